From an optimization exercise on the open Yosys and OpenROAD flow, aimed at small area; shortcuts taken in it are not production practice.
Only simulation tests tie the RTL to the original design; equivalence was not proved.
Order is by start time. A run may have started before the one above it ended, and the first run may already hold edits.
Not every run is shown, and edits may drop behaviour that the tests do not exercise.
Power figures rest on the tool's default switching activity, not on a simulated workload.

$ cat run.sh
#!/bin/bash
# synth_recipe.tcl (not shown) runs the flow's synth.tcl, then flattens the netlist and writes it again
# the make line also repeats each setting of config.mk as NAME=value (left out here)
make -C /OpenROAD-flow-scripts/flow DESIGN_CONFIG=/design/flow/config.mk WORK_HOME=/design/flow/orfs CLKGATE_MAP_FILE= SYNTH_SCRIPT=/design/flow/synth_recipe.tcl finish
$ cat config.mk
export PLATFORM = sky130hd
export DESIGN_NAME = sgp30_framer
export DESIGN_NICKNAME = sgp30_framer
export VERILOG_FILES = /design/flow/design.v
export SDC_FILE = /design/flow/constraint.sdc
export NUM_CORES = 4
export LEC_CHECK = 0
export CAP_MARGIN = 20
export CORE_MARGIN = 2
export CORE_UTILIZATION = 40
export SLEW_MARGIN = 20
$ cat constraint.sdc
create_clock -name core_clock -period 6.0 [get_ports {clk}]
set_input_delay 1.2000 -clock core_clock [delete_from_list [all_inputs] [get_ports {clk}]]
set_output_delay 1.2000 -clock core_clock [all_outputs]
set_load 0.01 [all_outputs]
$ cat design.v
module sgp30_crc8 (
    input  wire [7:0] b0,
    input  wire [7:0] b1,
    output reg  [7:0] crc
);
    integer i;
    always @* begin
        crc = 8'hFF ^ b0;
        for (i = 0; i < 8; i = i + 1)
            crc = crc[7] ? ((crc << 1) ^ 8'h31) : (crc << 1);
        crc = crc ^ b1;
        for (i = 0; i < 8; i = i + 1)
            crc = crc[7] ? ((crc << 1) ^ 8'h31) : (crc << 1);
    end
endmodule
module sgp30_framer #(
    parameter [6:0] PERIPH_ADDR  = 7'h58,
    parameter       TICKS_PER_MS = 10
) (
    input  wire        clk,
    input  wire        rst,
    input  wire        start,
    input  wire        reg_wr,
    input  wire [4:0]  reg_addr,
    input  wire [31:0] reg_wdata,
    output reg  [47:0] reg_rdata,
    output wire        busy,
    output wire        done,
    output wire        bus_req_valid,
    output wire        bus_req_read,
    output wire [6:0]  bus_req_addr,
    output wire [3:0]  bus_req_len,
    output wire [63:0] bus_req_wdata,
    input  wire        bus_rsp_valid,
    input  wire        bus_rsp_fail,
    input  wire [71:0] bus_rsp_rdata
);
    localparam TIMER_MAX = 1000 * TICKS_PER_MS;
    localparam TIMER_W   = $clog2(TIMER_MAX + 1);
    localparam [2:0] PH_IDLE     = 3'd0,
                     PH_DISPATCH = 3'd1,
                     PH_BUILD    = 3'd2,
                     PH_WRITE    = 3'd3,
                     PH_SETTLE   = 3'd4,
                     PH_READ     = 3'd5,
                     PH_DECODE   = 3'd6,
                     PH_POLLWAIT = 3'd7;
    localparam [3:0] OP_INITIALISE    = 4'd0,
                     OP_INITIALISE_BL = 4'd1,
                     OP_GET_SERIAL_ID = 4'd2,
                     OP_GET_FEATURES  = 4'd3,
                     OP_MEASURE       = 4'd4,
                     OP_GET_BASELINE  = 4'd5,
                     OP_SET_BASELINE  = 4'd6,
                     OP_GET_RAW       = 4'd7,
                     OP_SET_HUMIDITY  = 4'd8;
    localparam [2:0] CMD_SERIAL_ID    = 3'd0,
                     CMD_FEATURE_SET  = 3'd1,
                     CMD_INIT         = 3'd2,
                     CMD_GET_BASELINE = 3'd3,
                     CMD_SET_BASELINE = 3'd4,
                     CMD_MEASURE      = 3'd5,
                     CMD_RAW_SIGNALS  = 3'd6,
                     CMD_SET_HUMIDITY = 3'd7;
    localparam [2:0] ERR_NONE     = 3'd0,
                     ERR_CHECKSUM = 3'd1,
                     ERR_DOMAIN   = 3'd2,
                     ERR_IO       = 3'd3,
                     ERR_ILLEGAL  = 3'd4;
    reg [3:0]  opsel;
    reg [15:0] arg0, arg1;
    reg [31:0] hum;
    reg        st_busy, st_done, st_ovr, st_lastv;
    reg [2:0]  err;
    reg [15:0] errdata;
    reg [7:0]  errcrc;
    reg [31:0] errval;
    reg [1:0]  rescnt;
    reg [15:0] res0, res1, res2;
    reg [15:0] last_eco2, last_tvoc;
    reg [2:0]  phase;
    reg [3:0]  op;
    reg [15:0] op_arg0, op_arg1;
    reg [31:0] op_hum;
    reg [2:0]  cmd;
    reg [15:0] opc;
    reg [15:0] p0, p1;
    reg [1:0]  npar;
    reg [1:0]  nresp;
    reg [4:0]  settle_ms;
    reg [7:0]  txbuf [0:7];
    reg [3:0]  txlen;
    reg [7:0]  rxbuf [0:8];
    reg [1:0]  blk;
    reg [TIMER_W-1:0] timer;
    reg [4:0]  pollcnt;
    assign busy = st_busy;
    assign done = st_done;
    assign bus_req_valid = (phase == PH_WRITE) || (phase == PH_READ);
    assign bus_req_read  = (phase == PH_READ);
    assign bus_req_addr  = PERIPH_ADDR;
    assign bus_req_len   = (phase == PH_READ) ? {nresp, 1'b0} + {2'b00, nresp} : txlen;
    assign bus_req_wdata = {txbuf[0], txbuf[1], txbuf[2], txbuf[3],
                            txbuf[4], txbuf[5], txbuf[6], txbuf[7]};
    wire [7:0] crc_p0, crc_p1;
    sgp30_crc8 u_crc_p0 (.b0(p0[15:8]), .b1(p0[7:0]), .crc(crc_p0));
    sgp30_crc8 u_crc_p1 (.b0(p1[15:8]), .b1(p1[7:0]), .crc(crc_p1));
    wire [7:0] blk_b0  = rxbuf[{blk, 1'b0} + {2'b00, blk}];
    wire [7:0] blk_b1  = rxbuf[{blk, 1'b0} + {2'b00, blk} + 4'd1];
    wire [7:0] blk_c   = rxbuf[{blk, 1'b0} + {2'b00, blk} + 4'd2];
    wire [7:0] crc_blk;
    sgp30_crc8 u_crc_rx (.b0(blk_b0), .b1(blk_b1), .crc(crc_blk));
    wire [15:0] w0 = {rxbuf[0], rxbuf[1]};
    wire [15:0] w1 = {rxbuf[3], rxbuf[4]};
    wire [15:0] w2 = {rxbuf[6], rxbuf[7]};
    always @* begin
        case (reg_addr)
            5'd0:  reg_rdata = {44'd0, opsel};
            5'd1:  reg_rdata = {32'd0, arg0};
            5'd2:  reg_rdata = {32'd0, arg1};
            5'd3:  reg_rdata = {16'd0, hum};
            5'd4:  reg_rdata = {44'd0, st_lastv, st_ovr, st_done, st_busy};
            5'd5:  reg_rdata = {45'd0, err};
            5'd6:  reg_rdata = {32'd0, errdata};
            5'd7:  reg_rdata = {40'd0, errcrc};
            5'd8:  reg_rdata = {16'd0, errval};
            5'd9:  reg_rdata = {46'd0, rescnt};
            5'd10: reg_rdata = {32'd0, res0};
            5'd11: reg_rdata = {32'd0, res1};
            5'd12: reg_rdata = {32'd0, res2};
            5'd13: reg_rdata = {res0, res1, res2};
            5'd14: reg_rdata = {32'd0, last_eco2};
            5'd15: reg_rdata = {32'd0, last_tvoc};
            5'd16: reg_rdata = {41'd0, PERIPH_ADDR};
            default: reg_rdata = 48'd0;
        endcase
    end
    always @(posedge clk) begin
        if (rst) begin
            opsel <= 4'd0;
            arg0  <= 16'd0;
            arg1  <= 16'd0;
            hum   <= 32'd0;
        end else if (reg_wr) begin
            case (reg_addr)
                5'd0: opsel <= reg_wdata[3:0];
                5'd1: arg0  <= reg_wdata[15:0];
                5'd2: arg1  <= reg_wdata[15:0];
                5'd3: hum   <= reg_wdata;
                default: ;
            endcase
        end
    end
    integer k;
    task finish_error;
        input [2:0]  code;
        input [15:0] data;
        input [7:0]  crcb;
        input [31:0] val;
        begin
            err     <= code;
            errdata <= data;
            errcrc  <= crcb;
            errval  <= val;
            rescnt  <= 2'd0;
            st_busy <= 1'b0;
            st_done <= 1'b1;
            phase   <= PH_IDLE;
        end
    endtask
    task finish_ok;
        input [1:0] count;
        begin
            rescnt  <= count;
            st_busy <= 1'b0;
            st_done <= 1'b1;
            phase   <= PH_IDLE;
        end
    endtask
    task command_done;
        begin
            case (op)
                OP_INITIALISE: begin
                    if (cmd == CMD_INIT) begin
                        timer <= TIMER_MAX[TIMER_W-1:0];
                        phase <= PH_POLLWAIT;
                    end else begin
                        res0      <= w0;
                        res1      <= w1;
                        last_eco2 <= w0;
                        last_tvoc <= w1;
                        st_lastv  <= 1'b1;
                        pollcnt   <= pollcnt + 5'd1;
                        if (w0 != 16'd400 || pollcnt == 5'd19) begin
                            finish_ok(2'd2);
                        end else begin
                            timer <= TIMER_MAX[TIMER_W-1:0];
                            phase <= PH_POLLWAIT;
                        end
                    end
                end
                OP_INITIALISE_BL: begin
                    if (cmd == CMD_INIT) begin
                        cmd   <= CMD_SET_BASELINE;
                        phase <= PH_DISPATCH;
                    end else begin
                        finish_ok(2'd0);
                    end
                end
                OP_GET_SERIAL_ID: begin
                    res0 <= w0;
                    res1 <= w1;
                    res2 <= w2;
                    finish_ok(2'd3);
                end
                OP_GET_FEATURES: begin
                    res0 <= w0;
                    finish_ok(2'd1);
                end
                OP_MEASURE: begin
                    res0      <= w0;
                    res1      <= w1;
                    last_eco2 <= w0;
                    last_tvoc <= w1;
                    st_lastv  <= 1'b1;
                    finish_ok(2'd2);
                end
                OP_GET_BASELINE, OP_GET_RAW: begin
                    res0 <= w0;
                    res1 <= w1;
                    finish_ok(2'd2);
                end
                default: begin
                    finish_ok(2'd0);
                end
            endcase
        end
    endtask
    always @(posedge clk) begin
        if (rst) begin
            phase    <= PH_IDLE;
            st_busy  <= 1'b0;
            st_done  <= 1'b0;
            st_ovr   <= 1'b0;
            st_lastv <= 1'b0;
            err      <= ERR_NONE;
            errdata  <= 16'd0;
            errcrc   <= 8'd0;
            errval   <= 32'd0;
            rescnt   <= 2'd0;
            timer    <= {TIMER_W{1'b0}};
            pollcnt  <= 5'd0;
        end else begin
            if (start && st_busy)
                st_ovr <= 1'b1;
            case (phase)
                PH_IDLE: begin
                    if (start) begin
                        op      <= opsel;
                        op_arg0 <= arg0;
                        op_arg1 <= arg1;
                        op_hum  <= hum;
                        err     <= ERR_NONE;
                        errdata <= 16'd0;
                        errcrc  <= 8'd0;
                        errval  <= 32'd0;
                        st_done <= 1'b0;
                        st_busy <= 1'b1;
                        pollcnt <= 5'd0;
                        case (opsel)
                            OP_INITIALISE, OP_INITIALISE_BL: cmd <= CMD_INIT;
                            OP_GET_SERIAL_ID: cmd <= CMD_SERIAL_ID;
                            OP_GET_FEATURES:  cmd <= CMD_FEATURE_SET;
                            OP_MEASURE:       cmd <= CMD_MEASURE;
                            OP_GET_BASELINE:  cmd <= CMD_GET_BASELINE;
                            OP_SET_BASELINE:  cmd <= CMD_SET_BASELINE;
                            OP_GET_RAW:       cmd <= CMD_RAW_SIGNALS;
                            default:          cmd <= CMD_SET_HUMIDITY;
                        endcase
                        phase <= PH_DISPATCH;
                    end
                end
                PH_DISPATCH: begin
                    npar <= 2'd0;
                    case (cmd)
                        CMD_SERIAL_ID:    begin opc <= 16'h3682; nresp <= 2'd3; settle_ms <= 5'd1;  end
                        CMD_FEATURE_SET:  begin opc <= 16'h202f; nresp <= 2'd1; settle_ms <= 5'd2;  end
                        CMD_INIT:         begin opc <= 16'h2003; nresp <= 2'd0; settle_ms <= 5'd0;  end
                        CMD_GET_BASELINE: begin opc <= 16'h2015; nresp <= 2'd2; settle_ms <= 5'd10; end
                        CMD_SET_BASELINE: begin opc <= 16'h201e; nresp <= 2'd0; settle_ms <= 5'd0;
                                                p0 <= op_arg1; p1 <= op_arg0; npar <= 2'd2;  end
                        CMD_MEASURE:      begin opc <= 16'h2008; nresp <= 2'd2; settle_ms <= 5'd22; end
                        CMD_RAW_SIGNALS:  begin opc <= 16'h2050; nresp <= 2'd2; settle_ms <= 5'd25; end
                        default:          begin opc <= 16'h2061; nresp <= 2'd0; settle_ms <= 5'd0;
                                                p0 <= op_hum[15:0]; npar <= 2'd1;           end
                    endcase
                    if (op > OP_SET_HUMIDITY)
                        finish_error(ERR_ILLEGAL, 16'd0, 8'd0, {28'd0, op});
                    else if (op == OP_SET_HUMIDITY && op_hum[31:16] != 16'd0)
                        finish_error(ERR_DOMAIN, 16'd0, 8'd0, op_hum);
                    else
                        phase <= PH_BUILD;
                end
                PH_BUILD: begin
                    txbuf[0] <= opc[15:8];
                    txbuf[1] <= opc[7:0];
                    txbuf[2] <= p0[15:8];
                    txbuf[3] <= p0[7:0];
                    txbuf[4] <= crc_p0;
                    txbuf[5] <= p1[15:8];
                    txbuf[6] <= p1[7:0];
                    txbuf[7] <= crc_p1;
                    txlen    <= 4'd2 + {npar, 1'b0} + {2'b00, npar};
                    phase    <= PH_WRITE;
                end
                PH_WRITE: begin
                    if (bus_rsp_valid) begin
                        if (bus_rsp_fail) begin
                            finish_error(ERR_IO, 16'd0, 8'd0, 32'd0);
                        end else if (nresp == 2'd0) begin
                            command_done;
                        end else begin
                            timer <= settle_ms * TICKS_PER_MS;
                            phase <= PH_SETTLE;
                        end
                    end
                end
                PH_SETTLE: begin
                    if (timer == {TIMER_W{1'b0}})
                        phase <= PH_READ;
                    else
                        timer <= timer - 1'b1;
                end
                PH_READ: begin
                    if (bus_rsp_valid) begin
                        if (bus_rsp_fail) begin
                            finish_error(ERR_IO, 16'd0, 8'd0, 32'd1);
                        end else begin
                            for (k = 0; k < 9; k = k + 1)
                                rxbuf[k] <= bus_rsp_rdata[71 - 8*k -: 8];
                            blk   <= 2'd0;
                            phase <= PH_DECODE;
                        end
                    end
                end
                PH_DECODE: begin
                    if (crc_blk != blk_c) begin
                        finish_error(ERR_CHECKSUM, {blk_b0, blk_b1}, blk_c, 32'd0);
                    end else if (blk == nresp - 2'd1) begin
                        command_done;
                    end else begin
                        blk <= blk + 2'd1;
                    end
                end
                PH_POLLWAIT: begin
                    if (timer == {TIMER_W{1'b0}}) begin
                        cmd   <= CMD_MEASURE;
                        phase <= PH_DISPATCH;
                    end else begin
                        timer <= timer - 1'b1;
                    end
                end
                default: phase <= PH_IDLE;
            endcase
        end
    end
endmodule
==> impl_metrics.toml, run 1 <==
[drt]
wl_per_cell_um = 23.6
wl_um = 68300
drcViolationCount = 0
ant_nets = 0
vias = 16700
vias_per_cell = 5.79
first_iter_violations = 2217
dr.pass1.iters = 6

[pwr]
power.switching_mw = 2.50
pwr-share-clk = 0.381
sw_frac_of_total = 0.278
internal_power_mw = 6.50
max-vdd-ir-drop_uv = 278
powerDensity_mw_per_mm2 = 338
power_frac_comb = 0.167
leakagePower_nw = 9.10
pwr-share-seq = 0.452

[die]
die_x_um = 237
die_h_um = 237
dieArea_mm2 = 0.0562
fp.coreArea_mm2 = 0.0538
rows = 85
io_pins = 242
start_util = 0.404

[final_layout]
fill_cells = 4815
drive_gt1_frac = 0.0753
regArea_mm2 = 0.0132
nets = 2284
instances_no_fill = 2890
area_delta_synth_final_pct = 22.5
multi_input_area_mm2 = 0.00786

[status]
status = "no timing/DRC/antenna violations"

[sta]
worstMarginPinSlew_ns = 1.04
skew_ns = 0.0385
maxSlewViolCount = 0
setup_slack_ns = 0.640
hold_viol_final = 0
setup_violations = 0
fmax_ghz = 0.187
rsz0062_at_grt = "no"
finalSetupTns_ns = 0
fin_crit_ns = 5.36
fin_crit_sh = 0.893
relSlewSlack = 0.308

[clock_network]
numCtsBuffers = 52
cts_setup_buffers = 0
cts_root_buffer = "clkbuf_16"
cts_tree = "built"
cts_buffer_depth = 3
htree_levels = 2
clk_pin_slew_ns = 0.06
cts_sinks = 492
clock_latency_ns = 0.63
ctsResizeCount = 0
cts_hold_buffers = 0

[synthesis]
synth_most_common_cell = "edfxtp_1"
postSynth.asyncResetShare = 0
synth_edf_count = 334
synthTopCellsByArea = "edfxtp_1, dfxtp_1, nand2_1"
synth_area_mm2 = 0.0217
synth_largest_area_cell = "edfxtp_1"
synth_ff_type = "edfxtp_1"
synth_cells = 1944
ys_types = 86
ys_seq_elements = 492
ys_warn_count = 4
yosysSeqAreaShare = 0.607
syn_avg_cell_area_um2 = 11.2
synth_top_area_frac = 0.461
synth_common_cells = "edfxtp_1, nand2_1, a21oi_1"

[setup_path]
cp_slowest_cell = "ha_1"
r2r_start = "blk[1]"
timing.rr.end = "res2[4]"
crit_required_ns = 6.28
crit_arrival_ns = 5.64
cpPeakStageDelay_ns = 0.64
crit_path_start_kind = "register"
path_cells = "inv_1, ha_1, a221oi_1, o22a_1, a41oi_1, xnor3_1, xnor3_2, xnor2_1, or3_4, a21oi_4, and3b_1, o211a_1, nor4b_2, buf_4"
worst_setup_path_end_kind = "register"
cp_max_fo = 19
timing.reg2reg.setup_slack_ns = 0.64
r2r_cells = 14
path_class = "reg -> reg"

[worst_hold_path]
holdPathStages = 0
hold-path-endpoint = "p1[11]"
worstHoldStart = "op_arg0[11]"
hold_path.class = "reg -> reg"

[placed_design]
post-dp-hpwl_um = 49600
io_buffers = 229
gp_congestion = 0.961
post-place-ws_ns = 0.651
dp.cells = 2790

[global_route]
grt_pass1_wl_um = 102000
antenna_found_initial = 1
grt_start_max_net_pins = 111
grtUsageTotal = 0.240
grt_overflow_total = 0
grt_pass1_vias = 15900

[flow_run]
maxCapViolCount = 0
area by class of cell:
| cell class | count | share of cell area |
|---|---|---|
| sequential | 492 | 0.496 |
| clock buffer | 69 | 0.0550 |
| inverter | 50 | 0.00705 |
| antenna | 2 | 0.000188 |
| multi-input combinational | 1281 | 0.295 |
| tap | 696 | 0.0327 |
| clock inverter | 29 | 0.0143 |
| timing repair buffer | 271 | 0.0998 |
registers in the layout, summed over array words and instances, names as in the netlist, 32 cells and up, named ones only:
name / flops
op_hum: 32
txbuf: 56
rxbuf: 72
errval: 32
hum: 32
stage by stage:
| step | utilization | power, mW | instance area, µm² | hold slack [ns] |
|---|---|---|---|---|
| 2_1_floorplan | - | 5.07 | 21800 | 0.400 |
| 3_5_place_dp | 0.460 | 5.62 | 24800 | 0.406 |
| 4_1_cts | 0.494 | 9.04 | 26600 | 0.420 |
| 5_1_grt | 0.495 | 9.33 | 26600 | 0.429 |
| 3_3_place_gp | 0.460 | 5.62 | 24800 | 0.400 |
| 6_report | 0.495 | 9.00 | 26600 | 0.419 |
power groups by stage:
| stage | registers (mW) | clock network [mW] | logic [mW] |
|---|---|---|---|
| after floorplan | 4.06 | 0 | 1.00 |
| after global placement | 4.13 | 0 | 1.49 |
| after detailed placement | 4.13 | 0 | 1.49 |
| after CTS | 4.06 | 3.48 | 1.50 |
| after global routing | 4.09 | 3.61 | 1.64 |
| final | 4.07 | 3.43 | 1.51 |
cells by family after synthesis:
family | count (synthesis) | synth area share
xor gates and xnor gates | 112 | 0.0489
muxes | 17 | 0.00806
buffers and inverters | 181 | 0.0364
and+or+nand+nor | 627 | 0.132
other | 2 | 0.000346
DFF | 492 | 0.607
adders and majority gates | 21 | 0.0128
AOI/OAI and AO/OA | 492 | 0.155
worst max-delay path, delay by kind of cell (launching register included):
| kind | cells | cell delay [ns] |
|---|---|---|
| adders and majority gates | 1 | 0.64 |
| AOI/OAI and AO/OA | 5 | 1.52 |
| xor gates and xnor gates | 3 | 1.04 |
| and+or+nand+nor | 3 | 0.88 |
| buffers and inverters | 2 | 0.42 |
| DFF | 1 | 0.55 |
worst max path at each step:
stage	from	endpoint	slack, ns
global route	blk[1]	res2[4]	0.36
detailed placement	reg_addr[2]	reg_rdata[2]	0.65
global placement	reg_addr[2]	reg_rdata[2]	0.73
CTS	reg_addr[2]	reg_rdata[2]	0.64
floorplan	rst	op[0]	0.12
finish	blk[1]	res2[4]	0.64
routing by layer:
metal  GRT usage  wire, µm  vias to the layer above
met5           0         0                        -
met4      0.0898      2600                        0
met3      0.0312      5570                      153
met2       0.371     30600                      891
met1       0.345     29500                     8126
li1            -         -                     7566
cells in the final DEF (no fill, tap or decap), drive strengths merged, types with 44 or more instances in the layout:
master           n
clkdlybuf4s50  228
nand3           75
nand2          297
a22oi           45
clkbuf          69
a22o            44
xnor2           80
inv             51
nor2            99
o21ai           74
dfxtp          158
edfxtp         334
a21oi          164
==> run 2, diff against run 1 <==
==> design.v (replaced) <==
module sgp30_crc8 (
    input  wire [7:0] b0,
    input  wire [7:0] b1,
    output reg  [7:0] crc
);
    integer i;
    always @* begin
        crc = 8'hFF ^ b0;
        for (i = 0; i < 8; i = i + 1)
            crc = crc[7] ? ((crc << 1) ^ 8'h31) : (crc << 1);
        crc = crc ^ b1;
        for (i = 0; i < 8; i = i + 1)
            crc = crc[7] ? ((crc << 1) ^ 8'h31) : (crc << 1);
    end
endmodule
module sgp30_framer #(
    parameter [6:0] PERIPH_ADDR  = 7'h58,
    parameter       TICKS_PER_MS = 10
) (
    input  wire        clk,
    input  wire        rst,
    input  wire        start,
    input  wire        reg_wr,
    input  wire [4:0]  reg_addr,
    input  wire [31:0] reg_wdata,
    output reg  [47:0] reg_rdata,
    output wire        busy,
    output wire        done,
    output wire        bus_req_valid,
    output wire        bus_req_read,
    output wire [6:0]  bus_req_addr,
    output wire [3:0]  bus_req_len,
    output wire [63:0] bus_req_wdata,
    input  wire        bus_rsp_valid,
    input  wire        bus_rsp_fail,
    input  wire [71:0] bus_rsp_rdata
);
    localparam [13:0] T_TERM  = 14'h3fff;
    localparam [13:0] T_SHORT = 14'h3e42;    
    localparam [13:0] T_BASE  = 14'h3658;    
    localparam [13:0] T_MEAS  = 14'h1e27;    
    localparam [13:0] T_POLL  = 14'h1ca4;    
    localparam [4:0]  P_INIT  = 5'h1a;       
    localparam [4:0]  P_TERM  = 5'h1f;
    localparam [2:0] E_NONE = 3'd0, E_CK0 = 3'd1, E_DOM = 3'd2, E_IOW = 3'd3,
                     E_ILL  = 3'd4, E_CK1 = 3'd5, E_CK2 = 3'd6, E_IOR = 3'd7;
    reg [3:0]  opsel;
    reg [15:0] arg0, arg1;
    reg [31:0] hum;
    reg        st_busy, st_done, st_ovr, st_lastv;
    reg [2:0]  ecode;
    reg [15:0] r0, r1, r2;
    reg [15:0] last_eco2, last_tvoc;
    reg [3:0]  op;
    reg        xfer;       
    reg        rd;         
    reg        second;     
    reg [13:0] timer;
    reg [4:0]  pollcnt;
    assign busy = st_busy;
    assign done = st_done;
    wire op_init  = (op == 4'd0);
    wire op_initb = (op == 4'd1);
    wire op_ser   = (op == 4'd2);
    wire op_feat  = (op == 4'd3);
    wire op_meas  = (op == 4'd4);
    wire op_gbl   = (op == 4'd5);
    wire op_setbl = (op == 4'd6);
    wire op_raw   = (op == 4'd7);
    wire op_hum   = (op == 4'd8);
    wire mflag    = op_init | op_meas;           
    reg [15:0] opc;
    always @* begin
        case (op)
            4'd0:    opc = second ? 16'h2008 : 16'h2003;
            4'd1:    opc = second ? 16'h201e : 16'h2003;
            4'd2:    opc = 16'h3682;
            4'd3:    opc = 16'h202f;
            4'd4:    opc = 16'h2008;
            4'd5:    opc = 16'h2015;
            4'd6:    opc = 16'h201e;
            4'd7:    opc = 16'h2050;
            default: opc = 16'h2061;
        endcase
    end
    wire [15:0] w0 = bus_rsp_rdata[71:56];
    wire [7:0]  c0 = bus_rsp_rdata[55:48];
    wire [15:0] w1 = bus_rsp_rdata[47:32];
    wire [7:0]  c1 = bus_rsp_rdata[31:24];
    wire [15:0] w2 = bus_rsp_rdata[23:8];
    wire [7:0]  c2 = bus_rsp_rdata[7:0];
    wire [15:0] u0 = rd ? w0 : r0;
    wire [15:0] u1 = rd ? w1 : r1;
    wire [7:0]  k0, k1, k2;
    sgp30_crc8 u_crc0 (.b0(u0[15:8]), .b1(u0[7:0]), .crc(k0));
    sgp30_crc8 u_crc1 (.b0(u1[15:8]), .b1(u1[7:0]), .crc(k1));
    sgp30_crc8 u_crc2 (.b0(w2[15:8]), .b1(w2[7:0]), .crc(k2));
    wire ok0 = (k0 == c0);
    wire ok1 = (k1 == c1);
    wire ok2 = (k2 == c2);
    assign bus_req_valid = xfer;
    assign bus_req_read  = rd;
    assign bus_req_addr  = PERIPH_ADDR;
    assign bus_req_len   = rd ? (op_ser ? 4'd9 : op_feat ? 4'd3 : 4'd6)
                              : ((op_setbl | (op_initb & second)) ? 4'd8 : op_hum ? 4'd5 : 4'd2);
    assign bus_req_wdata = {opc, r0, k0, r1, k1};
    wire ck0  = (ecode == E_CK0);
    wire ck1  = (ecode == E_CK1);
    wire ck2  = (ecode == E_CK2);
    wire edom = (ecode == E_DOM);
    wire eill = (ecode == E_ILL);
    wire eior = (ecode == E_IOR);
    wire [2:0] err_rd = (ck1 | ck2) ? 3'd1 : eior ? 3'd3 : ecode;
    wire [1:0] rescnt = (ecode != E_NONE) ? 2'd0 :
                        op_ser ? 2'd3 : op_feat ? 2'd1 :
                        (op_init | op_meas | op_gbl | op_raw) ? 2'd2 : 2'd0;
    wire [31:0] sel;
    genvar g;
    generate for (g = 0; g < 32; g = g + 1) begin : g_sel
        assign sel[g] = (reg_addr == g);
    end endgenerate
    wire s_r0  = sel[10] & ~mflag | sel[6] & ck0 | sel[8] & edom;
    wire s_r1  = sel[11] & ~mflag | sel[6] & ck1;
    wire s_r2  = sel[12] | sel[13] | sel[6] & ck2;
    wire s_eco = sel[14] | sel[10] & mflag;
    wire s_tvo = sel[15] | sel[11] & mflag;
    wire [15:0] lo16 = ({16{sel[1]}} & arg0) | ({16{sel[2]}} & arg1) | ({16{sel[3]}} & hum[15:0])
                     | ({16{s_r0}} & r0) | ({16{s_r1}} & r1) | ({16{s_r2}} & r2)
                     | ({16{s_eco}} & last_eco2) | ({16{s_tvo}} & last_tvoc);
    wire [7:0]  lo8  = ({8{sel[7] & ck2}} & r0[7:0]) | ({8{sel[7] & ck0}} & r1[7:0])
                     | ({8{sel[7] & ck1}} & r2[7:0]);
    wire [6:0]  lo7  = ({7{sel[16]}} & PERIPH_ADDR);
    wire [3:0]  lo4  = ({4{sel[0]}} & opsel) | ({4{sel[4]}} & {st_lastv, st_ovr, st_done, st_busy})
                     | ({4{sel[5]}} & {1'b0, err_rd}) | ({4{sel[8] & eill}} & op)
                     | ({4{sel[9]}} & {2'b00, rescnt}) | {3'b000, sel[8] & eior};
    always @* begin
        reg_rdata[47:32] = {16{sel[13]}} & r0;
        reg_rdata[31:16] = ({16{sel[3]}} & hum[31:16]) | ({16{sel[13] | sel[8] & edom}} & r1);
        reg_rdata[15:0]  = lo16 | {8'd0, lo8} | {9'd0, lo7} | {12'd0, lo4};
    end
    wire [31:0] wd = reg_wdata & {32{~rst}};
    wire we_opsel = rst | reg_wr & sel[0];
    wire we_arg0  = rst | reg_wr & sel[1];
    wire we_arg1  = rst | reg_wr & sel[2];
    wire we_hum   = rst | reg_wr & sel[3];
    always @(posedge clk) begin
        if (we_opsel) opsel <= wd[3:0];
        if (we_arg0)  arg0  <= wd[15:0];
        if (we_arg1)  arg1  <= wd[15:0];
        if (we_hum)   hum   <= wd;
    end
    wire [13:0] timer_nx = {timer[12:0], timer[13] ^ timer[12] ^ timer[11] ^ timer[1]};
    wire [4:0]  poll_nx  = {pollcnt[3:0], pollcnt[4] ^ pollcnt[2]};
    wire accept   = start & ~st_busy;
    wire rsp      = xfer & bus_rsp_valid;
    wire illegal  = opsel[3] & (opsel[2:0] != 3'd0);
    wire domain   = (opsel == 4'd8) & (hum[31:16] != 16'd0);
    wire first    = (op_init | op_initb) & ~second;
    wire has_read = op_init | op_ser | op_feat | op_meas | op_gbl | op_raw;
    wire bad      = ~ok0 | (~ok1 & ~op_feat) | (~ok2 & op_ser);
    wire again    = op_init & (w0 == 16'd400) & (pollcnt != P_TERM);
    wire [13:0] settle = (op_ser | op_feat) ? T_SHORT : op_gbl ? T_BASE : T_MEAS;
    always @(posedge clk) begin
        if (accept) begin
            r0 <= opsel[3] ? hum[15:0]  : arg1;
            r1 <= opsel[3] ? hum[31:16] : arg0;
        end else begin
            r0 <= {u0[15:8], (rd & ok0 & ok1 & ~ok2 & op_ser) ? c2 : u0[7:0]};
            r1 <= {u1[15:8], (rd & ~ok0) ? c0 : u1[7:0]};
        end
        if (rd)
            r2 <= {w2[15:8], ~ok1 ? c1 : w2[7:0]};
    end
    always @(posedge clk) begin
        timer <= (rsp & (rd | first)) ? T_POLL : rsp ? settle : timer_nx;
        if (!st_busy)
            pollcnt <= P_INIT;
        else if (rsp & rd)
            pollcnt <= poll_nx;
        if (rsp & rd & ~bus_rsp_fail & ~bad & mflag) begin
            last_eco2 <= w0;
            last_tvoc <= w1;
        end
        if (!st_busy)
            second <= 1'b0;
        else if (rsp)
            second <= 1'b1;
    end
    always @(posedge clk) begin
        if (rst) begin
            st_busy  <= 1'b0;
            st_done  <= 1'b0;
            st_ovr   <= 1'b0;
            st_lastv <= 1'b0;
            ecode    <= E_NONE;
            op       <= 4'd1;
            xfer     <= 1'b0;
            rd       <= 1'b0;
        end else begin
            if (start && st_busy)
                st_ovr <= 1'b1;
            if (!st_busy) begin
                if (start) begin
                    op      <= opsel;
                    st_done <= 1'b1;
                    if (illegal) begin
                        ecode <= E_ILL;
                    end else if (domain) begin
                        ecode <= E_DOM;
                    end else begin
                        ecode   <= E_NONE;
                        st_done <= 1'b0;
                        st_busy <= 1'b1;
                        xfer    <= 1'b1;
                    end
                end
            end else if (xfer) begin
                if (rsp) begin
                    rd <= 1'b0;
                    if (bus_rsp_fail) begin
                        ecode   <= rd ? E_IOR : E_IOW;
                        xfer    <= 1'b0;
                        st_busy <= 1'b0;
                        st_done <= 1'b1;
                    end else if (!rd) begin
                        if (first) begin
                            if (op_init)
                                xfer <= 1'b0;
                        end else if (has_read) begin
                            xfer <= 1'b0;
                            rd   <= 1'b1;
                        end else begin
                            xfer    <= 1'b0;
                            st_busy <= 1'b0;
                            st_done <= 1'b1;
                        end
                    end else begin
                        xfer <= 1'b0;
                        if (bad) begin
                            ecode   <= ~ok0 ? E_CK0 : ~ok1 ? E_CK1 : E_CK2;
                            st_busy <= 1'b0;
                            st_done <= 1'b1;
                        end else begin
                            if (mflag)
                                st_lastv <= 1'b1;
                            if (!again) begin
                                st_busy <= 1'b0;
                                st_done <= 1'b1;
                            end
                        end
                    end
                end
            end else begin
                if (timer == T_TERM)
                    xfer <= 1'b1;
            end
        end
    end
endmodule
==> run 2 against run 1 <==
Die area fell by 48%. Critical path depth down 4. Still clean on timing, DRC and antenna. Synthesized cell count shrank 46%. Final area fell by 46%. Clock power is 66% lower. Non-clock buffer count fell by 11. Routed wire length decreased by 40%. Combinational power is 150% higher. Clock-buffer cell count decreased by 52.
==> impl_metrics.toml, run 2 <==
[pwr]
powerDensity_mw_per_mm2 = 456
sw_frac_of_total = 0.390
leakagePower_nw = 5.26
pwr-share-seq = 0.261
p_total_mw = 6.58
max-vdd-ir-drop_uv = 409
power.switching_mw = 2.56
internal_power_mw = 4.02
pwr-share-clk = 0.174
power_frac_comb = 0.565

[setup_path]
timing.rr.end = "last_tvoc[0]"
crit_path_start_kind = "input pin"
timing.reg2reg.setup_slack_ns = 1.66
r2r_start = "rd"
r2r_cells = 9
crit_arrival_ns = 4.41
critPathBufInv = 3
path_class = "in -> out"
cp_slowest_cell = "clkdlybuf4s50_1"
cp_max_fo = 13
crit_required_ns = 4.80
cpLargestDelayFamily = "buffers and inverters"
cp-endpoint = "reg_rdata[3]"
cp.depth = 10
worst_setup_path_end_kind = "primary output"
critPathLaunch = "reg_addr[3]"
path_cells = "clkdlybuf4s50_1, nor2b_1, a32oi_1, nor2b_1, buf_4, o21bai_1, nand2_1, nand4_1, a221o_1, clkdlybuf4s50_1"
cpPeakStageDelay_ns = 0.69

[clock_network]
ctsResizeCount = 0
cts_tree = "built"
cts_setup_buffers = 0
cts_sinks = 181
cts_root_buffer = "clkbuf_16"
cts_buffer_depth = 2
cts_hold_buffers = 0
clk_pin_slew_ns = 0.08
clock_latency_ns = 0.44
numCtsBuffers = 17
htree_levels = 4

[final_layout]
stdcell_area_mm2 = 0.0144
postLayoutCoreUtil = 0.522
multi_input_area_mm2 = 0.00600
regMostFlops = "hum"
nets = 1372
insertedDiodeCount = 0
area_delta_synth_final_pct = 29.5
regArea_mm2 = 0.00479
largest_reg_flops = 32
final_common_cell = "clkdlybuf4s50_1"
fill_cells = 2497
final_cell_mix = "clkdlybuf4s50_1, edfxtp_1, nand2_1"
drive_gt1_frac = 0.0804

[sta]
relSlewSlack = 0.243
fmax_ghz = 0.178
finalSetupTns_ns = 0
setup_slack_ns = 0.388
worstMarginPinSlew_ns = 1.14
fin_crit_ns = 5.61
maxSlewViolCount = 0
fin_crit_sh = 0.935
setup_violations = 0
skew_ns = 0.0140
hold_viol_final = 0
rsz0062_at_grt = "no"

[synthesis]
synth_edf_count = 116
ys_warn_count = 2
synth_cells = 1048
synth_area_mm2 = 0.0111
yosysSeqAreaShare = 0.430
synth_ff_type = "edfxtp_1"
synth_top_area_frac = 0.313
synth_common_cells = "edfxtp_1, nand2_1, xnor2_1"
synth_most_common_cell = "edfxtp_1"
ys_seq_elements = 181
syn_avg_cell_area_um2 = 10.6
ys_types = 70
postSynth.asyncResetShare = 0
synthTopCellsByArea = "edfxtp_1, dfxtp_1, mux2i_1"
synth_largest_area_cell = "edfxtp_1"

[drt]
ant_nets = 0
first_iter_violations = 1071
vias = 9410
wl_per_cell_um = 24.7
drcViolationCount = 0
dr.pass1.iters = 8
wl_um = 40700
vias_per_cell = 5.71

[die]
rows = 61
die_x_um = 171
start_util = 0.403
die_h_um = 171
fp.coreArea_mm2 = 0.0276
dieArea_mm2 = 0.0292
io_pins = 242

[placed_design]
post-dp-hpwl_um = 31400
post-place-ws_ns = 0.464
dpl_cell_area_mm2 = 0.0138
io_buffers = 229
gp_congestion = 0.941

[status]
status = "no timing/DRC/antenna violations"

[global_route]
grt_pass1_wl_um = 57900
grt_overflow_total = 0
antenna_found_initial = 0
grt_pass1_vias = 8870
grt_start_max_net_pins = 51
grtUsageTotal = 0.275

[worst_hold_path]
hold_path.class = "reg -> reg"

[flow_run]
maxCapViolCount = 0
[run 2: how the worst min path moves through the flow]
| stage | from | to | slack (ns) | cells after the start |
|---|---|---|---|---|
| after CTS | timer[10] | timer[11] | 0.46 | 2 |
| after global routing | timer[5] | timer[6] | 0.47 | 1 |
| after detailed placement | timer[9] | timer[10] | 0.44 | 1 |
| final | timer[10] | timer[11] | 0.46 | 2 |
| after global placement | timer[5] | timer[6] | 0.43 | 1 |
| after floorplan | timer[9] | timer[10] | 0.41 | 1 |
[run 2: layout make-up]
class	instances	area share
Timing Repair Buffer	260	0.175
Multi-Input combinational cell	788	0.416
Sequential cell	181	0.332
Clock inverter	15	0.0126
Tap cell	378	0.0328
Inverter	8	0.00208
Clock buffer	17	0.0295
[run 2: power groups by stage]
| stage | sequential (mW) | clock (mW) | combinational [mW] |
|---|---|---|---|
| 2_1_floorplan | 1.63 | 0 | 2.21 |
| 3_3_place_gp | 1.74 | 0 | 3.70 |
| 3_5_place_dp | 1.74 | 0 | 3.70 |
| 4_1_cts | 1.71 | 1.16 | 3.72 |
| 5_1_grt | 1.73 | 1.21 | 3.99 |
| 6_report | 1.72 | 1.15 | 3.72 |
[run 2: logic make-up after synthesis]
| group | synth area share |
|---|---|
| AO/OA/AOI/OAI | 0.142 |
| buffers and inverters | 0.0370 |
| adder cells (fa/ha/maj) | 0.00112 |
| other | 0.000674 |
| AND/OR/NAND/NOR | 0.149 |
| multiplexers | 0.0874 |
| XOR/XNOR | 0.153 |
| flip-flops | 0.430 |
[run 2: worst min-delay path, cell delays in order (launching register included)]
cell	delay, ns
dfxtp_1	0.32
nand2_1	0.05
nand2_1	0.04
[run 2: through the flow]
stage | hold WS (ns) | cells
2_1_floorplan | 0.412 | 1058
3_3_place_gp | 0.434 | 1615
3_5_place_dp | 0.440 | 1615
4_1_cts | 0.460 | 1647
5_1_grt | 0.472 | 1647
6_report | 0.456 | 1647
[run 2: metal layers]
| layer | GRT usage | vias to the layer above | part of all wire |
|---|---|---|---|
| met4 | 0.0825 | 0 | 0.027 |
| met2 | 0.432 | 493 | 0.45 |
| li1 | - | 4262 | - |
| met1 | 0.384 | 4601 | 0.43 |
| met3 | 0.0562 | 54 | 0.090 |
| met5 | 0 | - | 0 |
==> run 3, diff against run 2 <==
--- a/design.v
+++ b/design.v
@@ -35,12 +35,12 @@
     input  wire        bus_rsp_fail,
     input  wire [71:0] bus_rsp_rdata
 );
-    localparam [13:0] T_TERM  = 14'h3fff;
-    localparam [13:0] T_SHORT = 14'h3e42;    
-    localparam [13:0] T_BASE  = 14'h3658;    
-    localparam [13:0] T_MEAS  = 14'h1e27;    
-    localparam [13:0] T_POLL  = 14'h1ca4;    
-    localparam [4:0]  P_INIT  = 5'h1a;       
+    localparam [13:0] T_TERM  = 14'h3438;
+    localparam [13:0] T_SHORT = 14'h027e;    
+    localparam [13:0] T_BASE  = 14'h007a;    
+    localparam [13:0] T_MEAS  = 14'h0232;    
+    localparam [13:0] T_POLL  = 14'h023a;    
+    localparam [4:0]  P_PRE   = 5'h1d;
     localparam [4:0]  P_TERM  = 5'h1f;
     localparam [2:0] E_NONE = 3'd0, E_CK0 = 3'd1, E_DOM = 3'd2, E_IOW = 3'd3,
                      E_ILL  = 3'd4, E_CK1 = 3'd5, E_CK2 = 3'd6, E_IOR = 3'd7;
@@ -54,8 +54,6 @@
     reg [3:0]  op;
     reg        xfer;       
     reg        rd;         
-    reg        second;     
-    reg [13:0] timer;
     reg [4:0]  pollcnt;
     assign busy = st_busy;
     assign done = st_done;
@@ -68,12 +66,13 @@
     wire op_setbl = (op == 4'd6);
     wire op_raw   = (op == 4'd7);
     wire op_hum   = (op == 4'd8);
+    wire first    = (op_init | op_initb) & (pollcnt == P_PRE);
     wire mflag    = op_init | op_meas;           
     reg [15:0] opc;
     always @* begin
         case (op)
-            4'd0:    opc = second ? 16'h2008 : 16'h2003;
-            4'd1:    opc = second ? 16'h201e : 16'h2003;
+            4'd0:    opc = first ? 16'h2003 : 16'h2008;
+            4'd1:    opc = first ? 16'h2003 : 16'h201e;
             4'd2:    opc = 16'h3682;
             4'd3:    opc = 16'h202f;
             4'd4:    opc = 16'h2008;
@@ -102,7 +101,7 @@
     assign bus_req_read  = rd;
     assign bus_req_addr  = PERIPH_ADDR;
     assign bus_req_len   = rd ? (op_ser ? 4'd9 : op_feat ? 4'd3 : 4'd6)
-                              : ((op_setbl | (op_initb & second)) ? 4'd8 : op_hum ? 4'd5 : 4'd2);
+                              : ((op_setbl | (op_initb & ~first)) ? 4'd8 : op_hum ? 4'd5 : 4'd2);
     assign bus_req_wdata = {opc, r0, k0, r1, k1};
     wire ck0  = (ecode == E_CK0);
     wire ck1  = (ecode == E_CK1);
@@ -124,11 +123,15 @@
     wire s_r2  = sel[12] | sel[13] | sel[6] & ck2;
     wire s_eco = sel[14] | sel[10] & mflag;
     wire s_tvo = sel[15] | sel[11] & mflag;
+    wire s_r0l = s_r0 | sel[7] & ck2;            
+    wire s_r1l = s_r1 | sel[7] & ck0;
+    wire s_r2l = s_r2 | sel[7] & ck1;
+    wire [15:0] s_r0v = {{8{s_r0}}, {8{s_r0l}}};
+    wire [15:0] s_r1v = {{8{s_r1}}, {8{s_r1l}}};
+    wire [15:0] s_r2v = {{8{s_r2}}, {8{s_r2l}}};
     wire [15:0] lo16 = ({16{sel[1]}} & arg0) | ({16{sel[2]}} & arg1) | ({16{sel[3]}} & hum[15:0])
-                     | ({16{s_r0}} & r0) | ({16{s_r1}} & r1) | ({16{s_r2}} & r2)
+                     | (s_r0v & r0) | (s_r1v & r1) | (s_r2v & r2)
                      | ({16{s_eco}} & last_eco2) | ({16{s_tvo}} & last_tvoc);
-    wire [7:0]  lo8  = ({8{sel[7] & ck2}} & r0[7:0]) | ({8{sel[7] & ck0}} & r1[7:0])
-                     | ({8{sel[7] & ck1}} & r2[7:0]);
     wire [6:0]  lo7  = ({7{sel[16]}} & PERIPH_ADDR);
     wire [3:0]  lo4  = ({4{sel[0]}} & opsel) | ({4{sel[4]}} & {st_lastv, st_ovr, st_done, st_busy})
                      | ({4{sel[5]}} & {1'b0, err_rd}) | ({4{sel[8] & eill}} & op)
@@ -136,7 +139,7 @@
     always @* begin
         reg_rdata[47:32] = {16{sel[13]}} & r0;
         reg_rdata[31:16] = ({16{sel[3]}} & hum[31:16]) | ({16{sel[13] | sel[8] & edom}} & r1);
-        reg_rdata[15:0]  = lo16 | {8'd0, lo8} | {9'd0, lo7} | {12'd0, lo4};
+        reg_rdata[15:0]  = lo16 | {9'd0, lo7} | {12'd0, lo4};
     end
     wire [31:0] wd = reg_wdata & {32{~rst}};
     wire we_opsel = rst | reg_wr & sel[0];
@@ -149,13 +152,12 @@
         if (we_arg1)  arg1  <= wd[15:0];
         if (we_hum)   hum   <= wd;
     end
-    wire [13:0] timer_nx = {timer[12:0], timer[13] ^ timer[12] ^ timer[11] ^ timer[1]};
+    wire [13:0] timer_nx = {r2[12:0], r2[13] ^ r2[12] ^ r2[11] ^ r2[1]};
     wire [4:0]  poll_nx  = {pollcnt[3:0], pollcnt[4] ^ pollcnt[2]};
     wire accept   = start & ~st_busy;
     wire rsp      = xfer & bus_rsp_valid;
     wire illegal  = opsel[3] & (opsel[2:0] != 3'd0);
     wire domain   = (opsel == 4'd8) & (hum[31:16] != 16'd0);
-    wire first    = (op_init | op_initb) & ~second;
     wire has_read = op_init | op_ser | op_feat | op_meas | op_gbl | op_raw;
     wire bad      = ~ok0 | (~ok1 & ~op_feat) | (~ok2 & op_ser);
     wire again    = op_init & (w0 == 16'd400) & (pollcnt != P_TERM);
@@ -168,23 +170,24 @@
             r0 <= {u0[15:8], (rd & ok0 & ok1 & ~ok2 & op_ser) ? c2 : u0[7:0]};
             r1 <= {u1[15:8], (rd & ~ok0) ? c0 : u1[7:0]};
         end
-        if (rd)
-            r2 <= {w2[15:8], ~ok1 ? c1 : w2[7:0]};
-    end
-    always @(posedge clk) begin
-        timer <= (rsp & (rd | first)) ? T_POLL : rsp ? settle : timer_nx;
+        if (st_busy) begin
+            if (xfer & rd)
+                r2 <= {op_init ? {2'b00, T_POLL[13:8]} : w2[15:8], ~ok1 ? c1 : op_init ? T_POLL[7:0] : w2[7:0]};
+            else if (xfer)
+                r2 <= {2'b00, first ? T_POLL : settle};
+            else
+                r2 <= {2'b00, timer_nx};
+        end
+    end
+    always @(posedge clk) begin
         if (!st_busy)
-            pollcnt <= P_INIT;
-        else if (rsp & rd)
+            pollcnt <= P_PRE;
+        else if (rsp & (rd | first))
             pollcnt <= poll_nx;
         if (rsp & rd & ~bus_rsp_fail & ~bad & mflag) begin
             last_eco2 <= w0;
             last_tvoc <= w1;
         end
-        if (!st_busy)
-            second <= 1'b0;
-        else if (rsp)
-            second <= 1'b1;
     end
     always @(posedge clk) begin
         if (rst) begin
@@ -251,7 +254,7 @@
                     end
                 end
             end else begin
-                if (timer == T_TERM)
+                if (r2[13:0] == T_TERM)
                     xfer <= 1'b1;
             end
         end
==> flow/run.sh (new file) <==
#!/bin/bash
# Own layout flow: the standard flow (standard.sh) with three changes:
#  - synthesis is the standard flow's synthesis script with ABC's mapping run for area
#    (flow/area_synth.tcl, flow/area.script); flip-flop mapping is unchanged;
#  - the port buffers use the smallest buffer cell;
#  - the clock tree uses clkbuf_8 without dummy loads.
set -euo pipefail
cd "$(dirname "$0")/.."
W=$(pwd)
export AREA_ABC_SCRIPT="$W/flow/area.script"
export BUFFER_PORTS_ARGS="-buffer_cell sky130_fd_sc_hd__buf_1"
export CTS_ARGS="-sink_clustering_enable -repair_clock_nets -buf_list sky130_fd_sc_hd__clkbuf_8 -dont_use_dummy_load"
sed "s#$W/synth_recipe.tcl#$W/flow/area_synth.tcl#" standard.sh > flow_standard.sh
grep -q "flow/area_synth.tcl" flow_standard.sh
bash flow_standard.sh > flow_standard.log 2>&1
==> flow/area.script (new file) <==
strash
dc2
dc2
dch -f
amap -F 10
==> flow/area_synth.tcl (new file) <==
# The standard flow's synthesis script, with ABC's technology mapping run for area
proc synth {args} { yosys synth -nofsm -noshare {*}$args }
proc abc {args} {
  set i [lsearch -exact $args -script]
  if {$i >= 0} {
    set args [lreplace $args $i [expr {$i + 1}] -script $::env(AREA_ABC_SCRIPT)]
  }
  yosys abc {*}$args
}
source $::env(SCRIPTS_DIR)/synth.tcl
# left out here: clear keep_hierarchy, flatten, clean up, hide names made inside functions, write 1_2_yosys.v
==> standard.sh (new file) <==
#!/bin/bash
# synth_recipe.tcl (not shown) runs the flow's synth.tcl, then flattens the netlist and writes it again
# the make line also repeats each setting of config.mk as NAME=value (left out here)
make -C /OpenROAD-flow-scripts/flow DESIGN_CONFIG=/design/flow/config.mk WORK_HOME=/design/flow/orfs CLKGATE_MAP_FILE= SYNTH_SCRIPT=/design/flow/synth_recipe.tcl "${@:-finish}"
--- a/config.mk
+++ b/config.mk
@@ -7,5 +7,5 @@
 export LEC_CHECK = 0
 export CAP_MARGIN = 20
 export CORE_MARGIN = 2
-export CORE_UTILIZATION = 40
+export CORE_UTILIZATION = 50
 export SLEW_MARGIN = 20
removed: run.sh
==> run 3 against run 2 <==
Still clean on timing, DRC and antenna. Clock-buffer cell count unchanged. Setup slack improved by 0.13 ns. Routed wire length decreased by 11%. Final cell count decreased by 7.8%. Global-route usage increased by 9.6 points. Clock power decreased by 47%. Clock skew increased by 0.026 ns. Sequential power decreased by 15%. Synthesized cell count decreased by 5.2%. Area after synthesis decreased by 19%. Register-to-register slack got worse by 0.96 ns. Worst hold slack improved by 0.033 ns. Critical endpoint is now st_done. Highest routed layer unchanged.
==> impl_metrics.toml, run 3 <==
[status]
status = "no timing/DRC/antenna violations"

[die]
die_h_um = 138
rows = 49
start_util = 0.505
die_x_um = 138
dieArea_mm2 = 0.0190
io_pins = 242
fp.coreArea_mm2 = 0.0178

[global_route]
grt_pass1_vias = 8862
grt_overflow_total = 0
grtUsageTotal = 0.371
grt_pass1_wl_um = 53800
grt_start_max_net_pins = 42
antenna_found_initial = 0

[clock_network]
clk_pin_slew_ns = 0.08
cts_sinks = 166
htree_levels = 4
cts_tree = "built"
numCtsBuffers = 17
cts_buffer_depth = 2
cts_root_buffer = "clkbuf_8"
clock_latency_ns = 0.46

[setup_path]
path_common_cell = "nor2_1"
worst_setup_path_end_kind = "register"
critPathLaunch = "bus_rsp_rdata[47]"
r2r_start = "rd"
timing.rr.end = "r0[0]"
crit_arrival_ns = 5.80
cp_slowest_cell = "a2111oi_0"
cp_max_fo = 5
timing.reg2reg.setup_slack_ns = 0.70
crit_required_ns = 6.32
cp.depth = 27
critPathBufInv = 6
crit_path_start_kind = "input pin"
cpPeakStageDelay_ns = 0.40
cpLargestDelayFamily = "compound AO/OA/AOI/OAI gates"
path_class = "in -> reg"
r2r_cells = 25

[pwr]
pwr-share-clk = 0.171
power_frac_comb = 0.422
power.switching_mw = 1.45
max-vdd-ir-drop_uv = 195
sw_frac_of_total = 0.405
leakagePower_nw = 3.59
internal_power_mw = 2.13
powerDensity_mw_per_mm2 = 332
pwr-share-seq = 0.407

[worst_hold_path]
hold-path-endpoint = "pollcnt[1]"
holdPathStages = 2
worstHoldStart = "pollcnt[0]"
hold_path.class = "reg -> reg"

[placed_design]
dp.cells = 1502
gp_congestion = 0.974
post-dp-hpwl_um = 27600
io_buffers = 229

[synthesis]
synth_area_mm2 = 0.00898
synth_edf_count = 116
synth_largest_area_cell = "edfxtp_1"
ys_seq_elements = 166
synth_ff_type = "edfxtp_1"
yosysSeqAreaShare = 0.499
ys_types = 42
ys_warn_count = 2
synthTopCellsByArea = "edfxtp_1, dfxtp_1, o22ai_1"
postSynth.asyncResetShare = 0
synth_common_cells = "nor2_1, edfxtp_1, clkinv_1, o22ai_1, nand2_1"
synth_most_common_cell = "nor2_1"
syn_avg_cell_area_um2 = 9.04
synth_cells = 993
synth_top_area_frac = 0.388

[sta]
worstMarginPinSlew_ns = 1.18
fin_crit_sh = 0.913
fmax_ghz = 0.183
rsz0062_at_grt = "no"
skew_ns = 0.0396
maxSlewViolCount = 0
setup_violations = 0
relSlewSlack = 0.203
finalSetupTns_ns = 0
fin_crit_ns = 5.48
hold_viol_final = 0

[drt]
vias_per_cell = 6.34
wl_per_cell_um = 23.9
ant_nets = 0
drcViolationCount = 0
first_iter_violations = 1265
wl_um = 36300
vias = 9627
dr.pass1.iters = 8

[final_layout]
area_delta_synth_final_pct = 20.1
insertedDiodeCount = 0
largest_reg_flops = 32
regMostFlops = "hum"
final_common_cell = "buf_1"
instances_no_fill = 1519
final_cell_mix = "buf_1, nor2_1, edfxtp_1"
fill_cells = 1647
drive_gt1_frac = 0.0659
nets = 1408

[flow_run]
maxCapViolCount = 0
[run 3: worst max path at each step]
stage	endpoint	slack, ns
CTS	bus_req_wdata[5]	0.56
finish	st_done	0.52
detailed placement	st_done	0.15
global placement	st_done	0.22
floorplan	st_done	0.04
global route	r0[7]	0.02
[run 3: cells by family after synthesis]
family / share of synthesized area
flops: 0.499
xor+xnor: 0.00195
fa+ha+maj: 0.00139
other cells: 0.000836
simple gates: 0.151
buf+inv: 0.0573
compound gates: 0.288
[run 3: worst min-delay path: stages, from the launching register on]
cell	delay [ns]
dfxtp_1	0.32
clkinv_1	0.05
a221oi_1	0.06
[run 3: final cells by class]
| cell class | instances | area, µm² | area share |
|---|---|---|---|
| Clock buffer | 17 | 234 | 0.0217 |
| Tap cell | 229 | 287 | 0.0266 |
| Multi-Input combinational cell | 715 | 4080 | 0.378 |
| Timing Repair Buffer | 285 | 1290 | 0.120 |
| Inverter | 107 | 407 | 0.0377 |
| Sequential cell | 166 | 4490 | 0.416 |
[run 3: power by group through the flow]
stage	logic [mW]	clock network, mW	registers [mW]
after floorplan	0.863	0	1.46
after global placement	1.46	0	1.48
after global routing	1.65	0.655	1.47
after CTS	1.48	0.616	1.45
after detailed placement	1.47	0	1.47
final	1.51	0.610	1.46
[run 3: stage by stage]
step	hold WS (ns)	cell area [µm²]	setup slack [ns]	power, mW	util
4_1_cts	0.489	10800	0.560	3.54	0.606
3_3_place_gp	0.464	10500	0.221	2.93	0.593
6_report	0.489	10800	0.521	3.58	0.607
3_5_place_dp	0.471	10500	0.152	2.94	0.593
2_1_floorplan	0.436	9070	0.0355	2.32	-
5_1_grt	0.524	10800	0.0222	3.77	0.607
[run 3: what timing repair did]
| item | 4_1_cts | 5_1_grt |
|---|---|---|
| hold buffers | 0 | 0 |
| resized for setup | 0 | 3 |
| setup endpoints to repair | 0 | 8 |
| endpoints found under the hold margin | 0 | 0 |
| setup buffers | 0 | 0 |
[run 3: layer usage]
layer / vias to the layer above / track usage / part of all wire
met1: 4411 / 0.487 / 0.38
met2: 703 / 0.603 / 0.46
li1: 4429 / - / -
met4: 0 / 0.148 / 0.039
met5: - / 0 / 0
met3: 84 / 0.0790 / 0.12
==> run 4, diff against run 3 <==
--- a/design.v
+++ b/design.v
@@ -54,6 +54,7 @@
     reg [3:0]  op;
     reg        xfer;       
     reg        rd;         
+    reg        chk;        
     reg [4:0]  pollcnt;
     assign busy = st_busy;
     assign done = st_done;
@@ -159,8 +160,9 @@
     wire illegal  = opsel[3] & (opsel[2:0] != 3'd0);
     wire domain   = (opsel == 4'd8) & (hum[31:16] != 16'd0);
     wire has_read = op_init | op_ser | op_feat | op_meas | op_gbl | op_raw;
-    wire bad      = ~ok0 | (~ok1 & ~op_feat) | (~ok2 & op_ser);
-    wire again    = op_init & (w0 == 16'd400) & (pollcnt != P_TERM);
+    wire [2:0] badv = {~ok2 & op_ser, ~ok1 & ~op_feat, ~ok0};
+    wire bad      = ecode != 3'd0;
+    wire again    = op_init & (r0 == 16'd400) & (pollcnt != P_TERM);
     wire [13:0] settle = (op_ser | op_feat) ? T_SHORT : op_gbl ? T_BASE : T_MEAS;
     always @(posedge clk) begin
         if (accept) begin
@@ -170,7 +172,7 @@
             r0 <= {u0[15:8], (rd & ok0 & ok1 & ~ok2 & op_ser) ? c2 : u0[7:0]};
             r1 <= {u1[15:8], (rd & ~ok0) ? c0 : u1[7:0]};
         end
-        if (st_busy) begin
+        if (st_busy & ~chk) begin
             if (xfer & rd)
                 r2 <= {op_init ? {2'b00, T_POLL[13:8]} : w2[15:8], ~ok1 ? c1 : op_init ? T_POLL[7:0] : w2[7:0]};
             else if (xfer)
@@ -182,11 +184,11 @@
     always @(posedge clk) begin
         if (!st_busy)
             pollcnt <= P_PRE;
-        else if (rsp & (rd | first))
+        else if ((rsp & first) | chk)
             pollcnt <= poll_nx;
-        if (rsp & rd & ~bus_rsp_fail & ~bad & mflag) begin
-            last_eco2 <= w0;
-            last_tvoc <= w1;
+        if (chk & ~bad & mflag) begin
+            last_eco2 <= r0;
+            last_tvoc <= r1;
         end
     end
     always @(posedge clk) begin
@@ -199,6 +201,7 @@
             op       <= 4'd1;
             xfer     <= 1'b0;
             rd       <= 1'b0;
+            chk      <= 1'b0;
         end else begin
             if (start && st_busy)
                 st_ovr <= 1'b1;
@@ -238,19 +241,23 @@
                             st_done <= 1'b1;
                         end
                     end else begin
-                        xfer <= 1'b0;
-                        if (bad) begin
-                            ecode   <= ~ok0 ? E_CK0 : ~ok1 ? E_CK1 : E_CK2;
-                            st_busy <= 1'b0;
-                            st_done <= 1'b1;
-                        end else begin
-                            if (mflag)
-                                st_lastv <= 1'b1;
-                            if (!again) begin
-                                st_busy <= 1'b0;
-                                st_done <= 1'b1;
-                            end
-                        end
+                        xfer  <= 1'b0;
+                        chk   <= 1'b1;
+                        ecode <= badv;
+                    end
+                end
+            end else if (chk) begin
+                chk <= 1'b0;
+                if (bad) begin
+                    ecode   <= ecode[0] ? E_CK0 : ecode[1] ? E_CK1 : E_CK2;
+                    st_busy <= 1'b0;
+                    st_done <= 1'b1;
+                end else begin
+                    if (mflag)
+                        st_lastv <= 1'b1;
+                    if (!again) begin
+                        st_busy <= 1'b0;
+                        st_done <= 1'b1;
                     end
                 end
             end else begin
==> run 4 against run 3 <==
Critical path depth is 11 lower. Highest routed layer unchanged. Clock power is 0.8% higher. Die area is 1.4% higher. Synthesized cell count is 3.3% higher. First-iteration DRC count is 4.8% lower. Final area is 0.32% lower. Clock skew is 0.0040 ns lower. Worst hold slack worse by 0.0038 ns. Clock-buffer cell count stayed put. Sequential power hardly changed. Sequential share of layout area is 0.34 points higher. Critical path type is now reg -> out. Non-clock buffer count is 22 lower.
==> impl_metrics.toml, run 4 <==
[synthesis]
yosysSeqAreaShare = 0.494
postSynth.asyncResetShare = 0
synth_ff_type = "edfxtp_1"
synth_area_mm2 = 0.00911
synth_most_common_cell = "nor2_1"
synth_largest_area_cell = "edfxtp_1"
synth_edf_count = 116
synthTopCellsByArea = "edfxtp_1, dfxtp_1, o22ai_1"
synthXorXnorAreaFrac = 0.00769
synth_fa_ha_area_frac = 0.00137
synth_compound_area_frac = 0.279
synth_cells = 1026
syn_avg_cell_area_um2 = 8.88
synth_comb_area_leader = "compound AO/OA/AOI/OAI gates"
synthSimpleGateAreaFrac = 0.156
synth_common_cells = "nor2_1, clkinv_1, edfxtp_1"
synthMuxAreaShare = 0
ys_warn_count = 2
ys_seq_elements = 167
synth_top_area_frac = 0.382
ys_types = 42

[status]
status = "no timing/DRC/antenna violations"

[die]
start_util = 0.509
io_pins = 242
dieArea_mm2 = 0.0193
rows = 49
die_x_um = 139
die_h_um = 139
fp.coreArea_mm2 = 0.0179

[global_route]
grt_pass1_vias = 8671
grt_overflow_total = 0
grtUsageTotal = 0.371
grt_pass1_wl_um = 53800
grt_start_max_net_pins = 43
antenna_found_initial = 0

[sta]
setup_violations = 0
rsz0062_at_grt = "no"
hold_viol_final = 0
fin_crit_sh = 0.921
maxSlewViolCount = 0
setup_slack_ns = 0.474
worstMarginPinSlew_ns = 1.16
whs_ns = 0.485
skew_ns = 0.0356
relSlewSlack = 0.226
finalSetupTns_ns = 0
fin_crit_ns = 5.53
fmax_ghz = 0.181

[worst_hold_path]
holdPathStages = 2
hold-path-endpoint = "pollcnt[1]"
worstHoldStart = "pollcnt[0]"
hold_path.class = "reg -> reg"

[pwr]
powerDensity_mw_per_mm2 = 314
p_total_mw = 3.37
max-vdd-ir-drop_uv = 251
leakagePower_nw = 3.51

[setup_path]
path_cells = "clkinv_4, buf_4, o22ai_1, nor2_1, a21oi_1, nand2_1, o21ai_0, clkinv_1, o22ai_1, nor2_1, a21oi_1, nor2_1, a21oi_1, clkinv_1, a21oi_1, buf_1"
cp_max_fo = 22
timing.rr.end = "r2[0]"
crit_required_ns = 4.80
crit_arrival_ns = 4.33
path_class = "reg -> out"
crit_path_start_kind = "register"
r2r_cells = 23
cp_slowest_cell = "dfxtp_4"
timing.reg2reg.setup_slack_ns = 0.52
cpLargestDelayFamily = "compound AO/OA/AOI/OAI gates"
worst_setup_path_end_kind = "primary output"
critPathBufInv = 5
cpPeakStageDelay_ns = 0.49
r2r_start = "rd"
path_common_cell = "a21oi_1"

[flow_run]
maxCapViolCount = 0

[clock_network]
cts_tree = "built"
cts_root_buffer = "clkbuf_8"
ctsResizeCount = 0
cts_hold_buffers = 0
htree_levels = 4
clk_pin_slew_ns = 0.09
numCtsBuffers = 17
clock_latency_ns = 0.48
cts_setup_buffers = 0
cts_sinks = 167
cts_buffer_depth = 2

[placed_design]
gp_congestion = 0.972
io_buffers = 229
post-dp-hpwl_um = 27100
dp.cells = 1513
dpl_cell_area_mm2 = 0.0105
post-place-ws_ns = -0.0421

[final_layout]
stdcell_area_mm2 = 0.0107
insertedDiodeCount = 0
area_delta_synth_final_pct = 18.0
nets = 1419
regMostFlops = "hum"
final_common_cell = "buf_1"
fill_cells = 1667
final_cell_mix = "buf_1, nor2_1, clkinv_1, edfxtp_1, nand2_1"
drive_gt1_frac = 0.0523
instances_no_fill = 1530
largest_reg_flops = 32
postLayoutCoreUtil = 0.600
regArea_mm2 = 0.00451
multi_input_area_mm2 = 0.00416

[drt]
drcViolationCount = 0
first_iter_violations = 1204
ant_nets = 0
vias = 9714
vias_per_cell = 6.35
wl_um = 36500
wl_per_cell_um = 23.8
dr.pass1.iters = 9
[run 4: cell types whose count changed in the layout (fill, tap and decap cells not counted), moves of 6 or more]
cell       previous run  this run
buf_4                55        34
o21ai_0              69        86
a222oi_1             33        22
nor2_1              135       121
a21oi_1              81        67
clkinv_1            106       116
o2111ai_1            14         4
a22o_1               15         9
nor3_1                9        19
nand2_1              86       104
o221ai_1              6        14
[run 4: cell type report]
| class | instances | area share |
|---|---|---|
| Clock buffer | 17 | 0.0218 |
| Timing Repair Buffer | 263 | 0.104 |
| Multi-Input combinational cell | 736 | 0.387 |
| Tap cell | 229 | 0.0267 |
| Sequential cell | 167 | 0.419 |
| Inverter | 118 | 0.0417 |
[run 4: power breakdown]
group	leakage [nW]	switching [mW]	internal, mW
Combinational	1.87	0.863	0.431
Sequential	1.52	0.119	1.34
Clock	0.122	0.364	0.250
Total	3.51	1.35	2.02
[run 4: worst max path at each step]
stage / end / slack [ns] / from / cells past startpoint
after floorplan: r0[6] / 0.13 / bus_rsp_rdata[47] / 21
after global placement: r0[7] / 0.12 / bus_rsp_rdata[47] / 21
after detailed placement: r0[6] / -0.04 / bus_rsp_rdata[45] / 19
after CTS: r0[7] / 0.25 / rd / 19
after global routing: bus_req_wdata[28] / 0.07 / rd / 16
final: bus_req_wdata[28] / 0.47 / rd / 16
[run 4: worst min-delay path, cell delays in order, from the launching register on]
cell	delay, ns
dfxtp_1	0.32
clkinv_1	0.06
a221oi_1	0.06
[run 4: cells by family after synthesis]
logic type	Yosys count
other	2
buffers and inverters	133
DFF	167
xor gates and xnor gates	8
AOI/OAI and AO/OA	391
and+or+nand+nor	324
adders and majority gates	1
[run 4: routing by layer]
metal  track usage  share of wire  vias to the layer above  wire, µm
li1              -              -                     4443         -
met1         0.540           0.41                     4469     14900
met2         0.539           0.43                      725     15600
met3        0.0894           0.13                       77      4750
met4         0.135          0.034                        0      1230
met5             0              0                        -         0
==> run 5, diff against run 4 <==
==> flow/area.script (replaced) <==
strash
dc2
dc2
dc2
dc2
dch -f
amap -F 10
--- a/config.mk
+++ b/config.mk
@@ -7,5 +7,5 @@
 export LEC_CHECK = 0
 export CAP_MARGIN = 20
 export CORE_MARGIN = 2
-export CORE_UTILIZATION = 50
+export CORE_UTILIZATION = 65
 export SLEW_MARGIN = 20
==> run 5 against run 4 <==
Worst hold slack gained 0.0049 ns. Via count up 3.6%. Largest power group unchanged. Combinational power is essentially flat. Largest cell class unchanged. Area after synthesis fell by 0.89%. Critical path type is now in -> reg. Utilization grew 17 points. Register-to-register slack lost 0.05 ns.
==> impl_metrics.toml, run 5 <==
[status]
status = "no timing/DRC/antenna violations"

[sta]
fin_crit_ns = 5.59
fin_crit_sh = 0.932
rsz0062_at_grt = "no"
finalSetupTns_ns = 0
maxSlewViolCount = 0
fmax_ghz = 0.179
setup_violations = 0
worstMarginPinSlew_ns = 1.14
relSlewSlack = 0.238
skew_ns = 0.0391
hold_viol_final = 0

[drt]
ant_nets = 0
vias = 10100
first_iter_violations = 2017
dr.pass1.iters = 6
wl_per_cell_um = 24.2
wl_um = 34800
vias_per_cell = 7.00
drcViolationCount = 0

[final_layout]
final_common_cell = "buf_1"
nets = 1375
largest_reg_flops = 32
final_cell_mix = "buf_1, nor2_1, edfxtp_1"
fill_cells = 1035
regMostFlops = "hum"
area_delta_synth_final_pct = 16.5
insertedDiodeCount = 0
drive_gt1_frac = 0.0438

[synthesis]
yosysSeqAreaShare = 0.499
synth_cells = 990
ys_types = 44
synth_top_area_frac = 0.386
synth_edf_count = 116
synth_ff_type = "edfxtp_1"
synth_largest_area_cell = "edfxtp_1"
postSynth.asyncResetShare = 0
syn_avg_cell_area_um2 = 9.12
synth_most_common_cell = "nor2_1"
ys_warn_count = 2
synthTopCellsByArea = "edfxtp_1, dfxtp_1, o22ai_1"
ys_seq_elements = 167
synth_area_mm2 = 0.00903
synth_common_cells = "nor2_1, edfxtp_1, o22ai_1"

[pwr]
pwr-share-clk = 0.180
leakagePower_nw = 3.41
p_total_mw = 3.35
sw_frac_of_total = 0.408
pwr-share-seq = 0.438
powerDensity_mw_per_mm2 = 319
power.switching_mw = 1.37
power_frac_comb = 0.382
internal_power_mw = 1.99
max-vdd-ir-drop_uv = 233

[clock_network]
cts_sinks = 167
clk_pin_slew_ns = 0.08
cts_hold_buffers = 0
cts_root_buffer = "clkbuf_8"
cts_buffer_depth = 2
cts_setup_buffers = 0
htree_levels = 4
numCtsBuffers = 17
cts_tree = "built"
clock_latency_ns = 0.47

[global_route]
grt_start_max_net_pins = 45
grt_pass1_vias = 9008
grt_pass1_wl_um = 51000
grt_overflow_total = 0
grtUsageTotal = 0.469
antenna_found_initial = 0

[setup_path]
timing.rr.end = "r0[2]"
timing.reg2reg.setup_slack_ns = 0.47
r2r_cells = 20
worst_setup_path_end_kind = "register"
crit_required_ns = 6.30
r2r_start = "rd"
cp_max_fo = 8
crit_arrival_ns = 5.89
crit_path_start_kind = "input pin"
path_class = "in -> reg"

[worst_hold_path]
holdPathStages = 2
hold_path.class = "reg -> reg"
hold-path-endpoint = "pollcnt[1]"
worstHoldStart = "pollcnt[0]"

[die]
start_util = 0.658
fp.coreArea_mm2 = 0.0137
die_h_um = 122
dieArea_mm2 = 0.0149
io_pins = 242
rows = 43
die_x_um = 122

[flow_run]
maxCapViolCount = 0

[placed_design]
post-dp-hpwl_um = 25500
io_buffers = 229
gp_congestion = 1.05
==> run 5: changes by cell type in the layout (fill, tap and decap cells not counted), sizes merged, moves of 6 or more <==
cell	change
nand2	-35
o21ai	-23
o2111ai	+10
clkinv	-9
buf	-8
nor2	+8
a22o	+7
nor3	-7
o22ai	+7
a22oi	+6
o221ai	-6
==> run 5: repair_timing <==
action | 4_1_cts | 5_1_grt
endpoints found under the setup margin | 0 | 8
resized for setup | 0 | 5
endpoints found under the hold margin | 0 | 0
==> run 5: worst max-delay path, stage by stage <==
cell and delay, ns:
buf_1 0.08, o22ai_1 0.34, nor2_1 0.10, a21oi_1 0.22
nor2_1 0.07, a21oi_1 0.21, clkinv_1 0.16, a21oi_1 0.29
nor2_1 0.09, a21oi_1 0.25, xor2_1 0.28, clkinv_1 0.17
o22ai_1 0.32, a21oi_1 0.11, or4_1 0.47, nor4_1 0.37
clkinv_1 0.24, nor4_4 0.35, clkinv_1 0.27, o22ai_1 0.21
o22ai_1 0.09
==> run 5: how the worst max path moves through the flow <==
stage | from | endpoint | slack, ns | cells after the start
6_report | bus_rsp_rdata[71] | r0[2] | 0.41 | 21
3_3_place_gp | bus_rsp_rdata[43] | r0[5] | 0.37 | 22
3_5_place_dp | bus_rsp_rdata[71] | r0[5] | 0.18 | 22
2_1_floorplan | rd | r0[0] | 0.12 | 20
5_1_grt | bus_rsp_rdata[47] | r0[1] | 0.01 | 20
4_1_cts | rd | r0[5] | 0.40 | 22
==> run 5: final cells by class <==
cell class / count / area (µm²) / area share
clock buffers: 17 / 234 / 0.0222
repair buffers: 255 / 1060 / 0.101
flip-flops and latches: 167 / 4510 / 0.428
well taps: 180 / 225 / 0.0214
multi-input cells: 709 / 4080 / 0.388
inverters: 109 / 412 / 0.0391
==> run 5: cells by family (layout without fill, tap and decap cells) <==
kind of cell / Yosys count / after routing / share of synthesized area
xor gates and xnor gates: 10 / 10 / 0.00970
AOI/OAI and AO/OA: 389 / 389 / 0.284
other: 2 / 12 / 0.000832
adders and majority gates: 1 / 1 / 0.00139
DFF: 167 / 167 / 0.499
buffers and inverters: 124 / 381 / 0.0578
and+or+nand+nor: 297 / 297 / 0.147
==> run 5: stage by stage <==
step | utilization | area, µm² | std cells | hold WS [ns] | setup WS [ns]
final | 0.767 | 10500 | 1437 | 0.490 | 0.409
after global routing | 0.767 | 10500 | 1437 | 0.511 | 0.0137
after CTS | 0.766 | 10500 | 1437 | 0.492 | 0.399
after detailed placement | 0.749 | 10300 | 1420 | 0.473 | 0.176
after global placement | 0.749 | 10300 | 1420 | 0.459 | 0.371
after floorplan | - | 9090 | 1000 | 0.437 | 0.118
==> run 5: power groups by stage <==
stage	Combinational (mW)	Clock [mW]	Sequential [mW]
floorplan	0.777	0	1.46
global placement	1.21	0	1.48
detailed placement	1.22	0	1.48
CTS	1.23	0.599	1.46
global route	1.38	0.637	1.48
finish	1.28	0.604	1.47
==> run 5: metal layers <==
| layer | vias to the layer above | part of all wire | track usage |
|---|---|---|---|
| met4 | 0 | 0.072 | 0.269 |
| met2 | 1042 | 0.43 | 0.712 |
| met1 | 4436 | 0.33 | 0.596 |
| met3 | 229 | 0.17 | 0.148 |
| met5 | - | 0 | 0 |
| li1 | 4356 | - | - |
==> run 6, diff against run 5 <==
--- a/config.mk
+++ b/config.mk
@@ -7,5 +7,5 @@
 export LEC_CHECK = 0
 export CAP_MARGIN = 20
 export CORE_MARGIN = 2
-export CORE_UTILIZATION = 65
+export CORE_UTILIZATION = 50
 export SLEW_MARGIN = 20
==> run 6 against run 5 <==
Still clean on timing, DRC and antenna. First-iteration DRC count fell by 32%. Clock skew fell by 0.012 ns. Power rose by 0.24%. Via count fell by 4.4%. Synthesized cell count did not move. Critical path type unchanged.
==> impl_metrics.toml, run 6 <==
[pwr]
pwr-share-clk = 0.183
max-vdd-ir-drop_uv = 341
pwr-share-seq = 0.438
leakagePower_nw = 3.47
internal_power_mw = 2.00
sw_frac_of_total = 0.404
power_frac_comb = 0.379
powerDensity_mw_per_mm2 = 315
power.switching_mw = 1.36

[drt]
ant_nets = 0
vias_per_cell = 6.42
dr.pass1.iters = 6
wl_um = 36100
drcViolationCount = 0
vias = 9624
first_iter_violations = 1375
wl_per_cell_um = 24.1

[setup_path]
timing.rr.end = "r0[7]"
r2r_start = "rd"
worst_setup_path_end_kind = "register"
crit_path_start_kind = "input pin"
path_class = "in -> reg"
crit_required_ns = 6.30
r2r_cells = 22
timing.reg2reg.setup_slack_ns = 0.61
cp_max_fo = 8
crit_arrival_ns = 5.77

[sta]
fin_crit_sh = 0.912
skew_ns = 0.0273
fmax_ghz = 0.183
relSlewSlack = 0.233
whs_ns = 0.489
maxSlewViolCount = 0
setup_slack_ns = 0.527
setup_violations = 0
worstMarginPinSlew_ns = 1.15
rsz0062_at_grt = "no"
fin_crit_ns = 5.47
hold_viol_final = 0

[placed_design]
gp_congestion = 1.03
post-place-ws_ns = -0.0306
dpl_cell_area_mm2 = 0.0104
post-dp-hpwl_um = 27000
dp.cells = 1481
io_buffers = 229

[clock_network]
clk_pin_slew_ns = 0.08
clock_latency_ns = 0.47
cts_tree = "built"
htree_levels = 4
cts_buffer_depth = 2
cts_hold_buffers = 0
cts_root_buffer = "clkbuf_8"
numCtsBuffers = 17
cts_sinks = 167

[final_layout]
instances_no_fill = 1498
stdcell_area_mm2 = 0.0107
largest_reg_flops = 32
final_cell_mix = "buf_1, nor2_1, edfxtp_1"
drive_gt1_frac = 0.0528
final_common_cell = "buf_1"
area_delta_synth_final_pct = 18.4
nets = 1387
regMostFlops = "hum"
insertedDiodeCount = 0

[die]
die_x_um = 138
rows = 49
die_h_um = 138
io_pins = 242
dieArea_mm2 = 0.0192
fp.coreArea_mm2 = 0.0178
start_util = 0.506

[worst_hold_path]
hold-path-endpoint = "pollcnt[1]"
holdPathStages = 2
hold_path.class = "reg -> reg"
worstHoldStart = "pollcnt[0]"

[synthesis]
ys_warn_count = 2
syn_avg_cell_area_um2 = 9.12
synth_ff_type = "edfxtp_1"
synth_most_common_cell = "nor2_1"
synth_common_cells = "nor2_1, edfxtp_1, o22ai_1"
synth_top_area_frac = 0.386
yosysSeqAreaShare = 0.499
synth_area_mm2 = 0.00903
synthTopCellsByArea = "edfxtp_1, dfxtp_1, o22ai_1"
postSynth.asyncResetShare = 0
synth_edf_count = 116
synth_largest_area_cell = "edfxtp_1"
ys_types = 44
ys_seq_elements = 167
synth_cells = 990

[global_route]
grt_pass1_vias = 8513
use_met2 = 0.538
grtUsageTotal = 0.365
gr-usage-met1 = 0.525
grt_pass1_wl_um = 52700
antenna_found_initial = 0
grt-busiest-layer = "met2"
grt_start_max_net_pins = 45
grt_overflow_total = 0
grt_use_met3 = 0.0831

[status]
status = "no timing/DRC/antenna violations"

[flow_run]
maxCapViolCount = 0
==> run 6: cell counts after synthesis <==
Identical to the previous run, type by type.
==> run 6: cell type report <==
class | count | area (µm²)
flip-flops and latches | 167 | 4510
repair buffers | 267 | 1160
inverters | 109 | 412
clock buffers | 17 | 234
fillers | 1742 | 7150
well taps | 229 | 287
multi-input cells | 709 | 4090
==> run 6: worst max path at each step <==
| stage | start | to | slack (ns) |
|---|---|---|---|
| after global placement | bus_rsp_rdata[47] | r0[2] | 0.07 |
| after floorplan | rd | r0[0] | 0.12 |
| after CTS | rd | r0[2] | 0.30 |
| after detailed placement | bus_rsp_rdata[47] | r0[2] | -0.03 |
| after global routing | bus_rsp_rdata[69] | r0[4] | 0.13 |
| final | bus_rsp_rdata[71] | r0[7] | 0.53 |
==> run 6: routing by layer <==
layer	routed length, µm	vias up
met1	14400	4444
met2	15400	709
met4	1560	0
li1	-	4381
met3	4740	90
met5	0	-
==> run 6: timing repair <==
action	CTS	global route
setup buffers	0	0
resized for setup	0	5
setup endpoints to repair	0	8
==> run 6: through the flow <==
step / utilization / power (mW) / setup TNS [ns]
CTS: 0.598 / 3.32 / 0
global placement: 0.585 / 2.72 / 0
finish: 0.599 / 3.36 / 0
detailed placement: 0.585 / 2.73 / -0.0574
global route: 0.599 / 3.53 / 0
floorplan: - / 2.24 / 0
==> run 6: critical path, cell delays in order <==
cell      delay [ns]
buf_1           0.07
o22ai_1         0.11
buf_4           0.17
nor2_1          0.05
a21oi_1         0.28
nand2_1         0.08
o21ai_0         0.17
nor2_1          0.09
a21oi_1         0.25
nor2_1          0.08
a21oi_1         0.21
clkinv_1        0.16
a21oi_1         0.34
clkinv_1        0.20
o22ai_1         0.28
a21oi_1         0.10
or4_1           0.42
nor4_2          0.34
clkinv_1        0.25
nor4_4          0.34
clkinv_1        0.28
o22ai_1         0.20
o22ai_1         0.09
==> run 6: cell families after synthesis <==
family                   Yosys count  share of synthesized area
AO/OA/AOI/OAI                    389                      0.284
AND/OR/NAND/NOR                  297                      0.147
flip-flops                       167                      0.499
buffers and inverters            124                     0.0578
XOR/XNOR                          10                    0.00970
other                              2                   0.000832
adder cells (fa/ha/maj)            1                    0.00139
==> run 6: power by group through the flow <==
stage | logic (mW) | registers (mW) | clock network (mW)
after floorplan | 0.777 | 1.46 | 0
after global placement | 1.23 | 1.49 | 0
after detailed placement | 1.24 | 1.49 | 0
after CTS | 1.24 | 1.47 | 0.614
after global routing | 1.39 | 1.48 | 0.660
final | 1.27 | 1.47 | 0.614
==> run 7, diff against run 6 <==
--- a/design.v
+++ b/design.v
@@ -169,7 +169,7 @@
             r0 <= opsel[3] ? hum[15:0]  : arg1;
             r1 <= opsel[3] ? hum[31:16] : arg0;
         end else begin
-            r0 <= {u0[15:8], (rd & ok0 & ok1 & ~ok2 & op_ser) ? c2 : u0[7:0]};
+            r0 <= {u0[15:8], (rd & ok0 & ~ok2 & op_ser) ? c2 : u0[7:0]};
             r1 <= {u1[15:8], (rd & ~ok0) ? c0 : u1[7:0]};
         end
         if (st_busy & ~chk) begin
--- a/config.mk
+++ b/config.mk
@@ -7,5 +7,5 @@
 export LEC_CHECK = 0
 export CAP_MARGIN = 20
 export CORE_MARGIN = 2
-export CORE_UTILIZATION = 50
+export CORE_UTILIZATION = 65
 export SLEW_MARGIN = 20
==> run 7 against run 6 <==
Die area decreased by 22%. Routed wire length is 2.6% lower. Setup slack worse by 0.15 ns. Area after synthesis barely moved. Final area decreased by 1.6%. Final cell count fell by 3.7%. Worst hold slack got worse by 0.0088 ns. Via count increased by 6.4%. Sequential share of layout area increased by 0.67 points. Flip-flop and latch count stayed put. Sequential power about the same. Critical path type is now reg -> reg. Highest routed layer unchanged.
==> impl_metrics.toml, run 7 <==
[drt]
drcViolationCount = 0
highest_layer = "met4"
ant_nets = 0
vias_per_cell = 7.09
wl_um = 35200
routed-wl-met2_um = 14500
first_iter_violations = 2222
vias = 10200
wl_per_cell_um = 24.4
wl_met1_um = 11800
dr_wl_met3_um = 6540
dr.pass1.iters = 8

[sta]
rsz0062_at_grt = "no"
whs_ns = 0.480
setup_violations = 0
fmax_ghz = 0.178
hold_viol_final = 0
skew_ns = 0.0357
worstMarginPinSlew_ns = 1.17
fin_crit_ns = 5.62
finalSetupTns_ns = 0
fin_crit_sh = 0.937
relSlewSlack = 0.209
maxSlewViolCount = 0

[worst_hold_path]
worstHoldStart = "pollcnt[0]"
hold_path.class = "reg -> reg"

[synthesis]
synth_ff_type = "edfxtp_1"
synth_top_area_frac = 0.386
ys_warn_count = 2
synth_common_cells = "nor2_1, edfxtp_1, o22ai_1"
synth_edf_count = 116
synth_most_common_cell = "nor2_1"
ys_seq_elements = 167
synthTopCellsByArea = "edfxtp_1, dfxtp_1, o22ai_1"
synth_largest_area_cell = "edfxtp_1"
ys_types = 44
synth_cells = 992
yosysSeqAreaShare = 0.499
postSynth.asyncResetShare = 0
syn_avg_cell_area_um2 = 9.10
synth_area_mm2 = 0.00903

[clock_network]
ctsResizeCount = 0
cts_setup_buffers = 0
clk_pin_slew_ns = 0.08
cts_hold_buffers = 0
numCtsBuffers = 17
clock_latency_ns = 0.47
htree_levels = 4
cts_root_buffer = "clkbuf_8"
cts_buffer_depth = 2
cts_tree = "built"
cts_sinks = 167

[pwr]
max-vdd-ir-drop_uv = 302
power.switching_mw = 1.34
powerDensity_mw_per_mm2 = 316
p_total_mw = 3.33
internal_power_mw = 1.98
pwr-share-seq = 0.443
power_frac_comb = 0.374
sw_frac_of_total = 0.404
leakagePower_nw = 3.41
pwr-share-clk = 0.183

[setup_path]
crit_arrival_ns = 5.83
cp_max_fo = 25
path_class = "reg -> reg"
critPathLaunch = "rd"
crit_path_start_kind = "register"
worst_setup_path_end_kind = "register"
crit_required_ns = 6.21
r2r_start = "rd"

[final_layout]
insertedDiodeCount = 0
regArea_mm2 = 0.00451
drive_gt1_frac = 0.0443
fill_cells = 1047
regMostFlops = "hum"
final_common_cell = "buf_1"
multi_input_area_mm2 = 0.00408
stdcell_area_mm2 = 0.0105
largest_reg_flops = 32
area_delta_synth_final_pct = 16.5
final_cell_mix = "buf_1, nor2_1, edfxtp_1"
nets = 1381

[status]
status = "no timing/DRC/antenna violations"

[die]
die_h_um = 122
io_pins = 242
start_util = 0.658
rows = 43
fp.coreArea_mm2 = 0.0137
die_x_um = 122
dieArea_mm2 = 0.0148

[global_route]
grtUsageTotal = 0.472
grt_pass1_vias = 8737
antenna_found_initial = 0
grt_pass1_wl_um = 51300
grt_start_max_net_pins = 45
grt_overflow_total = 0

[flow_run]
maxCapViolCount = 0

[placed_design]
dpl_cell_area_mm2 = 0.0103
post-dp-hpwl_um = 25800
io_buffers = 229
gp_congestion = 1.05
==> run 7: worst paths after layout <==
path / end / slack (ns) / depth (start not counted)
worst max-delay path: r2[0] / 0.38 / 19
worst min-delay path: pollcnt[1] / 0.48 / 2
worst max register to register: r2[0] / 0.38 / 19
worst min register to register: pollcnt[1] / 0.48 / 2
==> run 7: worst max-delay path, stage by stage, from the launching register on <==
cell and delay, ns:
dfxtp_2 0.35, clkinv_2 0.38, o22ai_1 0.68, nand2_1 0.10, o21ai_0 0.12, nor2_1 0.06, a21oi_1 0.38, o21ai_0 0.35
nor2_1 0.18, a21oi_1 0.09, o21ai_0 0.54, o21ai_0 0.28, nor2_1 0.16, a21oi_1 0.05, a2111oi_0 0.40, o2111ai_1 0.34
nand2_1 0.23, clkinv_1 0.14, a222oi_1 0.39, clkinv_1 0.12
==> run 7: cell type report <==
class | count | share of cell area
flip-flops and latches | 167 | 0.428
multi-input cells | 716 | 0.388
repair buffers | 259 | 0.103
inverters | 104 | 0.0372
clock buffers | 17 | 0.0222
well taps | 180 | 0.0214
==> run 7: per-stage QoR <==
step                std cells  setup WS (ns)  utilization
floorplan                1002         0.0910            -
global placement         1426          0.458        0.750
finish                   1443          0.376        0.767
global route             1443       0.000793        0.767
detailed placement       1426          0.221        0.750
CTS                      1443          0.572        0.767
==> run 7: per-layer routing <==
metal / up-vias / GRT usage
met5: - / 0
met4: 0 / 0.236
met3: 205 / 0.136
met2: 1108 / 0.686
met1: 4543 / 0.647
li1: 4381 / -
==> run 7: power by group through the flow <==
stage / sequential, mW / combinational (mW) / clock [mW]
2_1_floorplan: 1.46 / 0.754 / 0
3_3_place_gp: 1.48 / 1.17 / 0
3_5_place_dp: 1.49 / 1.19 / 0
4_1_cts: 1.46 / 1.20 / 0.603
5_1_grt: 1.48 / 1.34 / 0.638
6_report: 1.47 / 1.24 / 0.610
==> run 7: cell families (layout without fill, tap and decap cells) <==
family	Yosys count	in the layout	synth area share
AO/OA/AOI/OAI	390	390	0.285
flip-flops	167	167	0.499
XOR/XNOR	5	5	0.00485
buffers and inverters	119	380	0.0557
other	2	12	0.000832
adder cells (fa/ha/maj)	1	1	0.00139
AND/OR/NAND/NOR	308	308	0.154

[what the ideal ports hide]
In the flow no input, the clock included, has a driving cell. The finished layouts below were timed again as built, in two steps.
Step 1 assumes that a clkbuf_16 drives the clock port and a buf_2 every other input.
Step 2, shift: input delay + t, output delay - t, t = (earliest + latest rising clock arrival at the registers) / 2. This alone moves slack from input paths to output paths.
Slacks: no drivers / after step 1 / after step 2; pairs: no drivers / after step 1.
run	t (ns)	setup slack, ns	worst slew at a driven data input, ns
run 1	0.665	0.640 / 0.579 / 0.579	0.08
run 2	0.491	0.388 / 0.354 / 0.354	0.04
run 3	0.488	0.521 / 0.493 / 0.047	0.04
run 4	0.503	0.474 / 0.430 / 0.075	0.04
run 5	0.490	0.409 / 0.432 / -0.058	0.05
run 6	0.490	0.527 / 0.549 / 0.059	0.04
run 7	0.496	0.376 / 0.364 / 0.017	0.05
Met with ideal ports but missed after step 2: setup timing in run 5. The setup slack of run 3, which loses most, moves by -0.028 ns with the drivers and by -0.474 ns with both steps.
